What follows belongs to an exercise in optimizing a design on an open flow for a short achievable clock period and few clock cycles; a production flow would make more cautious choices.
Function was checked by simulation only, so behaviour that the tests miss may differ from the original.
The runs stand in the order in which they began. Some may have run side by side, so a run need not build on the results above it, and the first need not be the original design.
Not every run is shown, and edits may drop behaviour that the tests do not exercise.
Power is estimated from default activity; no workload was simulated.

### design/flow/run.sh
#!/bin/bash
# synth_recipe.tcl (not shown) runs the flow's synth.tcl, then flattens the netlist and writes it again
# the make line also repeats each setting of config.mk as NAME=value (left out here)
make -C /OpenROAD-flow-scripts/flow DESIGN_CONFIG=/design/flow/config.mk WORK_HOME=/design/flow/orfs CLKGATE_MAP_FILE= SYNTH_SCRIPT=/design/flow/synth_recipe.tcl finish
### design/flow/config.mk
export PLATFORM = sky130hd
export DESIGN_NAME = fb_engine
export DESIGN_NICKNAME = fb_engine
export VERILOG_FILES = /design/flow/design.v
export SDC_FILE = /design/flow/constraint.sdc
export NUM_CORES = 4
export LEC_CHECK = 0
export CAP_MARGIN = 20
export CORE_MARGIN = 2
export CORE_UTILIZATION = 40
export SLEW_MARGIN = 20
### design/flow/constraint.sdc
create_clock -name core_clock -period 15.0 [get_ports {clk}]
set_input_delay 3.0000 -clock core_clock [delete_from_list [all_inputs] [get_ports {clk}]]
set_output_delay 3.0000 -clock core_clock [all_outputs]
set_load 0.01 [all_outputs]
### design/flow/design.v
module fb_engine (
    input  wire        clk,
    input  wire        rst,
    input  wire        cmd_valid,
    output wire        cmd_ready,
    input  wire [3:0]  cmd_op,
    input  wire        cmd_fb,
    input  wire [15:0] cmd_x1,
    input  wire [15:0] cmd_y1,
    input  wire [15:0] cmd_x2,
    input  wire [15:0] cmd_y2,
    input  wire [15:0] cmd_x3,
    input  wire [15:0] cmd_y3,
    input  wire [7:0]  cmd_color,
    input  wire [31:0] cmd_pal,
    input  wire        img_valid,
    output wire        img_ready,
    input  wire [7:0]  img_data,
    output wire        mem_rd_en,
    output wire [16:0] mem_rd_addr,
    input  wire [7:0]  mem_rd_data,
    output wire        mem_wr_en,
    output wire [16:0] mem_wr_addr,
    output wire [7:0]  mem_wr_data,
    output wire        busy,
    output reg         active_valid,
    output reg         active_fb,
    output reg         cursor_en
);
    localparam [3:0] OP_SETCLIP  = 4'd0,
                     OP_SETPIXEL = 4'd1,
                     OP_LINE     = 4'd2,
                     OP_RECT     = 4'd3,
                     OP_CLEAR    = 4'd4,
                     OP_COPYRECT = 4'd5,
                     OP_IMAGE    = 4'd7,
                     OP_SCROLLUP = 4'd8,
                     OP_ACTIVATE = 4'd9;
    localparam [1:0] K_FILL = 2'd0,
                     K_COPY = 2'd1,
                     K_IMG  = 2'd2,
                     K_LINE = 2'd3;
    localparam [2:0] F_LAST = 3'd5;
    reg [15:0] clx1_0, cly1_0, clx2_0, cly2_0;
    reg [15:0] clx1_1, cly1_1, clx2_1, cly2_1;
    reg cmd_ready_r, busy_r, img_ready_r;
    assign cmd_ready = cmd_ready_r;
    assign busy      = busy_r;
    assign img_ready = img_ready_r;
    wire accept = cmd_valid && cmd_ready_r;
    wire take   = img_valid && img_ready_r;
    reg        f_valid;
    reg [2:0]  f_st;
    reg [3:0]  f_op;
    reg        f_fb;
    reg [15:0] f_x1, f_y1, f_x2, f_y2, f_x3, f_y3;
    reg [7:0]  f_color;
    reg [31:0] f_pal;
    reg        f_w1go;
    wire f_is_rect = (f_op == OP_RECT) || (f_op == OP_CLEAR);
    wire f_is_line = (f_op == OP_LINE) || (f_op == OP_SETPIXEL);
    wire f_is_copy = (f_op == OP_COPYRECT) || (f_op == OP_SCROLLUP);
    wire f_is_img  = (f_op == OP_IMAGE);
    wire f_is_walk = f_is_rect || f_is_line || f_is_copy || f_is_img;
    wire [15:0] kx1 = f_fb ? clx1_1 : clx1_0;
    wire [15:0] ky1 = f_fb ? cly1_1 : cly1_0;
    wire [15:0] kx2 = f_fb ? clx2_1 : clx2_0;
    wire [15:0] ky2 = f_fb ? cly2_1 : cly2_0;
    reg [15:0] ex1, ey1, ex2, ey2, ex3, ey3;
    reg [15:0] gx1, gy1, gx2, gy2;
    always @(*) begin
        ex1 = f_x1; ey1 = f_y1; ex2 = f_x2; ey2 = f_y2; ex3 = f_x3; ey3 = f_y3;
        gx1 = kx1;  gy1 = ky1;  gx2 = kx2;  gy2 = ky2;
        case (f_op)
            OP_CLEAR: begin
                ex1 = 16'd0; ey1 = 16'd0; ex2 = 16'd480; ey2 = 16'd128;
            end
            OP_SETPIXEL: begin
                ex2 = f_x1; ey2 = f_y1;
            end
            OP_SCROLLUP: begin
                ex1 = 16'd0; ey1 = f_y1; ex2 = 16'd480; ey2 = f_y1 + 16'd128;
                ex3 = 16'd0; ey3 = 16'd0;
                gx1 = 16'd0; gy1 = 16'd0; gx2 = 16'd480; gy2 = 16'd136;
            end
            default: ;
        endcase
    end
    function signed [19:0] sx20;
        input [15:0] v;
        begin
            sx20 = $signed({4'b0000, v});
        end
    endfunction
    function signed [19:0] max3;
        input signed [19:0] a, b, c;
        reg signed [19:0] m;
        begin
            m = (a > b) ? a : b;
            max3 = (m > c) ? m : c;
        end
    endfunction
    reg signed [19:0] s_nx, s_ny, s_l1, s_l2, s_t1, s_t2, s_r1, s_r2, s_b1, s_b2;
    reg [15:0] s_a1, s_c1, s_a2, s_c2;           
    reg [15:0] s_lx2, s_ly2;                     
    reg signed [19:0] s_L, s_T, s_R, s_B;
    reg        s_rempty;
    reg [15:0] s_rwm1, s_rhm1;
    reg signed [19:0] s_adx, s_nady;
    reg        s_lsx, s_lsy;
    reg        s_cempty;
    reg [15:0] s_sx, s_sy, s_tx, s_ty, s_nxc, s_nyc;
    reg signed [19:0] s_err;
    reg [1:0]  d_kind;
    reg        d_empty;
    reg [15:0] d_colw, d_roww, d_colr, d_rowr;
    reg [15:0] d_wm1, d_hm1, d_jump;
    reg        d_neg;
    reg [15:0] d_aw, d_ar;
    wire crev_x = f_x3 > f_x1;           
    wire crev_y = ey3 > ey1;             
    always @(posedge clk) begin
        if (f_valid) begin
            s_nx  <= sx20(ex2) - sx20(ex1);
            s_ny  <= sx20(ey2) - sx20(ey1);
            s_l1  <= sx20(gx1) - sx20(ex1);
            s_l2  <= sx20(gx1) - sx20(ex3);
            s_t1  <= sx20(gy1) - sx20(ey1);
            s_t2  <= sx20(gy1) - sx20(ey3);
            s_r1  <= sx20(ex2) - sx20(gx2);
            s_r2  <= (sx20(ex3) - sx20(gx2)) + (sx20(ex2) - sx20(ex1));
            s_b1  <= sx20(ey2) - sx20(gy2);
            s_b2  <= (sx20(ey3) - sx20(gy2)) + (sx20(ey2) - sx20(ey1));
            s_a1  <= (ex1 > gx1) ? ex1 : gx1;
            s_c1  <= (ey1 > gy1) ? ey1 : gy1;
            s_a2  <= (ex2 < gx2) ? ex2 : gx2;
            s_c2  <= (ey2 < gy2) ? ey2 : gy2;
            s_lx2 <= ex2;
            s_ly2 <= ey2;
            s_L <= max3(20'sd0, s_l1, s_l2);
            s_T <= max3(20'sd0, s_t1, s_t2);
            s_R <= max3(20'sd0, s_r1, s_r2);
            s_B <= max3(20'sd0, s_b1, s_b2);
            s_rempty <= (s_a1 >= s_a2) || (s_c1 >= s_c2);
            s_rwm1 <= s_a2 - s_a1 - 16'd1;
            s_rhm1 <= s_c2 - s_c1 - 16'd1;
            s_adx  <= s_nx[19] ? -s_nx : s_nx;
            s_nady <= s_ny[19] ? s_ny : -s_ny;
            s_lsx  <= !(s_nx > 0);
            s_lsy  <= !(s_ny > 0);
            s_cempty <= (s_nx <= 0) || (s_ny <= 0) ||
                        (s_L + s_R >= s_nx) || (s_T + s_B >= s_ny) ||
                        (f_op == OP_SCROLLUP && f_y1 == 16'd0);
            s_sx  <= ex1 + s_L[15:0];
            s_sy  <= ey1 + s_T[15:0];
            s_tx  <= ex3 + s_L[15:0];
            s_ty  <= ey3 + s_T[15:0];
            s_nxc <= s_nx[15:0] - s_L[15:0] - s_R[15:0];
            s_nyc <= s_ny[15:0] - s_T[15:0] - s_B[15:0];
            s_err <= s_adx + s_nady;
            d_neg  <= 1'b0;
            d_colr <= 16'd0;
            d_rowr <= 16'd0;
            if (f_is_copy) begin
                d_kind  <= K_COPY;
                d_empty <= s_cempty;
                d_colr  <= crev_x ? s_sx + s_nxc - 16'd1 : s_sx;
                d_colw  <= crev_x ? s_tx + s_nxc - 16'd1 : s_tx;
                d_rowr  <= crev_y ? s_sy + s_nyc - 16'd1 : s_sy;
                d_roww  <= crev_y ? s_ty + s_nyc - 16'd1 : s_ty;
                d_wm1   <= s_nxc - 16'd1;
                d_hm1   <= s_nyc - 16'd1;
                d_jump  <= (crev_y ? -16'd480 : 16'd480) +
                           (crev_x ? s_nxc - 16'd1 : 16'd1 - s_nxc);
                d_neg   <= crev_x;
            end else if (f_is_img) begin
                d_kind  <= K_IMG;
                d_empty <= (f_x2 == 16'd0) || (f_y2 == 16'd0);
                d_colw  <= f_x1;
                d_roww  <= f_y1;
                d_wm1   <= f_x2 - 16'd1;
                d_hm1   <= f_y2 - 16'd1;
                d_jump  <= 16'd481 - f_x2;
            end else if (f_is_line) begin
                d_kind  <= K_LINE;
                d_empty <= 1'b0;
                d_colw  <= f_x1;
                d_roww  <= f_y1;
            end else begin
                d_kind  <= K_FILL;
                d_empty <= s_rempty;
                d_colw  <= s_a1;
                d_roww  <= s_c1;
                d_wm1   <= s_rwm1;
                d_hm1   <= s_rhm1;
                d_jump  <= 16'd480 - s_rwm1;
            end
            d_aw <= {d_roww[6:0], 9'd0} - {d_roww[10:0], 5'd0} + d_colw;
            d_ar <= {d_rowr[6:0], 9'd0} - {d_rowr[10:0], 5'd0} + d_colr;
        end
    end
    reg [7:0]  ff0, ff1, ff2, ff3;
    reg [1:0]  ff_wp, ff_rp;
    reg [2:0]  ff_cnt;
    wire [7:0] ff_head = (ff_rp == 2'd0) ? ff0 :
                         (ff_rp == 2'd1) ? ff1 :
                         (ff_rp == 2'd2) ? ff2 : ff3;
    reg        w1_act;
    reg [15:0] w1_cx, w1_cy, w1_wm1;
    reg [1:0]  w1_q;
    wire w1_last  = (w1_cx == 16'd0) && (w1_cy == 16'd0);
    wire w1_start = f_valid && f_is_img && !f_w1go && !w1_act &&
                    (f_x2 != 16'd0) && (f_y2 != 16'd0);
    wire w1_adv   = w1_act && ((w1_q != 2'd0) || take);
    reg        wk_valid;
    reg [1:0]  wk_kind;
    reg        wk_fb;
    reg [15:0] wk_aw, wk_ar, wk_cx, wk_cy, wk_wm1, wk_jump;
    reg        wk_neg;
    reg [15:0] wk_x, wk_y, wk_x0;
    reg [15:0] wk_kx1, wk_ky1, wk_kx2, wk_ky2;
    reg [7:0]  wk_color;
    reg [31:0] wk_pal;
    reg [7:0]  wk_byte;
    reg [1:0]  wk_q;
    reg [15:0] wk_lx2, wk_ly2;
    reg signed [19:0] wk_dx, wk_dy, wk_err;
    reg        wk_lsx, wk_lsy;
    wire wk_img  = (wk_kind == K_IMG);
    wire wk_line = (wk_kind == K_LINE);
    wire wk_copy = (wk_kind == K_COPY);
    wire ff_empty = (ff_cnt == 3'd0);
    wire emit     = wk_valid && !(wk_img && (wk_q == 2'd0) && ff_empty);
    wire pop      = emit && wk_img && (wk_q == 2'd0);
    wire rlast_x = (wk_cx == 16'd0);
    wire rlast_y = (wk_cy == 16'd0);
    wire l_last  = (wk_x == wk_lx2) && (wk_y == wk_ly2);
    wire wk_last = wk_line ? l_last : (rlast_x && rlast_y);
    wire wk_free = !wk_valid || (emit && wk_last);
    wire signed [19:0] e2 = {wk_err[18:0], 1'b0};
    wire l_stx = (e2 >= wk_dy);
    wire l_sty = (e2 <= wk_dx);
    wire [15:0] l_daddr = (l_stx ? (wk_lsx ? 16'hffff : 16'd1) : 16'd0) +
                          (l_sty ? (wk_lsy ? -16'd480 : 16'd480) : 16'd0);
    reg        p_valid, p_we, p_copy;
    reg [16:0] p_addr;
    reg [7:0]  p_data;
    reg        w_en;
    reg [16:0] w_addr;
    reg [7:0]  w_data;
    wire f_ready = f_valid && (f_st == F_LAST);
    wire copy_ok = !wk_valid && !(p_valid && p_we);
    wire load    = f_ready && !d_empty && wk_free &&
                   (d_kind != K_COPY || copy_ok) &&
                   (d_kind != K_IMG || f_w1go || w1_start);
    wire f_done  = f_valid && (((f_st == 3'd0) && !f_is_walk) ||
                               (f_ready && (d_empty || load)));
    always @(posedge clk) begin
        if (rst) begin
            f_valid      <= 1'b0;
            cmd_ready_r  <= 1'b1;
            busy_r       <= 1'b0;
            clx1_0 <= 16'd0; cly1_0 <= 16'd0; clx2_0 <= 16'd480; cly2_0 <= 16'd128;
            clx1_1 <= 16'd0; cly1_1 <= 16'd0; clx2_1 <= 16'd480; cly2_1 <= 16'd128;
            active_valid <= 1'b0;
            active_fb    <= 1'b0;
            cursor_en    <= 1'b0;
        end else begin
            cmd_ready_r <= !accept && (!f_valid || f_done);
            busy_r      <= accept || f_valid || wk_valid || p_valid || w1_act;
            if (accept) begin
                f_valid <= 1'b1;
                f_st    <= 3'd0;
                f_op    <= cmd_op;
                f_fb    <= cmd_fb;
                f_x1    <= cmd_x1;
                f_y1    <= cmd_y1;
                f_x2    <= cmd_x2;
                f_y2    <= cmd_y2;
                f_x3    <= cmd_x3;
                f_y3    <= cmd_y3;
                f_color <= cmd_color;
                f_pal   <= cmd_pal;
                f_w1go  <= 1'b0;
            end else if (f_valid) begin
                if (f_done) f_valid <= 1'b0;
                if (f_st != F_LAST) f_st <= f_st + 3'd1;
                if (w1_start) f_w1go <= 1'b1;
                if (f_st == 3'd0) begin
                    if (f_op == OP_SETCLIP) begin
                        if (f_fb) begin
                            clx1_1 <= f_x1; cly1_1 <= f_y1; clx2_1 <= f_x2; cly2_1 <= f_y2;
                        end else begin
                            clx1_0 <= f_x1; cly1_0 <= f_y1; clx2_0 <= f_x2; cly2_0 <= f_y2;
                        end
                    end
                    if (f_op == OP_ACTIVATE) begin
                        active_valid <= 1'b1;
                        active_fb    <= f_fb;
                        cursor_en    <= !f_fb;
                    end
                end
            end
        end
    end
    wire [2:0] ff_cnt_nx = ff_cnt + {2'b00, take} - {2'b00, pop};
    wire       space_nt  = (ff_cnt != 3'd4) || pop;      
    always @(posedge clk) begin
        if (rst) begin
            w1_act      <= 1'b0;
            img_ready_r <= 1'b0;
            ff_wp       <= 2'd0;
            ff_rp       <= 2'd0;
            ff_cnt      <= 3'd0;
        end else begin
            ff_cnt <= ff_cnt_nx;
            if (take) begin
                ff_wp <= ff_wp + 2'd1;
                case (ff_wp)
                    2'd0: ff0 <= img_data;
                    2'd1: ff1 <= img_data;
                    2'd2: ff2 <= img_data;
                    default: ff3 <= img_data;
                endcase
            end
            if (pop) ff_rp <= ff_rp + 2'd1;
            if (w1_start) begin
                w1_act <= 1'b1;
                w1_cx  <= f_x2 - 16'd1;
                w1_cy  <= f_y2 - 16'd1;
                w1_wm1 <= f_x2 - 16'd1;
                w1_q   <= 2'd0;
            end else if (w1_adv) begin
                w1_q <= w1_q + 2'd1;
                if (w1_cx == 16'd0) begin
                    w1_cx <= w1_wm1;
                    if (w1_cy == 16'd0) w1_act <= 1'b0;
                    else w1_cy <= w1_cy - 16'd1;
                end else begin
                    w1_cx <= w1_cx - 16'd1;
                end
            end
            if (w1_start)
                img_ready_r <= space_nt;
            else if (!w1_act || take)
                img_ready_r <= 1'b0;
            else if (w1_q == 2'd0)
                img_ready_r <= space_nt;
            else
                img_ready_r <= (w1_q == 2'd3) && !w1_last && space_nt;
        end
    end
    always @(posedge clk) begin
        if (rst) begin
            wk_valid <= 1'b0;
        end else if (load) begin
            wk_valid <= 1'b1;
            wk_kind  <= d_kind;
            wk_fb    <= f_fb;
            wk_aw    <= d_aw;
            wk_ar    <= d_ar;
            wk_cx    <= d_wm1;
            wk_cy    <= d_hm1;
            wk_wm1   <= d_wm1;
            wk_jump  <= d_jump;
            wk_neg   <= d_neg;
            wk_x     <= f_x1;
            wk_y     <= f_y1;
            wk_x0    <= f_x1;
            wk_kx1   <= kx1;
            wk_ky1   <= ky1;
            wk_kx2   <= kx2;
            wk_ky2   <= ky2;
            wk_color <= f_color;
            wk_pal   <= f_pal;
            wk_q     <= 2'd0;
            wk_lx2   <= s_lx2;
            wk_ly2   <= s_ly2;
            wk_dx    <= s_adx;
            wk_dy    <= s_nady;
            wk_err   <= s_err;
            wk_lsx   <= s_lsx;
            wk_lsy   <= s_lsy;
        end else if (emit) begin
            if (wk_last) wk_valid <= 1'b0;
            if (pop) wk_byte <= ff_head;
            if (wk_line) begin
                wk_err <= wk_err + (l_stx ? wk_dy : 20'sd0) + (l_sty ? wk_dx : 20'sd0);
                if (l_stx) wk_x <= wk_lsx ? wk_x - 16'd1 : wk_x + 16'd1;
                if (l_sty) wk_y <= wk_lsy ? wk_y - 16'd1 : wk_y + 16'd1;
                wk_aw <= wk_aw + l_daddr;
            end else begin
                wk_q <= wk_q + 2'd1;
                if (rlast_x) begin
                    wk_cx <= wk_wm1;
                    wk_cy <= wk_cy - 16'd1;
                    wk_x  <= wk_x0;
                    wk_y  <= wk_y + 16'd1;
                    wk_aw <= wk_aw + wk_jump;
                    wk_ar <= wk_ar + wk_jump;
                end else begin
                    wk_cx <= wk_cx - 16'd1;
                    wk_x  <= wk_x + 16'd1;
                    wk_aw <= wk_neg ? wk_aw - 16'd1 : wk_aw + 16'd1;
                    wk_ar <= wk_neg ? wk_ar - 16'd1 : wk_ar + 16'd1;
                end
            end
        end
    end
    wire in_clip = (wk_x >= wk_kx1) && (wk_x < wk_kx2) &&
                   (wk_y >= wk_ky1) && (wk_y < wk_ky2);
    wire [7:0] img_byte = (wk_q == 2'd0) ? ff_head : wk_byte;
    reg  [1:0] img_v;
    always @(*) begin
        case (wk_q)
            2'd0: img_v = img_byte[1:0];
            2'd1: img_v = img_byte[3:2];
            2'd2: img_v = img_byte[5:4];
            default: img_v = img_byte[7:6];
        endcase
    end
    wire [7:0] img_col = wk_pal[8*img_v +: 8];
    always @(posedge clk) begin
        if (rst) begin
            p_valid <= 1'b0;
            w_en    <= 1'b0;
        end else begin
            p_valid <= emit;
            w_en    <= p_valid && p_we;
        end
        p_we   <= (wk_line || wk_img) ? in_clip : 1'b1;
        p_copy <= wk_copy;
        p_addr <= {wk_fb, wk_aw};
        p_data <= wk_img ? img_col : wk_color;
        w_addr <= p_addr;
        w_data <= p_copy ? mem_rd_data : p_data;
    end
    assign mem_wr_en   = w_en && !rst;
    assign mem_wr_addr = w_addr;
    assign mem_wr_data = w_data;
    assign mem_rd_en   = wk_valid && wk_copy;
    assign mem_rd_addr = {wk_fb, wk_ar};
endmodule
==> impl_metrics.json, run 1 <==
{
  "status": "finished clean",
  "gp_congestion": 0.9786,
  "cts_sinks": 1435,
  "hold_path.class": "reg2reg",
  "synthArstFlopShare": 0,
  "io_buffers": 210,
  "synth_cell_types": 93,
  "synth_seq_cells": 1435,
  "grt_overflow_total": 0,
  "slowest_delay_ns": 0.67,
  "crit_buf_inv": 2,
  "ant_nets": 0,
  "grt_antenna_before_repair": 18,
  "hold_violations": 0,
  "drt_first_iter_violations": 6290,
  "r2r_setup_slack_ns": 7.80,
  "post_cts.repair.setup_buffers": 0,
  "path_clk_slew_ns": 0.05,
  "syn_avg_cell_area_um2": 10.30,
  "slew_headroom": 0.1877,
  "worstPathArrival_ns": 4.43,
  "route.vias.total": 65200,
  "first_global_vias": 62620,
  "drc": 0,
  "worst_path_max_delay_cell": "clkdlybuf4s50_1",
  "ir_drop_v": 0.0001068,
  "initial_core_util": 0.4020,
  "htreeDepth": 4,
  "synthFlopType": "edfxtp_1",
  "fmaxAchievable_ghz": 0.1347,
  "die_w_um": 476.2,
  "path_class": "in2out",
  "cellPowerDensity_nw_per_um2": 116.0,
  "layout.nets": 10060,
  "post_cts_resized": 0,
  "cts_buffers": 164,
  "cp-end-kind": "output pin",
  "cts_tree": "built",
  "drive_gt1_frac": 0.06837,
  "ioPinCount": 211,
  "fin_crit_sh": 0.4950,
  "slew_violations": 0,
  "critPathTopFamily": "buffers and inverters",
  "netlist_instances": 8660,
  "finish.utilization": 0.4545,
  "cellLeakagePower_nw": 40.68,
  "insertion_delay_ns": 0.85,
  "max_cap_viol_count": 0,
  "track_usage": 0.2367,
  "worstPathRequired_ns": 12.00,
  "crit_path_start_kind": "input pin",
  "ys_seq_area_frac": 0.4609,
  "viasPerCell": 5.430,
  "routed_wl_um": 275200,
  "die_h_um": 476.2,
  "clk_root_buffer_cell": "clkbuf_16",
  "die-area_um2": 226800,
  "synth_edf_count": 1237,
  "worst_slew_pin_slew_ns": 1.210,
  "clockBufferDepth": 3,
  "synthToLayoutAreaGrowth_pct": 13.06,
  "skew_ns": 0.07069,
  "fin_tns_setup_ns": 0,
  "final_common_cell": "edfxtp_1",
  "holdBufCountCts": 0,
  "fin_crit_ns": 7.425,
  "rows": 173,
  "synth_area_um2": 89200,
  "ys_warn_count": 1,
  "wire_per_inst_um": 22.92,
  "layout_common_cells": "edfxtp_1 (1237), inv_1 (937), ha_1 (914)",
  "grt_max_degree": 181,
  "grt_pass1_wl_um": 401700,
  "coreArea_um2": 221900,
  "first_pass_iters": 6,
  "rsz0062_at_grt": "no",
  "setup_violations": 0,
  "cp_max_fo": 16,
  "worstPathCellList": "buf_6, nor2b_1, clkdlybuf4s50_1",
  "hpwl_um": 212700
}
## final cells by class
class,instances,area [µm²]
clock buffers,207,4522
clock inverters,97,1315
well taps,2975,3722
repair buffers,321,2978
flip-flops and latches,1435,41110
diodes,8,20.02
fillers,20620,121000
inverters,940,3528
multi-input cells,6024,43650
## path summary, 6_finish.rpt
check | startpoint | end | cells after the start
worst max-delay path | rst | mem_wr_en | 3
worst max register to register | f_op[0]$_DFFE_PP_ | d_jump[15]$_DFFE_PP_ | 26
worst min register to register | p_addr[12]$_DFF_P_ | w_addr[12]$_DFF_P_ | 0
worst min-delay path | p_addr[12]$_DFF_P_ | w_addr[12]$_DFF_P_ | 0
## Yosys cell counts, drive strengths merged (111+ instances only)
master  number  share of area
a21o       159          0.013
a21oi      559          0.032
and2       111         0.0078
clkbuf     214         0.0091
dfxtp      198          0.044
edfxtp    1237           0.42
ha         914           0.13
inv        938          0.039
mux2       173          0.022
nand2      893          0.038
nand3      135         0.0076
nor2       536          0.023
nor2b      141         0.0099
nor3       164         0.0093
o21ai      483          0.027
xnor2      493          0.048
xor2       157          0.015
## routing by layer
metal,up-vias,global-route usage,share of wire
met1,31450,0.3355,0.45
met4,4,0.1184,0.053
met2,2318,0.3454,0.42
li1,30980,-,-
met5,-,0,0.000080
met3,448,0.04329,0.077
## cells by family after synthesis
logic type / synth area share
buf+inv: 0.05181
flops: 0.4609
other cells: 0.00004204
compound gates: 0.1225
fa+ha+maj: 0.1509
xor+xnor: 0.06382
simple gates: 0.1232
mux: 0.02689
## report_power, final
group / internal [mW] / switching [mW] / total [mW]
clock: 2.53 / 1.78 / 4.31
sequential: 4.67 / 0.218 / 4.89
combinational: 1.02 / 1.47 / 2.50
## registers in the layout, summed over array words and instances (netlist names), 18 cells and up
name and cells:
wk_dy 20, s_b2 18, s_nady 20, wk_pal 32, wk_err 19, f_pal 32
s_B 18, s_err 19, wk_dx 20, s_R 18, s_adx 20, s_r2 18
## stage by stage
stage          power (mW)  instance area, µm²  hold WS (ns)  instances  setup WS (ns)
5_1_grt             12.22              100800        0.3287      12000          7.159
6_report            11.70              100800        0.3246      12010          7.575
2_1_floorplan       6.656               89210        0.3096       8662          2.810
4_1_cts             11.76              100800        0.3259      12000          7.558
3_5_place_dp        7.434               94950        0.3121      11690          7.558
3_3_place_gp        7.381               94950        0.3131      11690          7.564
Testbench counts, summed over its fixed seeds: cycles 1,100,685.
==> run 2, diff against run 1 <==
==> design/flow/design.v (replaced) <==
module fb_engine (
    input  wire        clk,
    input  wire        rst,
    input  wire        cmd_valid,
    output wire        cmd_ready,
    input  wire [3:0]  cmd_op,
    input  wire        cmd_fb,
    input  wire [15:0] cmd_x1,
    input  wire [15:0] cmd_y1,
    input  wire [15:0] cmd_x2,
    input  wire [15:0] cmd_y2,
    input  wire [15:0] cmd_x3,
    input  wire [15:0] cmd_y3,
    input  wire [7:0]  cmd_color,
    input  wire [31:0] cmd_pal,
    input  wire        img_valid,
    output wire        img_ready,
    input  wire [7:0]  img_data,
    output wire        mem_rd_en,
    output wire [16:0] mem_rd_addr,
    input  wire [7:0]  mem_rd_data,
    output wire        mem_wr_en,
    output wire [16:0] mem_wr_addr,
    output wire [7:0]  mem_wr_data,
    output wire        busy,
    output reg         active_valid,
    output reg         active_fb,
    output reg         cursor_en
);
    localparam [3:0] OP_SETCLIP  = 4'd0,
                     OP_SETPIXEL = 4'd1,
                     OP_LINE     = 4'd2,
                     OP_RECT     = 4'd3,
                     OP_CLEAR    = 4'd4,
                     OP_COPYRECT = 4'd5,
                     OP_IMAGE    = 4'd7,
                     OP_SCROLLUP = 4'd8,
                     OP_ACTIVATE = 4'd9;
    localparam [1:0] K_FILL = 2'd0,
                     K_COPY = 2'd1,
                     K_IMG  = 2'd2,
                     K_LINE = 2'd3;
    localparam [2:0] F_LAST = 3'd7;
    reg [15:0] clx1_0, cly1_0, clx2_0, cly2_0;
    reg [15:0] clx1_1, cly1_1, clx2_1, cly2_1;
    reg cmd_ready_r, busy_r, img_ready_r;
    assign cmd_ready = cmd_ready_r;
    assign busy      = busy_r;
    assign img_ready = img_ready_r;
    wire accept = cmd_valid && cmd_ready_r;
    wire take   = img_valid && img_ready_r;
    reg        f_valid;
    reg [2:0]  f_st;
    reg [3:0]  f_op;
    reg        f_fb;
    reg [15:0] f_x1, f_y1, f_x2, f_y2, f_x3, f_y3;
    reg [7:0]  f_color;
    reg [31:0] f_pal;
    reg        f_w1go;
    reg        fl_setclip, fl_act, fl_pixel, fl_line, fl_rect, fl_clear;
    reg        fl_copy, fl_scroll, fl_img, fl_walk;
    reg        f_rdy;            
    wire [15:0] kx1 = f_fb ? clx1_1 : clx1_0;
    wire [15:0] ky1 = f_fb ? cly1_1 : cly1_0;
    wire [15:0] kx2 = f_fb ? clx2_1 : clx2_0;
    wire [15:0] ky2 = f_fb ? cly2_1 : cly2_0;
    function signed [19:0] sx20;
        input [15:0] v;
        begin
            sx20 = $signed({4'b0000, v});
        end
    endfunction
    function signed [19:0] max3;
        input signed [19:0] a, b, c;
        reg ab, ac, bc;
        begin
            ab = a >= b;
            ac = a >= c;
            bc = b >= c;
            max3 = (ab && ac) ? a : (!ab && bc) ? b : c;
        end
    endfunction
    reg [15:0] e_x1, e_y1, e_x2, e_y2, e_x3, e_y3;
    reg [15:0] g_x1, g_y1, g_x2, g_y2;
    reg signed [19:0] s_nx, s_ny, s_l1, s_l2, s_t1, s_t2, s_r1, s_r2a, s_b1, s_b2a;
    reg [15:0] s_a1, s_c1, s_a2, s_c2;           
    reg        s_crevx, s_crevy;                 
    reg        s_leq;                            
    reg signed [19:0] s_r2, s_b2;
    reg        s_rempty;
    reg [15:0] s_rwm1, s_rhm1;
    reg signed [19:0] s_adx, s_nady;
    reg        s_lsx, s_lsy;
    reg signed [19:0] s_L, s_T, s_R, s_B;
    reg signed [19:0] s_err;
    reg        s_lbeyond;
    reg [15:0] s_sx, s_sy, s_tx, s_ty;
    reg signed [19:0] s_nxc1, s_nyc1;
    reg [1:0]  d_kind;
    reg        d_empty;
    reg [15:0] d_colw, d_roww, d_colr, d_rowr;
    reg [15:0] d_wm1, d_hm1, d_jump;
    reg        d_neg;
    reg [15:0] d_aw, d_ar;
    reg        d_rlast, d_wm1z;
    always @(posedge clk) begin
        e_x1 <= (fl_clear || fl_scroll) ? 16'd0 : f_x1;
        e_y1 <= fl_clear ? 16'd0 : f_y1;
        e_x2 <= (fl_clear || fl_scroll) ? 16'd480 : fl_pixel ? f_x1 : f_x2;
        e_y2 <= fl_clear ? 16'd128 : fl_scroll ? f_y1 + 16'd128 : fl_pixel ? f_y1 : f_y2;
        e_x3 <= fl_scroll ? 16'd0 : f_x3;
        e_y3 <= fl_scroll ? 16'd0 : f_y3;
        g_x1 <= fl_scroll ? 16'd0   : kx1;
        g_y1 <= fl_scroll ? 16'd0   : ky1;
        g_x2 <= fl_scroll ? 16'd480 : kx2;
        g_y2 <= fl_scroll ? 16'd136 : ky2;
        s_nx  <= sx20(e_x2) - sx20(e_x1);
        s_ny  <= sx20(e_y2) - sx20(e_y1);
        s_l1  <= sx20(g_x1) - sx20(e_x1);
        s_l2  <= sx20(g_x1) - sx20(e_x3);
        s_t1  <= sx20(g_y1) - sx20(e_y1);
        s_t2  <= sx20(g_y1) - sx20(e_y3);
        s_r1  <= sx20(e_x2) - sx20(g_x2);
        s_r2a <= sx20(e_x3) - sx20(g_x2);
        s_b1  <= sx20(e_y2) - sx20(g_y2);
        s_b2a <= sx20(e_y3) - sx20(g_y2);
        s_a1  <= (e_x1 > g_x1) ? e_x1 : g_x1;
        s_c1  <= (e_y1 > g_y1) ? e_y1 : g_y1;
        s_a2  <= (e_x2 < g_x2) ? e_x2 : g_x2;
        s_c2  <= (e_y2 < g_y2) ? e_y2 : g_y2;
        s_crevx <= e_x3 > e_x1;
        s_crevy <= e_y3 > e_y1;
        s_leq   <= (e_x1 == e_x2) && (e_y1 == e_y2);
        s_r2 <= s_r2a + s_nx;
        s_b2 <= s_b2a + s_ny;
        s_rempty <= (s_a1 >= s_a2) || (s_c1 >= s_c2);
        s_rwm1 <= s_a2 + ~s_a1;
        s_rhm1 <= s_c2 + ~s_c1;
        s_adx  <= s_nx[19] ? -s_nx : s_nx;
        s_nady <= s_ny[19] ? s_ny : -s_ny;
        s_lsx  <= !(s_nx > 0);
        s_lsy  <= !(s_ny > 0);
        s_L <= max3(20'sd0, s_l1, s_l2);
        s_T <= max3(20'sd0, s_t1, s_t2);
        s_R <= max3(20'sd0, s_r1, s_r2);
        s_B <= max3(20'sd0, s_b1, s_b2);
        s_err <= s_adx + s_nady;
        s_lbeyond <= (s_lsx ? (e_x1 < g_x1) : (e_x1 >= g_x2)) ||
                     (s_lsy ? (e_y1 < g_y1) : (e_y1 >= g_y2));
        s_sx   <= e_x1 + s_L[15:0];
        s_sy   <= e_y1 + s_T[15:0];
        s_tx   <= e_x3 + s_L[15:0];
        s_ty   <= e_y3 + s_T[15:0];
        s_nxc1 <= s_nx + ~s_L + ~s_R + 20'sd1;      
        s_nyc1 <= s_ny + ~s_T + ~s_B + 20'sd1;
        d_neg  <= 1'b0;
        d_colr <= 16'd0;
        d_rowr <= 16'd0;
        if (fl_copy) begin
            d_kind  <= K_COPY;
            d_empty <= (s_nx <= 0) || (s_ny <= 0) || s_nxc1[19] || s_nyc1[19] ||
                       (fl_scroll && f_y1 == 16'd0);
            d_colr  <= s_crevx ? s_sx + s_nxc1[15:0] : s_sx;
            d_colw  <= s_crevx ? s_tx + s_nxc1[15:0] : s_tx;
            d_rowr  <= s_crevy ? s_sy + s_nyc1[15:0] : s_sy;
            d_roww  <= s_crevy ? s_ty + s_nyc1[15:0] : s_ty;
            d_wm1   <= s_nxc1[15:0];
            d_hm1   <= s_nyc1[15:0];
            d_jump  <= (s_crevy ? -16'd480 : 16'd480) +
                       (s_crevx ? s_nxc1[15:0] : ~s_nxc1[15:0]) + {15'd0, !s_crevx};
            d_neg   <= s_crevx;
        end else if (fl_img) begin
            d_kind  <= K_IMG;
            d_empty <= (f_x2 == 16'd0) || (f_y2 == 16'd0);
            d_colw  <= f_x1;
            d_roww  <= f_y1;
            d_wm1   <= f_x2 - 16'd1;
            d_hm1   <= f_y2 - 16'd1;
            d_jump  <= 16'd481 - f_x2;
        end else if (fl_line) begin
            d_kind  <= K_LINE;
            d_empty <= 1'b0;
            d_colw  <= f_x1;
            d_roww  <= f_y1;
        end else begin
            d_kind  <= K_FILL;
            d_empty <= s_rempty;
            d_colw  <= s_a1;
            d_roww  <= s_c1;
            d_wm1   <= s_rwm1;
            d_hm1   <= s_rhm1;
            d_jump  <= 16'd480 - s_rwm1;
        end
        d_aw    <= {d_roww[6:0], 9'd0} - {d_roww[10:0], 5'd0} + d_colw;
        d_ar    <= {d_rowr[6:0], 9'd0} - {d_rowr[10:0], 5'd0} + d_colr;
        d_wm1z  <= (d_wm1 == 16'd0);
        d_rlast <= (d_kind == K_LINE) ? (s_leq || s_lbeyond)
                                      : ((d_wm1 == 16'd0) && (d_hm1 == 16'd0));
    end
    reg [7:0]  ff0, ff1, ff2, ff3;
    reg [1:0]  ff_wp, ff_rp;
    reg [2:0]  ff_cnt;
    wire [7:0] ff_head = (ff_rp == 2'd0) ? ff0 :
                         (ff_rp == 2'd1) ? ff1 :
                         (ff_rp == 2'd2) ? ff2 : ff3;
    reg        w1_act;
    reg [15:0] w1_cx, w1_cy, w1_wm1;
    reg [1:0]  w1_q;
    wire w1_last  = (w1_cx == 16'd0) && (w1_cy == 16'd0);
    wire w1_start = f_valid && fl_img && !f_w1go && !w1_act &&
                    (f_x2 != 16'd0) && (f_y2 != 16'd0);
    wire w1_adv   = w1_act && ((w1_q != 2'd0) || take);
    reg        wk_valid;
    reg        wk_last;          
    reg        wk_rd;            
    reg [1:0]  wk_kind;
    reg        wk_fb;
    reg [15:0] wk_aw, wk_ar, wk_cx, wk_cy, wk_wm1, wk_jump;
    reg        wk_cxz, wk_wm1z, wk_neg;
    reg [15:0] wk_x, wk_y, wk_x0;
    reg [15:0] wk_kx1, wk_ky1, wk_kx2, wk_ky2;
    reg [7:0]  wk_color;
    reg [31:0] wk_pal;
    reg [7:0]  wk_byte;
    reg [1:0]  wk_q;
    reg [15:0] wk_lx2, wk_ly2;
    reg signed [19:0] wk_dx, wk_dy, wk_dxy, wk_err;
    reg        wk_lsx, wk_lsy;
    reg [15:0] wk_dax, wk_day, wk_daxy;
    wire wk_img  = (wk_kind == K_IMG);
    wire wk_line = (wk_kind == K_LINE);
    wire wk_copy = (wk_kind == K_COPY);
    wire ff_empty = (ff_cnt == 3'd0);
    wire emit     = wk_valid && !(wk_img && (wk_q == 2'd0) && ff_empty);
    wire pop      = emit && wk_img && (wk_q == 2'd0);
    wire wk_free  = !wk_valid || (emit && wk_last);
    wire signed [19:0] e2 = {wk_err[18:0], 1'b0};
    wire l_stx = (e2 >= wk_dy);
    wire l_sty = (e2 <= wk_dx);
    wire [15:0] l_xs = wk_lsx ? wk_x - 16'd1 : wk_x + 16'd1;
    wire [15:0] l_ys = wk_lsy ? wk_y - 16'd1 : wk_y + 16'd1;
    wire signed [19:0] l_err_x  = wk_err + wk_dy;
    wire signed [19:0] l_err_y  = wk_err + wk_dx;
    wire signed [19:0] l_err_xy = wk_err + wk_dxy;
    wire [15:0] l_aw_x  = wk_aw + wk_dax;
    wire [15:0] l_aw_y  = wk_aw + wk_day;
    wire [15:0] l_aw_xy = wk_aw + wk_daxy;
    wire l_eqx_c = (wk_x == wk_lx2), l_eqx_s = (l_xs == wk_lx2);
    wire l_eqy_c = (wk_y == wk_ly2), l_eqy_s = (l_ys == wk_ly2);
    wire l_bx_c  = wk_lsx ? (wk_x < wk_kx1) : (wk_x >= wk_kx2);
    wire l_bx_s  = wk_lsx ? (l_xs < wk_kx1) : (l_xs >= wk_kx2);
    wire l_by_c  = wk_lsy ? (wk_y < wk_ky1) : (wk_y >= wk_ky2);
    wire l_by_s  = wk_lsy ? (l_ys < wk_ky1) : (l_ys >= wk_ky2);
    wire l_eqx = l_stx ? l_eqx_s : l_eqx_c;
    wire l_eqy = l_sty ? l_eqy_s : l_eqy_c;
    wire l_bx  = l_stx ? l_bx_s : l_bx_c;
    wire l_by  = l_sty ? l_by_s : l_by_c;
    wire l_last_nx = (l_eqx && l_eqy) || l_bx || l_by;
    wire r_cy0 = (wk_cy == 16'd0);
    wire r_cy1 = (wk_cy == 16'd1);
    wire r_cx1 = (wk_cx == 16'd1);
    wire r_last_nx = wk_cxz ? (wk_wm1z && r_cy1) : (r_cx1 && r_cy0);
    reg        p_valid, p_we, p_copy;
    reg [16:0] p_addr;
    reg [7:0]  p_data;
    reg        w_en;
    reg [16:0] w_addr;
    reg [7:0]  w_data;
    wire copy_ok = !wk_valid && !(p_valid && p_we);
    wire load    = f_rdy && !d_empty && wk_free &&
                   (d_kind != K_COPY || copy_ok) &&
                   (d_kind != K_IMG || f_w1go || w1_start);
    wire f_done  = f_valid && ((!fl_walk && f_st == 3'd0) || (f_rdy && (d_empty || load)));
    always @(posedge clk) begin
        if (rst) begin
            f_valid      <= 1'b0;
            f_rdy        <= 1'b0;
            cmd_ready_r  <= 1'b1;
            busy_r       <= 1'b0;
            clx1_0 <= 16'd0; cly1_0 <= 16'd0; clx2_0 <= 16'd480; cly2_0 <= 16'd128;
            clx1_1 <= 16'd0; cly1_1 <= 16'd0; clx2_1 <= 16'd480; cly2_1 <= 16'd128;
            active_valid <= 1'b0;
            active_fb    <= 1'b0;
            cursor_en    <= 1'b0;
        end else begin
            cmd_ready_r <= !accept && (!f_valid || f_done);
            busy_r      <= accept || f_valid || wk_valid || p_valid || w1_act;
            if (accept) begin
                f_valid <= 1'b1;
                f_rdy   <= 1'b0;
                f_st    <= 3'd0;
                f_op    <= cmd_op;
                f_fb    <= cmd_fb;
                f_x1    <= cmd_x1;
                f_y1    <= cmd_y1;
                f_x2    <= cmd_x2;
                f_y2    <= cmd_y2;
                f_x3    <= cmd_x3;
                f_y3    <= cmd_y3;
                f_color <= cmd_color;
                f_pal   <= cmd_pal;
                f_w1go  <= 1'b0;
                fl_setclip <= (cmd_op == OP_SETCLIP);
                fl_act     <= (cmd_op == OP_ACTIVATE);
                fl_pixel   <= (cmd_op == OP_SETPIXEL);
                fl_line    <= (cmd_op == OP_LINE) || (cmd_op == OP_SETPIXEL);
                fl_rect    <= (cmd_op == OP_RECT) || (cmd_op == OP_CLEAR);
                fl_clear   <= (cmd_op == OP_CLEAR);
                fl_copy    <= (cmd_op == OP_COPYRECT) || (cmd_op == OP_SCROLLUP);
                fl_scroll  <= (cmd_op == OP_SCROLLUP);
                fl_img     <= (cmd_op == OP_IMAGE);
                fl_walk    <= (cmd_op == OP_SETPIXEL) || (cmd_op == OP_LINE) ||
                              (cmd_op == OP_RECT) || (cmd_op == OP_CLEAR) ||
                              (cmd_op == OP_COPYRECT) || (cmd_op == OP_SCROLLUP) ||
                              (cmd_op == OP_IMAGE);
            end else if (f_valid) begin
                if (f_done) f_valid <= 1'b0;
                if (f_done) f_rdy <= 1'b0;
                else if (f_st == F_LAST - 3'd1) f_rdy <= 1'b1;
                if (f_st != F_LAST) f_st <= f_st + 3'd1;
                if (w1_start) f_w1go <= 1'b1;
                if (f_st == 3'd0) begin
                    if (fl_setclip) begin
                        if (f_fb) begin
                            clx1_1 <= f_x1; cly1_1 <= f_y1; clx2_1 <= f_x2; cly2_1 <= f_y2;
                        end else begin
                            clx1_0 <= f_x1; cly1_0 <= f_y1; clx2_0 <= f_x2; cly2_0 <= f_y2;
                        end
                    end
                    if (fl_act) begin
                        active_valid <= 1'b1;
                        active_fb    <= f_fb;
                        cursor_en    <= !f_fb;
                    end
                end
            end
        end
    end
    wire [2:0] ff_cnt_nx = ff_cnt + {2'b00, take} - {2'b00, pop};
    wire       space_nt  = (ff_cnt != 3'd4) || pop;      
    always @(posedge clk) begin
        if (rst) begin
            w1_act      <= 1'b0;
            img_ready_r <= 1'b0;
            ff_wp       <= 2'd0;
            ff_rp       <= 2'd0;
            ff_cnt      <= 3'd0;
        end else begin
            ff_cnt <= ff_cnt_nx;
            if (take) begin
                ff_wp <= ff_wp + 2'd1;
                case (ff_wp)
                    2'd0: ff0 <= img_data;
                    2'd1: ff1 <= img_data;
                    2'd2: ff2 <= img_data;
                    default: ff3 <= img_data;
                endcase
            end
            if (pop) ff_rp <= ff_rp + 2'd1;
            if (w1_start) begin
                w1_act <= 1'b1;
                w1_cx  <= f_x2 - 16'd1;
                w1_cy  <= f_y2 - 16'd1;
                w1_wm1 <= f_x2 - 16'd1;
                w1_q   <= 2'd0;
            end else if (w1_adv) begin
                w1_q <= w1_q + 2'd1;
                if (w1_cx == 16'd0) begin
                    w1_cx <= w1_wm1;
                    if (w1_cy == 16'd0) w1_act <= 1'b0;
                    else w1_cy <= w1_cy - 16'd1;
                end else begin
                    w1_cx <= w1_cx - 16'd1;
                end
            end
            if (w1_start)
                img_ready_r <= space_nt;
            else if (!w1_act || take)
                img_ready_r <= 1'b0;
            else if (w1_q == 2'd0)
                img_ready_r <= space_nt;
            else
                img_ready_r <= (w1_q == 2'd3) && !w1_last && space_nt;
        end
    end
    always @(posedge clk) begin
        if (rst) begin
            wk_valid <= 1'b0;
            wk_rd    <= 1'b0;
        end else if (load) begin
            wk_valid <= 1'b1;
            wk_rd    <= (d_kind == K_COPY);
            wk_last  <= d_rlast;
            wk_kind  <= d_kind;
            wk_fb    <= f_fb;
            wk_aw    <= d_aw;
            wk_ar    <= d_ar;
            wk_cx    <= d_wm1;
            wk_cy    <= d_hm1;
            wk_wm1   <= d_wm1;
            wk_cxz   <= d_wm1z;
            wk_wm1z  <= d_wm1z;
            wk_jump  <= d_jump;
            wk_neg   <= d_neg;
            wk_x     <= f_x1;
            wk_y     <= f_y1;
            wk_x0    <= f_x1;
            wk_kx1   <= kx1;
            wk_ky1   <= ky1;
            wk_kx2   <= kx2;
            wk_ky2   <= ky2;
            wk_color <= f_color;
            wk_pal   <= f_pal;
            wk_q     <= 2'd0;
            wk_lx2   <= e_x2;
            wk_ly2   <= e_y2;
            wk_dx    <= s_adx;
            wk_dy    <= s_nady;
            wk_dxy   <= s_err;
            wk_err   <= s_err;
            wk_lsx   <= s_lsx;
            wk_lsy   <= s_lsy;
            wk_dax   <= s_lsx ? 16'hffff : 16'd1;
            wk_day   <= s_lsy ? -16'd480 : 16'd480;
            wk_daxy  <= s_lsx ? (s_lsy ? -16'd481 : 16'd479)
                              : (s_lsy ? -16'd479 : 16'd481);
        end else if (emit) begin
            if (wk_last) begin
                wk_valid <= 1'b0;
                wk_rd    <= 1'b0;
            end
            if (pop) wk_byte <= ff_head;
            if (wk_line) begin
                wk_last <= l_last_nx;
                if (l_stx && l_sty) begin
                    wk_err <= l_err_xy;
                    wk_aw  <= l_aw_xy;
                end else if (l_stx) begin
                    wk_err <= l_err_x;
                    wk_aw  <= l_aw_x;
                end else if (l_sty) begin
                    wk_err <= l_err_y;
                    wk_aw  <= l_aw_y;
                end
                if (l_stx) wk_x <= l_xs;
                if (l_sty) wk_y <= l_ys;
            end else begin
                wk_last <= r_last_nx;
                wk_q    <= wk_q + 2'd1;
                if (wk_cxz) begin
                    wk_cx  <= wk_wm1;
                    wk_cxz <= wk_wm1z;
                    wk_cy  <= wk_cy - 16'd1;
                    wk_x   <= wk_x0;
                    wk_y   <= wk_y + 16'd1;
                    wk_aw  <= wk_aw + wk_jump;
                    wk_ar  <= wk_ar + wk_jump;
                end else begin
                    wk_cx  <= wk_cx - 16'd1;
                    wk_cxz <= r_cx1;
                    wk_x   <= wk_x + 16'd1;
                    wk_aw  <= wk_neg ? wk_aw - 16'd1 : wk_aw + 16'd1;
                    wk_ar  <= wk_neg ? wk_ar - 16'd1 : wk_ar + 16'd1;
                end
            end
        end
    end
    wire in_clip = (wk_x >= wk_kx1) && (wk_x < wk_kx2) &&
                   (wk_y >= wk_ky1) && (wk_y < wk_ky2);
    wire [7:0] img_byte = (wk_q == 2'd0) ? ff_head : wk_byte;
    reg  [1:0] img_v;
    always @(*) begin
        case (wk_q)
            2'd0: img_v = img_byte[1:0];
            2'd1: img_v = img_byte[3:2];
            2'd2: img_v = img_byte[5:4];
            default: img_v = img_byte[7:6];
        endcase
    end
    wire [7:0] img_col = wk_pal[8*img_v +: 8];
    always @(posedge clk) begin
        if (rst) begin
            p_valid <= 1'b0;
            w_en    <= 1'b0;
        end else begin
            p_valid <= emit;
            w_en    <= p_valid && p_we;
        end
        p_we   <= (wk_line || wk_img) ? in_clip : 1'b1;
        p_copy <= wk_copy;
        p_addr <= {wk_fb, wk_aw};
        p_data <= wk_img ? img_col : wk_color;
        w_addr <= p_addr;
        w_data <= p_copy ? mem_rd_data : p_data;
    end
    assign mem_wr_en   = w_en && !rst;
    assign mem_wr_addr = w_addr;
    assign mem_wr_data = w_data;
    assign mem_rd_en   = wk_rd;
    assign mem_rd_addr = {wk_fb, wk_ar};
endmodule
==> design/flow/flow/run.sh (new file) <==
#!/bin/bash
# Standard ORFS layout with two additions: the reset pin is placed next to
# mem_wr_en, and timing repair aims for more setup slack than the default.
set -euo pipefail
here=$(pwd)
bash standard.sh IO_CONSTRAINTS="$here/flow/io.tcl" SETUP_SLACK_MARGIN=8.7 finish > "$here/orfs_make.log" 2>&1
==> design/flow/flow/io.tcl (new file) <==
# keep the reset input next to the write-enable output: the write enable is
# gated by reset, so this is the one path from an input straight to an output
set_io_pin_constraint -group -order -pin_names {rst mem_wr_en}
==> design/flow/standard.sh (new file) <==
#!/bin/bash
# synth_recipe.tcl (not shown) runs the flow's synth.tcl, then flattens the netlist and writes it again
# the make line also repeats each setting of config.mk as NAME=value (left out here)
make -C /OpenROAD-flow-scripts/flow DESIGN_CONFIG=/design/flow/config.mk WORK_HOME=/design/flow/orfs CLKGATE_MAP_FILE= SYNTH_SCRIPT=/design/flow/synth_recipe.tcl "${@:-finish}"
--- a/design/flow/config.mk
+++ b/design/flow/config.mk
@@ -5,6 +5,7 @@
 export SDC_FILE = /design/flow/constraint.sdc
 export NUM_CORES = 4
 export LEC_CHECK = 0
+export ABC_CLOCK_PERIOD_IN_PS = 4000
 export CAP_MARGIN = 20
 export CORE_MARGIN = 2
 export CORE_UTILIZATION = 40
removed: design/flow/run.sh
==> run 2 against run 1 <==
Still clean. Die area fell by 2.7%. Cell area shrank 2.1%. Clock skew is 0.0081 ns lower. Flip-flop and latch count grew 200. Sequential share of layout area is 0.94 points lower. Critical path depth did not move. Non-clock buffer count decreased by 42. Sequential power rose by 17%. Core utilization is 0.44 points higher. Fmax rose by 18%.
==> impl_metrics.json, run 2 <==
{
  "die-area_um2": 220700,
  "grt_antenna_before_repair": 21,
  "fmaxAchievable_ghz": 0.1587,
  "cellPowerDensity_nw_per_um2": 144.4,
  "synth_top_cell_by_area": "edfxtp_1",
  "cp-end-kind": "output pin",
  "netlist_instances": 8849,
  "syn_avg_cell_area_um2": 9.806,
  "routed_wl_um": 286400,
  "first_global_vias": 62980,
  "max_cap_viol_count": 0,
  "slew_violations": 0,
  "synthTopCellsByCount": "dfxtp_1 (978), ha_1 (853), nand2_1 (824)",
  "gp_congestion": 0.9669,
  "layout_common_cells": "dfxtp_1 (977), ha_1 (852), nand2_1 (821)",
  "coreArea_um2": 215000,
  "initial_core_util": 0.4035,
  "synth_cell_types": 87,
  "wire_per_inst_um": 23.76,
  "synthArstFlopShare": 0,
  "synth_most_common_cell": "dfxtp_1",
  "die_h_um": 469.8,
  "synth_area_um2": 86770,
  "reg.largest.list": "f_pal (32), wk_pal (32)",
  "synth_edf_count": 657,
  "grt_max_degree": 143,
  "grt_pass1_wl_um": 414100,
  "rsz0062_at_grt": "yes",
  "ys_seq_area_frac": 0.4530,
  "slew_headroom": 0.2730,
  "hold_path.class": "reg2reg",
  "io_buffers": 210,
  "rows": 170,
  "drive_gt1_frac": 0.06533,
  "cts_sinks": 1635,
  "path_class": "in2out",
  "grt_overflow_total": 0,
  "place_ws_ns": 8.189,
  "synthTopCellsByArea": "edfxtp_1 (23%), dfxtp_1 (23%), ha_1 (12%)",
  "worst_slew_pin_slew_ns": 1.087,
  "path_clk_slew_ns": 0.06,
  "ys_warn_count": 1,
  "final-instance-count-excl-fill": 12050,
  "cellLeakagePower_nw": 40.63,
  "crit_path_start_kind": "input pin",
  "skew_ns": 0.06262,
  "setup_ws_ns": 8.700,
  "worstPathArrival_ns": 3.30,
  "holdBufCountCts": 0,
  "route.vias.total": 66220,
  "cts_buffers": 182,
  "fin_crit_ns": 6.300,
  "track_usage": 0.2518,
  "place_inst": 11690,
  "hold_violations": 0,
  "viasPerCell": 5.494,
  "setup_violations": 0,
  "cts_tree": "built",
  "die_w_um": 469.8,
  "cp_max_fo": 2,
  "power_mw": 14.25,
  "status": "finished clean",
  "htreeDepth": 4,
  "fin_crit_sh": 0.4200,
  "drc": 0,
  "synthFlopType": "dfxtp_1",
  "synth_seq_cells": 1635,
  "final_common_cell": "dfxtp_1",
  "ant_nets": 0,
  "first_pass_iters": 7,
  "clk_root_buffer_cell": "clkbuf_16",
  "placed_area_um2": 92010,
  "fin_tns_setup_ns": 0,
  "insertion_delay_ns": 0.87,
  "synthToLayoutAreaGrowth_pct": 13.73,
  "layout.nets": 10130,
  "ir_drop_v": 0.0001401,
  "hpwl_um": 223200,
  "synth_top_area_share": 0.2274,
  "drt_first_iter_violations": 6521,
  "worstPathRequired_ns": 12.00,
  "final_area_um2": 98690,
  "ioPinCount": 211,
  "clockBufferDepth": 3
}
==> run 2: cell count changes after synthesis, sizes merged, moves of 40 or more <==
cell    before  now
xnor2      493  429
mux2       173  133
nand2      893  824
inv        938  770
mux2i       45  120
nor2       536  590
nor2b      141  225
a21oi      559  674
edfxtp    1237  657
ha         914  853
dfxtp      198  978
==> run 2: final timing paths <==
kind / start / end / slack, ns / cells after the start
hold reg to reg: p_addr[12]$_DFF_P_ / w_addr[12]$_DFF_P_ / 0.33 / 0
setup / recovery: rst / mem_wr_en / 8.70 / 3
hold / removal: p_addr[12]$_DFF_P_ / w_addr[12]$_DFF_P_ / 0.33 / 0
setup reg to reg: f_y2[0]$_DFFE_PP_ / wk_kx2[13]$_DFFE_PP_ / 9.02 / 12
==> run 2: per-stage QoR <==
stage | util | hold WS [ns]
2_1_floorplan | - | 0.3096
3_3_place_gp | 0.4277 | 0.3106
3_5_place_dp | 0.4279 | 0.3121
4_1_cts | 0.4583 | 0.3255
5_1_grt | 0.4588 | 0.3296
6_report | 0.4589 | 0.3250
==> run 2: layout make-up <==
class,instances,area (µm²)
diodes,16,40.04
clock buffers,242,5086
clock inverters,101,1434
fillers,20070,116400
inverters,770,2890
multi-input cells,6172,43730
flip-flops and latches,1635,39310
well taps,2838,3551
repair buffers,279,2653
==> run 2: cells by family (layout without fill, tap and decap cells) <==
| kind of cell | after synthesis | count (layout) | share of synthesized area |
|---|---|---|---|
| compound gates | 1882 | 1882 | 0.1305 |
| xor+xnor | 608 | 608 | 0.06137 |
| fa+ha+maj | 928 | 928 | 0.1403 |
| buf+inv | 1045 | 1392 | 0.04588 |
| flops | 1635 | 1635 | 0.4530 |
| mux | 253 | 253 | 0.03110 |
| other cells | 1 | 19 | 0.00004322 |
| simple gates | 2497 | 2498 | 0.1378 |
==> run 2: critical path, cell delays in order <==
cell     delay, ns
buf_16        0.10
nor2b_4       0.10
buf_6         0.10
==> run 2: power by group <==
group | internal [mW] | switching, mW | total, mW
Clock | 2.86 | 1.96 | 4.82
Combinational | 1.59 | 2.11 | 3.70
Sequential | 5.19 | 0.540 | 5.73
Total | 9.64 | 4.61 | 14.3
==> run 2: routing by layer <==
metal	up-vias	routed length (µm)	global-route usage
met2	2629	119900	0.3716
met3	454	23540	0.04522
li1	31300	-	-
met1	31830	132200	0.3658
met5	-	51	0
met4	8	10680	0.09250
==> run 2: what timing repair did <==
item	4_1_cts	5_1_grt
cloned	0	1
resized for setup	11	5
setup endpoints to repair	5	6
pin swaps	0	1
setup buffers	1	2
Testbench counts for the RTL of run 2, summed over its fixed seeds: cycles 1,097,552.
==> run 3, diff against run 2 <==
--- a/design/flow/design.v
+++ b/design/flow/design.v
@@ -82,6 +82,9 @@
     endfunction
     reg [15:0] e_x1, e_y1, e_x2, e_y2, e_x3, e_y3;
     reg [15:0] g_x1, g_y1, g_x2, g_y2;
+    reg [19:0] m_p0, m_p1, m_p2, m_p3;           
+    reg [31:0] m_prod;
+    reg [31:0] m_bytes;
     reg signed [19:0] s_nx, s_ny, s_l1, s_l2, s_t1, s_t2, s_r1, s_r2a, s_b1, s_b2a;
     reg [15:0] s_a1, s_c1, s_a2, s_c2;           
     reg        s_crevx, s_crevy;                 
@@ -114,6 +117,12 @@
         g_y1 <= fl_scroll ? 16'd0   : ky1;
         g_x2 <= fl_scroll ? 16'd480 : kx2;
         g_y2 <= fl_scroll ? 16'd136 : ky2;
+        m_p0 <= f_x2 * f_y2[3:0];
+        m_p1 <= f_x2 * f_y2[7:4];
+        m_p2 <= f_x2 * f_y2[11:8];
+        m_p3 <= f_x2 * f_y2[15:12];
+        m_prod  <= {12'd0, m_p0} + {8'd0, m_p1, 4'd0} + {4'd0, m_p2, 8'd0} + {m_p3, 12'd0};
+        m_bytes <= {2'b00, m_prod[31:2]} + {31'd0, (m_prod[1:0] != 2'b00)};
         s_nx  <= sx20(e_x2) - sx20(e_x1);
         s_ny  <= sx20(e_y2) - sx20(e_y1);
         s_l1  <= sx20(g_x1) - sx20(e_x1);
@@ -204,12 +213,9 @@
                          (ff_rp == 2'd1) ? ff1 :
                          (ff_rp == 2'd2) ? ff2 : ff3;
     reg        w1_act;
-    reg [15:0] w1_cx, w1_cy, w1_wm1;
-    reg [1:0]  w1_q;
-    wire w1_last  = (w1_cx == 16'd0) && (w1_cy == 16'd0);
-    wire w1_start = f_valid && fl_img && !f_w1go && !w1_act &&
+    reg [31:0] w1_cnt;           
+    wire w1_start = f_valid && fl_img && !f_w1go && !w1_act && (f_st >= 3'd3) &&
                     (f_x2 != 16'd0) && (f_y2 != 16'd0);
-    wire w1_adv   = w1_act && ((w1_q != 2'd0) || take);
     reg        wk_valid;
     reg        wk_last;          
     reg        wk_rd;            
@@ -231,9 +237,24 @@
     wire wk_line = (wk_kind == K_LINE);
     wire wk_copy = (wk_kind == K_COPY);
     wire ff_empty = (ff_cnt == 3'd0);
-    wire emit     = wk_valid && !(wk_img && (wk_q == 2'd0) && ff_empty);
-    wire pop      = emit && wk_img && (wk_q == 2'd0);
-    wire wk_free  = !wk_valid || (emit && wk_last);
+    wire adv      = wk_valid && !(wk_img && (wk_q == 2'd0) && ff_empty);
+    wire pop      = adv && wk_img && (wk_q == 2'd0);
+    wire i_vrow  = (wk_y >= wk_ky1) && (wk_y < wk_ky2);
+    wire i_left  = (wk_x < wk_kx1);
+    wire i_right = (wk_x >= wk_kx2);
+    wire i_out   = !i_vrow || i_left || i_right;
+    wire [15:0] i_ld = wk_kx1 - wk_x;
+    wire [2:0] i_a  = 3'd4 - {1'b0, wk_q};
+    wire       i_cxs = (wk_cx[15:2] == 14'd0);
+    wire [2:0] i_r  = i_cxs ? {1'b0, wk_cx[1:0]} + 3'd1 : 3'd4;
+    wire [2:0] i_l  = (i_vrow && i_left && (i_ld[15:2] == 14'd0)) ? {1'b0, i_ld[1:0]} : 3'd4;
+    wire [2:0] i_ar = (i_r < i_a) ? i_r : i_a;
+    wire [2:0] i_ks = (i_l < i_ar) ? i_l : i_ar;
+    wire [2:0] i_k  = i_out ? i_ks : 3'd1;
+    wire       i_rowend = i_cxs && ({1'b0, wk_cx[1:0]} + 3'd1 == i_k);
+    wire       i_done   = i_rowend && (wk_cy == 16'd0);
+    wire emit     = adv && !(wk_img && i_out);
+    wire wk_free  = !wk_valid || (adv && (wk_img ? i_done : wk_last));
     wire signed [19:0] e2 = {wk_err[18:0], 1'b0};
     wire l_stx = (e2 >= wk_dy);
     wire l_sty = (e2 <= wk_dx);
@@ -338,6 +359,8 @@
     end
     wire [2:0] ff_cnt_nx = ff_cnt + {2'b00, take} - {2'b00, pop};
     wire       space_nt  = (ff_cnt != 3'd4) || pop;      
+    wire       space_tk  = (ff_cnt[2:1] == 2'b00) || (ff_cnt == 3'd2) || (ff_cnt == 3'd3 && pop);
+    wire       w1_cnt1   = (w1_cnt == 32'd1);
     always @(posedge clk) begin
         if (rst) begin
             w1_act      <= 1'b0;
@@ -359,28 +382,19 @@
             if (pop) ff_rp <= ff_rp + 2'd1;
             if (w1_start) begin
                 w1_act <= 1'b1;
-                w1_cx  <= f_x2 - 16'd1;
-                w1_cy  <= f_y2 - 16'd1;
-                w1_wm1 <= f_x2 - 16'd1;
-                w1_q   <= 2'd0;
-            end else if (w1_adv) begin
-                w1_q <= w1_q + 2'd1;
-                if (w1_cx == 16'd0) begin
-                    w1_cx <= w1_wm1;
-                    if (w1_cy == 16'd0) w1_act <= 1'b0;
-                    else w1_cy <= w1_cy - 16'd1;
-                end else begin
-                    w1_cx <= w1_cx - 16'd1;
-                end
+                w1_cnt <= m_bytes;
+            end else if (take) begin
+                w1_cnt <= w1_cnt - 32'd1;
+                if (w1_cnt1) w1_act <= 1'b0;
             end
             if (w1_start)
                 img_ready_r <= space_nt;
-            else if (!w1_act || take)
+            else if (!w1_act)
                 img_ready_r <= 1'b0;
-            else if (w1_q == 2'd0)
-                img_ready_r <= space_nt;
+            else if (take)
+                img_ready_r <= !w1_cnt1 && space_tk;
             else
-                img_ready_r <= (w1_q == 2'd3) && !w1_last && space_nt;
+                img_ready_r <= space_nt;
         end
     end
     always @(posedge clk) begin
@@ -424,6 +438,21 @@
             wk_day   <= s_lsy ? -16'd480 : 16'd480;
             wk_daxy  <= s_lsx ? (s_lsy ? -16'd481 : 16'd479)
                               : (s_lsy ? -16'd479 : 16'd481);
+        end else if (adv && wk_img) begin
+            if (pop) wk_byte <= ff_head;
+            wk_q <= wk_q + i_k[1:0];
+            if (i_rowend) begin
+                if (wk_cy == 16'd0) wk_valid <= 1'b0;
+                wk_cx <= wk_wm1;
+                wk_cy <= wk_cy - 16'd1;
+                wk_x  <= wk_x0;
+                wk_y  <= wk_y + 16'd1;
+                wk_aw <= wk_aw + wk_jump + {13'd0, i_k - 3'd1};
+            end else begin
+                wk_cx <= wk_cx - {13'd0, i_k};
+                wk_x  <= wk_x + {13'd0, i_k};
+                wk_aw <= wk_aw + {13'd0, i_k};
+            end
         end else if (emit) begin
             if (wk_last) begin
                 wk_valid <= 1'b0;
==> run 3 against run 2 <==
Core utilization grew 1.5 points. Count of clock-buffer cells in the layout increased by 14. Worst setup slack got worse by 0.22 ns. Clock skew rose by 0.0082 ns. Fmax shrank 3.4%. Synthesized area is 19% higher. Synthesized cell count rose by 22%. Non-clock buffer count increased by 287. Largest cell class unchanged. Still clean on timing, DRC and antenna.
==> impl_metrics.json, run 3 <==
{
  "coreArea_um2": 256700,
  "die_w_um": 511.9,
  "clk_root_buffer_cell": "clkbuf_16",
  "hold_ws_ns": 0.3243,
  "place_inst": 14190,
  "fillCellCount": 23560,
  "cts_sinks": 1760,
  "status": "finished clean",
  "synth_cell_types": 103,
  "grtUsageMet2": 0.4059,
  "placed_area_um2": 109400,
  "synthArstFlopShare": 0,
  "ir_drop_v": 0.0002072,
  "worstPathArrival_ns": 7.10,
  "holdBufCountCts": 0,
  "worstPathRequired_ns": 15.57,
  "drt_first_iter_violations": 8979,
  "max_cap_viol_count": 0,
  "met3_usage": 0.05984,
  "die_h_um": 511.9,
  "rows": 186,
  "cp_max_fo": 11,
  "busiest_layer": "met2",
  "rsz0062_at_grt": "yes",
  "cp-end-kind": "register",
  "slew_violations": 0,
  "crit_path_start_kind": "register",
  "syn_avg_cell_area_um2": 9.531,
  "worst_path_max_delay_cell": "a221oi_1",
  "viasPerCell": 5.661,
  "grt_use_met1": 0.4040,
  "grt_pass1_wl_um": 543300,
  "die-area_um2": 262100,
  "synth_top_cell_by_area": "dfxtp_1",
  "ant_nets": 0,
  "setup_violations": 0,
  "clockBufferDepth": 3,
  "first_pass_iters": 6,
  "path_class": "reg2reg",
  "synth_area_um2": 103200,
  "seq_area_um2": 41630,
  "fin_tns_setup_ns": 0,
  "worstPathCellList": "buf_4, ha_1, a21o_1, a221o_1, a221oi_1, o21ai_0, nor2_1, a21oi_2, inv_2, ha_4, nor3_4, and4_4, o2111ai_4, mux2i_4, o2111ai_4, mux2i_4, nor2_4, buf_6, nor2_4, buf_8, buf_12, buf_12, buf_12, buf_16",
  "skew_ns": 0.07081,
  "cellLeakagePower_nw": 51.41,
  "layout_common_cells": "dfxtp_1 (1120), ha_1 (1030), nand2_1 (1014)",
  "final-instance-count-excl-fill": 14800,
  "final_area_um2": 121500,
  "hold_violations": 0,
  "place_ws_ns": 6.223,
  "layout.nets": 12660,
  "drc": 0,
  "hpwl_um": 286800,
  "hold_path.class": "reg2reg",
  "fin_crit_ns": 6.524,
  "track_usage": 0.2818,
  "setup_ws_ns": 8.476,
  "final_common_cell": "dfxtp_1",
  "route.vias.total": 83790,
  "ioPinCount": 211,
  "synth_most_common_cell": "dfxtp_1",
  "synth_seq_cells": 1760,
  "worst_slew_pin_slew_ns": 1.382,
  "slowest_delay_ns": 1.13,
  "insertion_delay_ns": 0.91,
  "cts_buffers": 195,
  "grt_antenna_before_repair": 45,
  "finish.utilization": 0.4735,
  "synth_edf_count": 639,
  "path_clk_slew_ns": 0.07,
  "power_mw": 17.21,
  "routed_wl_um": 388600,
  "fin_crit_sh": 0.4350,
  "synthTopCellsByArea": "dfxtp_1 (22%), edfxtp_1 (19%), ha_1 (13%)",
  "synthTopCellsByCount": "dfxtp_1 (1121), ha_1 (1048), nand2_1 (1019)",
  "fmaxAchievable_ghz": 0.1533,
  "slew_headroom": 0.07847,
  "htreeDepth": 4,
  "ys_seq_area_frac": 0.4034,
  "synthToLayoutAreaGrowth_pct": 17.77,
  "io_buffers": 210,
  "netlist_instances": 10830,
  "grt_overflow_total": 0,
  "ys_warn_count": 1,
  "cp_common_cell": "buf_12",
  "drive_gt1_frac": 0.09789,
  "wire_per_inst_um": 26.25,
  "cts_tree": "built",
  "grt_max_degree": 107,
  "first_global_vias": 79490,
  "multiInputGateArea_um2": 57820,
  "synthFlopType": "dfxtp_1",
  "cellPowerDensity_nw_per_um2": 141.6,
  "synth_top_area_share": 0.2175,
  "gp_congestion": 0.9713,
  "initial_core_util": 0.4020
}
run 3: changes by cell type after synthesis, sizes merged, moves of 143 or more:
cell / previous run / this run
inv: 770 / 1015
ha: 853 / 1048
nand2: 824 / 1019
nor2: 590 / 742
fa: 75 / 219
dfxtp: 978 / 1121
run 3: final timing paths:
path / slack [ns] / depth (start not counted) / from / to
min: 0.32 / 0 / p_addr[16]$_DFF_P_ / w_addr[16]$_DFF_P_
max: 8.48 / 24 / wk_x[10]$_DFFE_PP_ / wk_kx2[8]$_DFFE_PP_
min reg2reg: 0.32 / 0 / p_addr[16]$_DFF_P_ / w_addr[16]$_DFF_P_
max reg2reg: 8.48 / 24 / wk_x[10]$_DFFE_PP_ / wk_kx2[8]$_DFFE_PP_
run 3: metal layers:
layer  share of wire  vias to the layer above
li1                -                    38460
met1            0.44                    40760
met2            0.41                     3858
met3           0.097                      703
met4           0.048                       14
met5         0.00024                        -
run 3: cells by family (layout without fill, tap and decap cells):
group,after synthesis,in the layout,synth area share
flops,1760,1760,0.4034
other cells,1,21,0.00003634
fa+ha+maj,1267,1267,0.1695
xor+xnor,762,762,0.06480
mux,329,330,0.03389
buf+inv,1388,1956,0.05138
simple gates,3131,3132,0.1442
compound gates,2190,2191,0.1328
run 3: final cells by class:
type / count / share of cell area
Timing Repair Buffer: 566 / 0.05708
Clock inverter: 114 / 0.01213
Tap cell: 3384 / 0.03484
Antenna cell: 18 / 0.0003706
Sequential cell: 1760 / 0.3425
Inverter: 1020 / 0.03161
Clock buffer: 256 / 0.04567
Multi-Input combinational cell: 7685 / 0.4758
run 3: worst max-delay path: cells and delay by family (launching register included):
kind,cells,cell delay [ns]
AND/OR/NAND/NOR,5,1.04
adder cells (fa/ha/maj),2,0.53
multiplexers,2,0.58
flip-flops,1,0.40
AO/OA/AOI/OAI,7,2.52
buffers and inverters,8,1.09
run 3: power breakdown:
group          leakage, nW  switching [mW]  internal [mW]
combinational         32.8            3.29           2.26
sequential            15.2           0.756           5.70
clock                 3.41            2.21           3.00
total                 51.4            6.25           11.0
run 3: repair_timing:
| action | 4_1_cts | 5_1_grt |
|---|---|---|
| pin swaps | 27 | 35 |
| setup endpoints to repair | 500 | 500 |
| gates resized for setup | 145 | 260 |
| cloned | 33 | 44 |
| setup buffers | 100 | 52 |
| endpoints found under the hold margin | 0 | 0 |
Testbench counts for the RTL of run 3, summed over its fixed seeds: cycles 1,088,608.
==> run 4, diff against run 3 <==
--- a/design/flow/design.v
+++ b/design/flow/design.v
@@ -252,9 +252,8 @@
     wire [2:0] i_ks = (i_l < i_ar) ? i_l : i_ar;
     wire [2:0] i_k  = i_out ? i_ks : 3'd1;
     wire       i_rowend = i_cxs && ({1'b0, wk_cx[1:0]} + 3'd1 == i_k);
-    wire       i_done   = i_rowend && (wk_cy == 16'd0);
     wire emit     = adv && !(wk_img && i_out);
-    wire wk_free  = !wk_valid || (adv && (wk_img ? i_done : wk_last));
+    wire wk_free  = !wk_valid || (adv && !wk_img && wk_last);
     wire signed [19:0] e2 = {wk_err[18:0], 1'b0};
     wire l_stx = (e2 >= wk_dy);
     wire l_sty = (e2 <= wk_dx);
==> run 4 against run 3 <==
Worst setup slack gained 0.081 ns. Synthesized area shrank 0.71%. Via count shrank 1.9%. Largest power group unchanged.
==> impl_metrics.json, run 4 <==
{
  "status": "finished clean",
  "max_cap_viol_count": 0,
  "grtUsageMet2": 0.4068,
  "seq_area_um2": 41630,
  "drt_first_iter_violations": 8244,
  "initial_core_util": 0.4028,
  "drive_gt1_frac": 0.08156,
  "route.vias.total": 82170,
  "worst_slew_pin_slew_ns": 1.144,
  "met3_usage": 0.05322,
  "rows": 185,
  "hold_violations": 0,
  "busiest_layer": "met2",
  "synth_top_cell_by_area": "dfxtp_1",
  "slowest_delay_ns": 0.55,
  "ant_nets": 0,
  "cp_max_fo": 5,
  "cp_common_cell": "buf_6",
  "routed_wl_um": 366900,
  "grt_use_met1": 0.3887,
  "synth_seq_cells": 1760,
  "insertion_delay_ns": 0.89,
  "synthToLayoutAreaGrowth_pct": 14.89,
  "netSwitchingFraction": 0.3606,
  "worstPathArrival_ns": 7.13,
  "cts_tree": "built",
  "cp-end-kind": "register",
  "clockBufferDepth": 3,
  "crit_buf_inv": 23,
  "die_h_um": 510.1,
  "placed_area_um2": 108700,
  "grt_max_degree": 138,
  "grt_overflow_total": 0,
  "hold_path.class": "reg2reg",
  "ys_seq_area_frac": 0.4063,
  "p_sw_mw": 6.255,
  "synthTopCellsByCount": "dfxtp_1 (1121), nand2_1 (1108), ha_1 (1048)",
  "layout.nets": 12510,
  "multiInputGateArea_um2": 56680,
  "wire_per_inst_um": 25.05,
  "power_frac_comb": 0.330,
  "clkPwrFrac": 0.301,
  "gp_congestion": 0.9643,
  "htreeDepth": 4,
  "place_inst": 14130,
  "fillCellCount": 23680,
  "die-area_um2": 260200,
  "path_clk_slew_ns": 0.07,
  "synth_cell_types": 93,
  "synthFlopType": "dfxtp_1",
  "cellPowerDensity_nw_per_um2": 147.3,
  "first_global_vias": 78700,
  "ys_warn_count": 1,
  "fmaxAchievable_ghz": 0.1552,
  "viasPerCell": 5.610,
  "p_int_mw": 11.09,
  "final-instance-count-excl-fill": 14650,
  "fin_tns_setup_ns": 0,
  "synth_most_common_cell": "dfxtp_1",
  "synth_top_area_share": 0.2190,
  "synthTopCellsByArea": "dfxtp_1 (22%), edfxtp_1 (19%), ha_1 (13%)",
  "skew_ns": 0.06456,
  "ir_drop_v": 0.0002464,
  "fin_crit_sh": 0.4296,
  "cts_sinks": 1760,
  "fin_crit_ns": 6.444,
  "setup_violations": 0,
  "worst_path_max_delay_cell": "or4_4",
  "clk_root_buffer_cell": "clkbuf_16",
  "netlist_instances": 10780,
  "cts_buffers": 197,
  "final_common_cell": "dfxtp_1",
  "die_w_um": 510.1,
  "cellLeakagePower_nw": 49.23,
  "path_class": "reg2reg",
  "track_usage": 0.2742,
  "synth_area_um2": 102500,
  "hpwl_um": 283200,
  "rsz0062_at_grt": "yes",
  "io_buffers": 210,
  "crit_path_start_kind": "register",
  "holdBufCountCts": 0,
  "synthArstFlopShare": 0,
  "power_mw": 17.35,
  "sequentialPowerShare": 0.368,
  "grt_pass1_wl_um": 526700,
  "layout_common_cells": "dfxtp_1 (1120), nand2_1 (1102), ha_1 (1032)",
  "coreArea_um2": 254400,
  "grt_antenna_before_repair": 63,
  "synth_edf_count": 639,
  "place_ws_ns": 6.610,
  "worstPathRequired_ns": 15.69,
  "slew_headroom": 0.2343,
  "syn_avg_cell_area_um2": 9.507,
  "final_area_um2": 117700,
  "ioPinCount": 211,
  "first_pass_iters": 6,
  "drc": 0,
  "critPathTopFamily": "buffers and inverters",
  "setup_ws_ns": 8.556,
  "slew_violations": 0
}
-- run 4: cell types whose count changed after synthesis, sizes merged, moves of 27 or more --
cell,before,now
nand2,1019,1108
nand3,234,170
nand4,71,110
mux2i,185,149
nor2,742,707
inv,1015,981
o2111ai,55,23
o211ai,66,36
and3,71,44
mux2,143,116
-- run 4: metrics by stage --
stage	hold WS, ns	util
6_report	0.3165	0.4628
4_1_cts	0.3247	0.4598
3_5_place_dp	0.3121	0.4274
3_3_place_gp	0.3130	0.4272
5_1_grt	0.3272	0.4627
2_1_floorplan	0.3096	-
-- run 4: cell families after synthesis --
family | after synthesis | synth area share
AOI/OAI and AO/OA | 2207 | 0.1339
xor gates and xnor gates | 780 | 0.06667
adders and majority gates | 1267 | 0.1708
buffers and inverters | 1357 | 0.04988
DFF | 1760 | 0.4063
muxes | 265 | 0.02730
other | 1 | 0.00003660
and+or+nand+nor | 3141 | 0.1452
-- run 4: per-layer routing --
layer | wire [µm] | vias up | part of all wire
met1 | 163700 | 39900 | 0.45
met4 | 16600 | 18 | 0.045
met3 | 32980 | 662 | 0.090
met5 | 138 | - | 0.00038
li1 | - | 38120 | -
met2 | 153400 | 3470 | 0.42
-- run 4: layout make-up --
cell class | count | area share
Inverter | 985 | 0.03162
Clock buffer | 276 | 0.04972
Antenna cell | 26 | 0.0005526
Sequential cell | 1760 | 0.3536
Multi-Input combinational cell | 7665 | 0.4814
Timing Repair Buffer | 471 | 0.03662
Tap cell | 3366 | 0.03577
Clock inverter | 98 | 0.01070
-- run 4: final timing paths --
kind	startpoint	end	slack (ns)	cells past startpoint
hold reg to reg	p_addr[11]$_DFF_P_	w_addr[11]$_DFF_P_	0.32	0
setup / recovery	wk_x[6]$_DFFE_PP_	wk_aw[8]$_DFFE_PP_	8.56	40
hold / removal	p_addr[11]$_DFF_P_	w_addr[11]$_DFF_P_	0.32	0
setup reg to reg	wk_x[6]$_DFFE_PP_	wk_aw[8]$_DFFE_PP_	8.56	40
-- run 4: power groups by stage --
stage          logic, mW  clock network [mW]  registers [mW]
2_1_floorplan       3.95                   0            6.09
3_3_place_gp        5.44                   0            6.46
3_5_place_dp        5.58                   0            6.47
4_1_cts             5.63                5.30            6.36
5_1_grt             6.30                5.49            6.43
6_report            5.73                5.23            6.39
-- run 4: what timing repair did --
action,in CTS,in global routing
setup buffers,85,28
gates cloned,2,3
pin swaps,44,54
endpoints found under the setup margin,85,84
resized for setup,110,77
hold endpoints to repair,0,0
Testbench counts for the RTL of run 4, summed over its fixed seeds: cycles 1,089,067.
==> run 5, diff against run 4 <==
==> design/flow/flow/run.sh (replaced) <==
#!/bin/bash
# Standard ORFS layout with two additions: the reset pin is placed next to
# mem_wr_en, and timing repair aims for more setup slack than the default.
set -euo pipefail
here=$(pwd)
bash standard.sh IO_CONSTRAINTS="$here/flow/io.tcl" SETUP_SLACK_MARGIN=9.2 finish > "$here/orfs_make.log" 2>&1
==> run 5 against run 4 <==
Clock power is 3% lower. First-iteration DRC count grew 1.3%. Via count is 0.28% higher. Global-route usage about the same. Clock skew fell by 0.013 ns. Non-clock buffer count rose by 3. Combinational power about the same. Critical path depth decreased by 10. Count of clock-buffer cells in the layout is 13 higher. Routed wire length increased by 0.14%. Largest cell class unchanged.
==> impl_metrics.json, run 5 <==
{
  "cp_common_cell": "ha_4",
  "fin_crit_sh": 0.4315,
  "worstPathRequired_ns": 15.69,
  "wire_per_inst_um": 25.08,
  "synth_comb_area_leader": "adder cells",
  "p_int_mw": 11.03,
  "critPathLaunch": "wk_y[15]$_DFFE_PP_",
  "cp_max_fo": 5,
  "die_w_um": 510.1,
  "rsz0062_at_grt": "yes",
  "cts_sinks": 1760,
  "synth_most_common_cell": "dfxtp_1",
  "cellLeakagePower_nw": 49.20,
  "hold_path.class": "reg2reg",
  "worstReg2RegEnd": "wk_aw[9]$_DFFE_PP_",
  "fin_tns_setup_ns": 0,
  "first_global_vias": 78590,
  "setup_violations": 0,
  "rr_worst_depth": 30,
  "synth_fa_ha_area_frac": 0.1708,
  "sequentialPowerShare": 0.372,
  "htreeDepth": 4,
  "synth_cell_types": 93,
  "gp_congestion": 0.9801,
  "synth_area_um2": 102500,
  "final_common_cell": "dfxtp_1",
  "synth_edf_count": 639,
  "max_cap_viol_count": 0,
  "routed_wl_um": 367400,
  "synthTopCellsByCount": "dfxtp_1 (1121), nand2_1 (1108), ha_1 (1048)",
  "grt_overflow_total": 0,
  "ir_drop_v": 0.0002829,
  "status": "finished clean",
  "syn_avg_cell_area_um2": 9.507,
  "worst_slew_pin_slew_ns": 1.179,
  "io_buffers": 210,
  "crit_end": "wk_aw[9]$_DFFE_PP_",
  "fmaxAchievable_ghz": 0.1545,
  "layout_common_cells": "dfxtp_1 (1120), nand2_1 (1101), ha_1 (1025)",
  "grt_pass1_wl_um": 526100,
  "fin_crit_ns": 6.473,
  "slowest_delay_ns": 0.56,
  "first_pass_iters": 8,
  "synthFlopType": "dfxtp_1",
  "synth_seq_cells": 1760,
  "cts_buffers": 196,
  "ant_nets": 0,
  "skew_ns": 0.05198,
  "worstPathArrival_ns": 7.16,
  "grt_antenna_before_repair": 48,
  "netlist_instances": 10780,
  "path_class": "reg2reg",
  "synth_top_area_share": 0.2190,
  "synthToLayoutAreaGrowth_pct": 14.97,
  "ys_seq_area_frac": 0.4063,
  "multiInputGateArea_um2": 56830,
  "grt_max_degree": 110,
  "synthTopCellsByArea": "dfxtp_1 (22%), edfxtp_1 (19%), ha_1 (13%)",
  "ioPinCount": 211,
  "crit_path_start_kind": "register",
  "setup_ws_ns": 8.527,
  "layout.nets": 12510,
  "insertion_delay_ns": 0.88,
  "synth_top_cell_by_area": "dfxtp_1",
  "reg2reg_from": "wk_y[15]$_DFFE_PP_",
  "power_frac_comb": 0.333,
  "slew_headroom": 0.2112,
  "p_sw_mw": 6.201,
  "die-area_um2": 260200,
  "hpwl_um": 282700,
  "seq_area_um2": 41630,
  "place_ws_ns": 7.686,
  "viasPerCell": 5.625,
  "cts_tree": "built",
  "synthXorXnorAreaFrac": 0.06667,
  "die_h_um": 510.1,
  "synthMuxAreaShare": 0.02730,
  "cellPowerDensity_nw_per_um2": 146.2,
  "clkPwrFrac": 0.296,
  "drive_gt1_frac": 0.08133,
  "rows": 185,
  "path_clk_slew_ns": 0.06,
  "slew_violations": 0,
  "synth-simple-area-share": 0.1452,
  "clockBufferDepth": 3,
  "r2r_setup_slack_ns": 8.53,
  "initial_core_util": 0.4028,
  "coreArea_um2": 254400,
  "netSwitchingFraction": 0.3599,
  "drt_first_iter_violations": 8355,
  "clk_root_buffer_cell": "clkbuf_16",
  "fillCellCount": 23650,
  "synth_compound_area_frac": 0.1339,
  "synthArstFlopShare": 0,
  "track_usage": 0.2744,
  "cp-end-kind": "register",
  "worst_path_max_delay_cell": "or4_4",
  "ys_warn_count": 1,
  "hold_violations": 0,
  "route.vias.total": 82400,
  "drc": 0
}
## run 5: cell counts after synthesis
Identical to the previous run, type by type.
## run 5: power groups by stage
stage	logic (mW)	clock network (mW)	registers (mW)
after floorplan	3.95	0	6.09
after global placement	5.42	0	6.47
after detailed placement	5.54	0	6.48
after CTS	5.60	5.18	6.38
after global routing	6.28	5.35	6.44
final	5.73	5.09	6.40
## run 5: cell families (layout without fill, tap and decap cells)
kind of cell,Yosys count,in the layout
compound gates,2207,2208
xor+xnor,780,780
fa+ha+maj,1267,1267
buf+inv,1357,1826
flops,1760,1760
mux,265,265
other cells,1,35
simple gates,3141,3142
## run 5: area by class of cell
cell class,instances,area share
Sequential cell,1760,0.3534
Multi-Input combinational cell,7665,0.4824
Inverter,985,0.03161
Antenna cell,32,0.0006797
Clock buffer,289,0.04990
Tap cell,3366,0.03575
Clock inverter,78,0.008475
Timing Repair Buffer,474,0.03782
## run 5: what timing repair did
item	4_1_cts	5_1_grt
setup buffers	79	34
resized for setup	92	84
pin swaps	51	64
cloned	5	3
hold buffers	0	0
endpoints found under the setup margin	116	192
## run 5: per-stage QoR
stage               area (µm²)  hold slack, ns    util  instances  power [mW]
finish                  117800          0.3167  0.4631      14650       17.23
global route            117800          0.3205  0.4629      14630       18.07
CTS                     117000          0.3157  0.4598      14580       17.15
detailed placement      108900          0.3121  0.4281      14130       12.02
global placement        108900          0.3111  0.4280      14130       11.89
floorplan               102800          0.3096       -      10780       10.04
## run 5: how the worst min path moves through the flow
stage	startpoint	to	slack, ns	cells after the start
5_1_grt	p_addr[5]$_DFF_P_	w_addr[5]$_DFF_P_	0.32	0
6_report	p_addr[5]$_DFF_P_	w_addr[5]$_DFF_P_	0.32	0
3_3_place_gp	p_addr[16]$_DFF_P_	w_addr[16]$_DFF_P_	0.31	0
2_1_floorplan	d_colr[0]$_SDFF_PN0_	d_ar[0]$_DFF_P_	0.31	0
3_5_place_dp	m_p0[0]$_DFF_P_	m_prod[0]$_DFF_P_	0.31	0
4_1_cts	p_addr[5]$_DFF_P_	w_addr[5]$_DFF_P_	0.32	0
## run 5: metal layers
metal | GRT usage | share of wire | vias to the layer above
li1 | - | - | 38090
met1 | 0.3899 | 0.45 | 40000
met2 | 0.4077 | 0.42 | 3580
met3 | 0.04856 | 0.087 | 726
met4 | 0.1176 | 0.047 | 8
met5 | 0 | 0.00017 | -
## run 5: critical path, delay by kind of cell (launching register included)
kind | cells | cell delay [ns]
AND/OR/NAND/NOR | 10 | 2.27
XOR/XNOR | 1 | 0.13
AO/OA/AOI/OAI | 8 | 1.50
buffers and inverters | 7 | 0.85
flip-flops | 1 | 0.47
adder cells (fa/ha/maj) | 4 | 1.08
==> run 6, diff against run 5 <==
--- a/design/flow/design.v
+++ b/design/flow/design.v
@@ -70,6 +70,12 @@
             sx20 = $signed({4'b0000, v});
         end
     endfunction
+    function signed [16:0] sx17;
+        input [15:0] v;
+        begin
+            sx17 = $signed({1'b0, v});
+        end
+    endfunction
     function signed [19:0] max3;
         input signed [19:0] a, b, c;
         reg ab, ac, bc;
@@ -224,6 +230,7 @@
     reg [15:0] wk_aw, wk_ar, wk_cx, wk_cy, wk_wm1, wk_jump;
     reg        wk_cxz, wk_wm1z, wk_neg;
     reg [15:0] wk_x, wk_y, wk_x0;
+    reg signed [16:0] wk_xr1, wk_xr2, wk_yr1, wk_yr2, wk_xr1_0, wk_xr2_0;
     reg [15:0] wk_kx1, wk_ky1, wk_kx2, wk_ky2;
     reg [7:0]  wk_color;
     reg [31:0] wk_pal;
@@ -239,15 +246,15 @@
     wire ff_empty = (ff_cnt == 3'd0);
     wire adv      = wk_valid && !(wk_img && (wk_q == 2'd0) && ff_empty);
     wire pop      = adv && wk_img && (wk_q == 2'd0);
-    wire i_vrow  = (wk_y >= wk_ky1) && (wk_y < wk_ky2);
-    wire i_left  = (wk_x < wk_kx1);
-    wire i_right = (wk_x >= wk_kx2);
+    wire i_vrow  = !wk_yr1[16] && wk_yr2[16];
+    wire i_left  = wk_xr1[16];
+    wire i_right = !wk_xr2[16];
     wire i_out   = !i_vrow || i_left || i_right;
-    wire [15:0] i_ld = wk_kx1 - wk_x;
+    wire [15:0] i_ld = {14'd0, 2'd0 - wk_xr1[1:0]};
     wire [2:0] i_a  = 3'd4 - {1'b0, wk_q};
     wire       i_cxs = (wk_cx[15:2] == 14'd0);
     wire [2:0] i_r  = i_cxs ? {1'b0, wk_cx[1:0]} + 3'd1 : 3'd4;
-    wire [2:0] i_l  = (i_vrow && i_left && (i_ld[15:2] == 14'd0)) ? {1'b0, i_ld[1:0]} : 3'd4;
+    wire [2:0] i_l  = (i_vrow && i_left && (wk_xr1[15:2] == 14'h3fff) && (wk_xr1[1:0] != 2'b00)) ? {1'b0, i_ld[1:0]} : 3'd4;
     wire [2:0] i_ar = (i_r < i_a) ? i_r : i_a;
     wire [2:0] i_ks = (i_l < i_ar) ? i_l : i_ar;
     wire [2:0] i_k  = i_out ? i_ks : 3'd1;
@@ -418,6 +425,12 @@
             wk_x     <= f_x1;
             wk_y     <= f_y1;
             wk_x0    <= f_x1;
+            wk_xr1   <= sx17(f_x1) - sx17(kx1);
+            wk_xr2   <= sx17(f_x1) - sx17(kx2);
+            wk_yr1   <= sx17(f_y1) - sx17(ky1);
+            wk_yr2   <= sx17(f_y1) - sx17(ky2);
+            wk_xr1_0 <= sx17(f_x1) - sx17(kx1);
+            wk_xr2_0 <= sx17(f_x1) - sx17(kx2);
             wk_kx1   <= kx1;
             wk_ky1   <= ky1;
             wk_kx2   <= kx2;
@@ -444,12 +457,15 @@
                 if (wk_cy == 16'd0) wk_valid <= 1'b0;
                 wk_cx <= wk_wm1;
                 wk_cy <= wk_cy - 16'd1;
-                wk_x  <= wk_x0;
-                wk_y  <= wk_y + 16'd1;
+                wk_xr1 <= wk_xr1_0;
+                wk_xr2 <= wk_xr2_0;
+                wk_yr1 <= wk_yr1 + 17'sd1;
+                wk_yr2 <= wk_yr2 + 17'sd1;
                 wk_aw <= wk_aw + wk_jump + {13'd0, i_k - 3'd1};
             end else begin
                 wk_cx <= wk_cx - {13'd0, i_k};
-                wk_x  <= wk_x + {13'd0, i_k};
+                wk_xr1 <= wk_xr1 + $signed({14'd0, i_k});
+                wk_xr2 <= wk_xr2 + $signed({14'd0, i_k});
                 wk_aw <= wk_aw + {13'd0, i_k};
             end
         end else if (emit) begin
@@ -514,7 +530,7 @@
             p_valid <= emit;
             w_en    <= p_valid && p_we;
         end
-        p_we   <= (wk_line || wk_img) ? in_clip : 1'b1;
+        p_we   <= wk_line ? in_clip : 1'b1;
         p_copy <= wk_copy;
         p_addr <= {wk_fb, wk_aw};
         p_data <= wk_img ? img_col : wk_color;
==> run 6 against run 5 <==
Clock power is 5.3% higher. Routed wire length grew 3.2%. Critical path depth down 27. Worst hold slack worse by 0.0039 ns. Still clean. Critical path type is now in2out. Largest cell class unchanged. Cell area rose by 5.2%. Non-clock buffer count down 42. Synthesized area increased by 6.5%. Worst setup slack better by 0.16 ns. Sequential power is 4.8% higher.
==> impl_metrics.json, run 6 <==
{
  "cts_tree": "built",
  "cp_max_fo": 2,
  "ir_drop_v": 0.0002005,
  "hold_path.class": "reg2reg",
  "worstPathRequired_ns": 12.00,
  "drc": 0,
  "routed_wl_um": 379200,
  "crit_path_start_kind": "input pin",
  "hold_violations": 0,
  "viasPerCell": 5.574,
  "initial_core_util": 0.4028,
  "max_cap_viol_count": 0,
  "synth_edf_count": 741,
  "netSwitchingFraction": 0.3569,
  "grt_antenna_before_repair": 55,
  "netlist_instances": 11500,
  "synth_top_area_share": 0.2056,
  "seq_area_um2": 44690,
  "fillCellCount": 25620,
  "hpwl_um": 289000,
  "worstPathArrival_ns": 3.32,
  "grt_overflow_total": 0,
  "cts_sinks": 1862,
  "layout.nets": 13270,
  "first_global_vias": 83010,
  "setup_violations": 0,
  "synthFlopType": "dfxtp_1",
  "met3_usage": 0.05157,
  "grt_pass1_wl_um": 549100,
  "ant_nets": 0,
  "die_w_um": 526.4,
  "synthTopCellsByCount": "nand2_1 (1189), dfxtp_1 (1121), ha_1 (1117)",
  "clockBufferDepth": 4,
  "drt_first_iter_violations": 8352,
  "sequentialPowerShare": 0.378,
  "synth_most_common_cell": "nand2_1",
  "syn_avg_cell_area_um2": 9.490,
  "cts_buffers": 209,
  "hold_ws_ns": 0.3128,
  "slowest_delay_ns": 0.13,
  "fin_tns_setup_ns": 0,
  "power_mw": 17.74,
  "coreArea_um2": 271000,
  "die_h_um": 526.4,
  "p_int_mw": 11.41,
  "path_class": "in2out",
  "worst_path_max_delay_cell": "buf_2",
  "cellLeakagePower_nw": 52.58,
  "worstPathCellList": "buf_12, nor2b_1, buf_2",
  "synthTopCellsByArea": "dfxtp_1 (21%), edfxtp_1 (20%), ha_1 (13%)",
  "fin_crit_ns": 6.315,
  "synth_area_um2": 109200,
  "insertion_delay_ns": 0.93,
  "clkPwrFrac": 0.302,
  "fmaxAchievable_ghz": 0.1584,
  "gp_congestion": 0.9816,
  "grtUsageMet2": 0.4037,
  "skew_ns": 0.07227,
  "rows": 191,
  "clk_root_buffer_cell": "clkbuf_16",
  "ys_warn_count": 1,
  "grt_use_met1": 0.3721,
  "rsz0062_at_grt": "yes",
  "grt_max_degree": 162,
  "power_frac_comb": 0.320,
  "synth_seq_cells": 1862,
  "ys_seq_area_frac": 0.4094,
  "p_sw_mw": 6.331,
  "wire_per_inst_um": 24.42,
  "slew_headroom": 0.1617,
  "synth_top_cell_by_area": "dfxtp_1",
  "htreeDepth": 4,
  "layout_common_cells": "nand2_1 (1186), dfxtp_1 (1120), ha_1 (1112)",
  "die-area_um2": 277100,
  "final_common_cell": "nand2_1",
  "track_usage": 0.2659,
  "route.vias.total": 86570,
  "status": "finished clean",
  "first_pass_iters": 7,
  "busiest_layer": "met2",
  "cellPowerDensity_nw_per_um2": 143.1,
  "fin_crit_sh": 0.4210,
  "io_buffers": 210,
  "synthToLayoutAreaGrowth_pct": 13.58,
  "ioPinCount": 211,
  "multiInputGateArea_um2": 59620,
  "slew_violations": 0,
  "drive_gt1_frac": 0.06706,
  "worst_slew_pin_slew_ns": 1.248,
  "synth_cell_types": 92,
  "path_clk_slew_ns": 0.06,
  "cp-end-kind": "output pin",
  "synthArstFlopShare": 0
}
run 6: worst max-delay path: cells and delay by family:
| kind | cells | cell delay (ns) |
|---|---|---|
| buf+inv | 2 | 0.23 |
| simple gates | 1 | 0.08 |
run 6: per-layer routing:
| metal | vias to the layer above | share of wire |
|---|---|---|
| li1 | 40490 | - |
| met1 | 42040 | 0.45 |
| met2 | 3327 | 0.43 |
| met3 | 692 | 0.084 |
| met4 | 20 | 0.043 |
| met5 | - | 0.00031 |
run 6: path summary, 6_finish.rpt:
check | depth (start not counted) | slack (ns) | to | from
worst min-delay path | 0 | 0.31 | w_addr[6]$_DFF_P_ | p_addr[6]$_DFF_P_
worst max register to register | 29 | 9.16 | wk_aw[15]$_DFFE_PP_ | wk_cx[14]$_DFFE_PP_
worst max-delay path | 3 | 8.68 | mem_wr_en | rst
worst min register to register | 0 | 0.31 | w_addr[6]$_DFF_P_ | p_addr[6]$_DFF_P_
run 6: kinds of logic after synthesis:
family	count (synthesis)	share of synthesized area
xor gates and xnor gates	822	0.06613
and+or+nand+nor	3401	0.1459
AOI/OAI and AO/OA	2325	0.1314
DFF	1862	0.4094
buffers and inverters	1459	0.05056
other	1	0.00003435
muxes	292	0.02764
adders and majority gates	1340	0.1689
run 6: area by class of cell:
type                       instances  area share
tap                             3570     0.03603
multi-input combinational       8185      0.4808
inverter                        1081     0.03285
timing repair buffer             432     0.03174
clock buffer                     283     0.04886
antenna                           17   0.0003431
clock inverter                   101    0.008850
sequential                      1862      0.3605
run 6: metrics by stage:
step	cell area (µm²)	worst slack (ns)	utilization	std cells
6_report	124000	8.685	0.4575	15530
5_1_grt	123900	8.654	0.4574	15520
4_1_cts	123400	8.682	0.4554	15490
3_5_place_dp	115800	8.168	0.4271	15070
3_3_place_gp	115700	7.696	0.4269	15070
2_1_floorplan	109200	6.973	-	11500
run 6: repair_timing:
| action | in CTS | in global routing |
|---|---|---|
| hold buffers | 0 | 0 |
| gates cloned | 3 | 0 |
| endpoints found under the setup margin | 492 | 248 |
| pin swaps | 20 | 28 |
| resized for setup | 40 | 61 |
| setup buffers | 31 | 21 |
run 6: power by group through the flow:
stage,registers [mW],logic (mW),clock network (mW)
finish,6.71,5.67,5.36
global route,6.74,6.25,5.64
CTS,6.68,5.56,5.45
detailed placement,6.79,5.51,0
global placement,6.78,5.38,0
floorplan,6.39,3.93,0
Testbench counts for the RTL of run 6, summed over its fixed seeds: cycles 1,089,067.
==> run 7, diff against run 6 <==
--- a/design/flow/design.v
+++ b/design/flow/design.v
@@ -111,6 +111,7 @@
     reg [15:0] d_wm1, d_hm1, d_jump;
     reg        d_neg;
     reg [15:0] d_aw, d_ar;
+    reg [15:0] d_jump1, d_jump2, d_jump3;
     reg        d_rlast, d_wm1z;
     always @(posedge clk) begin
         e_x1 <= (fl_clear || fl_scroll) ? 16'd0 : f_x1;
@@ -209,6 +210,9 @@
         d_aw    <= {d_roww[6:0], 9'd0} - {d_roww[10:0], 5'd0} + d_colw;
         d_ar    <= {d_rowr[6:0], 9'd0} - {d_rowr[10:0], 5'd0} + d_colr;
         d_wm1z  <= (d_wm1 == 16'd0);
+        d_jump1 <= d_jump + 16'd1;
+        d_jump2 <= d_jump + 16'd2;
+        d_jump3 <= d_jump + 16'd3;
         d_rlast <= (d_kind == K_LINE) ? (s_leq || s_lbeyond)
                                       : ((d_wm1 == 16'd0) && (d_hm1 == 16'd0));
     end
@@ -228,6 +232,7 @@
     reg [1:0]  wk_kind;
     reg        wk_fb;
     reg [15:0] wk_aw, wk_ar, wk_cx, wk_cy, wk_wm1, wk_jump;
+    reg [15:0] wk_jump1, wk_jump2, wk_jump3;
     reg        wk_cxz, wk_wm1z, wk_neg;
     reg [15:0] wk_x, wk_y, wk_x0;
     reg signed [16:0] wk_xr1, wk_xr2, wk_yr1, wk_yr2, wk_xr1_0, wk_xr2_0;
@@ -250,15 +255,45 @@
     wire i_left  = wk_xr1[16];
     wire i_right = !wk_xr2[16];
     wire i_out   = !i_vrow || i_left || i_right;
-    wire [15:0] i_ld = {14'd0, 2'd0 - wk_xr1[1:0]};
-    wire [2:0] i_a  = 3'd4 - {1'b0, wk_q};
     wire       i_cxs = (wk_cx[15:2] == 14'd0);
-    wire [2:0] i_r  = i_cxs ? {1'b0, wk_cx[1:0]} + 3'd1 : 3'd4;
-    wire [2:0] i_l  = (i_vrow && i_left && (wk_xr1[15:2] == 14'h3fff) && (wk_xr1[1:0] != 2'b00)) ? {1'b0, i_ld[1:0]} : 3'd4;
-    wire [2:0] i_ar = (i_r < i_a) ? i_r : i_a;
-    wire [2:0] i_ks = (i_l < i_ar) ? i_l : i_ar;
-    wire [2:0] i_k  = i_out ? i_ks : 3'd1;
-    wire       i_rowend = i_cxs && ({1'b0, wk_cx[1:0]} + 3'd1 == i_k);
+    wire       i_cx0 = i_cxs && (wk_cx[1:0] == 2'd0);
+    wire       i_cx1 = i_cxs && (wk_cx[1:0] == 2'd1);
+    wire       i_cx2 = i_cxs && (wk_cx[1:0] == 2'd2);
+    wire       i_cx3 = i_cxs && (wk_cx[1:0] == 2'd3);
+    wire       i_lim = i_vrow && i_left && (wk_xr1[15:2] == 14'h3fff);
+    wire       i_ld1 = i_lim && (wk_xr1[1:0] == 2'b11);      
+    wire       i_ld2 = i_lim && (wk_xr1[1:0] == 2'b10);
+    wire       i_ld3 = i_lim && (wk_xr1[1:0] == 2'b01);
+    wire       i_ge2 = i_out && (wk_q != 2'd3) && !i_cx0 && !i_ld1;
+    wire       i_ge3 = i_out && !wk_q[1] && !i_cx0 && !i_cx1 && !i_ld1 && !i_ld2;
+    wire       i_ge4 = i_out && (wk_q == 2'd0) && !i_cx0 && !i_cx1 && !i_cx2 &&
+                       !i_ld1 && !i_ld2 && !i_ld3;
+    wire       i_k1 = !i_ge2;
+    wire       i_k2 = i_ge2 && !i_ge3;
+    wire       i_k3 = i_ge3 && !i_ge4;
+    wire       i_k4 = i_ge4;
+    wire [1:0] i_k2b = {i_k2 | i_k3, i_k1 | i_k3};            
+    wire       i_rowend = (i_cx0 && i_k1) || (i_cx1 && i_k2) ||
+                          (i_cx2 && i_k3) || (i_cx3 && i_k4);
+    function [15:0] sel4;
+        input s1, s2, s3, s4;
+        input [15:0] v1, v2, v3, v4;
+        begin
+            sel4 = ({16{s1}} & v1) | ({16{s2}} & v2) | ({16{s3}} & v3) | ({16{s4}} & v4);
+        end
+    endfunction
+    wire [15:0] i_aw_n  = sel4(i_k1, i_k2, i_k3, i_k4, wk_aw + 16'd1, wk_aw + 16'd2,
+                               wk_aw + 16'd3, wk_aw + 16'd4);
+    wire [15:0] i_aw_r  = sel4(i_k1, i_k2, i_k3, i_k4, wk_aw + wk_jump, wk_aw + wk_jump1,
+                               wk_aw + wk_jump2, wk_aw + wk_jump3);
+    wire [15:0] i_cx_n  = sel4(i_k1, i_k2, i_k3, i_k4, wk_cx - 16'd1, wk_cx - 16'd2,
+                               wk_cx - 16'd3, wk_cx - 16'd4);
+    wire [15:0] i_xr1_n = sel4(i_k1, i_k2, i_k3, i_k4, wk_xr1[15:0] + 16'd1, wk_xr1[15:0] + 16'd2,
+                               wk_xr1[15:0] + 16'd3, wk_xr1[15:0] + 16'd4);
+    wire [15:0] i_xr2_n = sel4(i_k1, i_k2, i_k3, i_k4, wk_xr2[15:0] + 16'd1, wk_xr2[15:0] + 16'd2,
+                               wk_xr2[15:0] + 16'd3, wk_xr2[15:0] + 16'd4);
+    wire i_xr1_s = wk_xr1[16] && !(i_xr1_n[15] == 1'b0 && wk_xr1[15] == 1'b1);
+    wire i_xr2_s = wk_xr2[16] && !(i_xr2_n[15] == 1'b0 && wk_xr2[15] == 1'b1);
     wire emit     = adv && !(wk_img && i_out);
     wire wk_free  = !wk_valid || (adv && !wk_img && wk_last);
     wire signed [19:0] e2 = {wk_err[18:0], 1'b0};
@@ -421,6 +456,9 @@
             wk_cxz   <= d_wm1z;
             wk_wm1z  <= d_wm1z;
             wk_jump  <= d_jump;
+            wk_jump1 <= d_jump1;
+            wk_jump2 <= d_jump2;
+            wk_jump3 <= d_jump3;
             wk_neg   <= d_neg;
             wk_x     <= f_x1;
             wk_y     <= f_y1;
@@ -452,7 +490,7 @@
                               : (s_lsy ? -16'd479 : 16'd481);
         end else if (adv && wk_img) begin
             if (pop) wk_byte <= ff_head;
-            wk_q <= wk_q + i_k[1:0];
+            wk_q <= wk_q + i_k2b;
             if (i_rowend) begin
                 if (wk_cy == 16'd0) wk_valid <= 1'b0;
                 wk_cx <= wk_wm1;
@@ -461,12 +499,12 @@
                 wk_xr2 <= wk_xr2_0;
                 wk_yr1 <= wk_yr1 + 17'sd1;
                 wk_yr2 <= wk_yr2 + 17'sd1;
-                wk_aw <= wk_aw + wk_jump + {13'd0, i_k - 3'd1};
+                wk_aw <= i_aw_r;
             end else begin
-                wk_cx <= wk_cx - {13'd0, i_k};
-                wk_xr1 <= wk_xr1 + $signed({14'd0, i_k});
-                wk_xr2 <= wk_xr2 + $signed({14'd0, i_k});
-                wk_aw <= wk_aw + {13'd0, i_k};
+                wk_cx <= i_cx_n;
+                wk_xr1 <= {i_xr1_s, i_xr1_n};
+                wk_xr2 <= {i_xr2_s, i_xr2_n};
+                wk_aw <= i_aw_n;
             end
         end else if (emit) begin
             if (wk_last) begin
==> run 7 against run 6 <==
Highest routed layer unchanged. Clock power grew 5.6%. Die area increased by 5.1%. Flip-flop and latch count is 94 higher. Critical path type unchanged. Combinational power decreased by 8.5%. Worst hold slack better by 0.012 ns. Largest cell class unchanged.
==> impl_metrics.json, run 7 <==
{
  "rows": 196,
  "holdBufCountCts": 0,
  "worstPathArrival_ns": 3.33,
  "synthArstFlopShare": 0,
  "drive_gt1_frac": 0.06012,
  "syn_avg_cell_area_um2": 9.499,
  "cellPowerDensity_nw_per_um2": 138.5,
  "synthToLayoutAreaGrowth_pct": 12.81,
  "htreeDepth": 4,
  "reg2reg_from": "f_y2[0]$_DFFE_PP_",
  "rr_worst_depth": 16,
  "path_class": "in2out",
  "synthFlopType": "dfxtp_1",
  "final_common_cell": "nand2_1",
  "synth_cell_types": 91,
  "synth_top_cell_by_area": "edfxtp_1",
  "finish.utilization": 0.4538,
  "hold_path.class": "reg2reg",
  "cts_buffers": 220,
  "layout.nets": 13820,
  "status": "finished clean",
  "insertion_delay_ns": 0.94,
  "synthTopCellsByCount": "nand2_1 (1199), dfxtp_1 (1168), ha_1 (1153)",
  "drt_first_iter_violations": 9297,
  "gp_congestion": 0.9830,
  "grt_overflow_total": 0,
  "place_inst": 15810,
  "slew_violations": 0,
  "hold_path_end": "w_addr[3]$_DFF_P_",
  "track_usage": 0.2577,
  "final-instance-count-excl-fill": 16260,
  "first_pass_iters": 9,
  "slew_headroom": 0.1730,
  "clockBufferDepth": 4,
  "viasPerCell": 5.506,
  "worst_slew_pin_slew_ns": 1.240,
  "path_clk_slew_ns": 0.06,
  "fin_crit_sh": 0.4220,
  "hold_violations": 0,
  "ys_seq_area_frac": 0.4097,
  "drc": 0,
  "netlist_instances": 12090,
  "coreArea_um2": 285500,
  "synth_seq_cells": 1956,
  "synth_top_area_share": 0.2061,
  "worst_path_max_delay_cell": "buf_2",
  "hp-start": "p_addr[3]$_DFF_P_",
  "cp-end-kind": "output pin",
  "fin_tns_setup_ns": 0,
  "fin_crit_ns": 6.330,
  "route.vias.total": 89540,
  "ioPinCount": 211,
  "worstPathCellList": "buf_16, nor2b_1, buf_2",
  "first_global_vias": 84530,
  "crit_path_start_kind": "input pin",
  "cts_tree": "built",
  "ys_warn_count": 1,
  "worstPathRequired_ns": 12.00,
  "initial_core_util": 0.4022,
  "synth_most_common_cell": "nand2_1",
  "die-area_um2": 291300,
  "cts_sinks": 1956,
  "die_h_um": 539.8,
  "skew_ns": 0.07062,
  "r2r_setup_slack_ns": 9.38,
  "crit_buf_inv": 2,
  "die_w_um": 539.8,
  "setup_violations": 0,
  "synthTopCellsByArea": "edfxtp_1 (21%), dfxtp_1 (20%), ha_1 (13%)",
  "fmaxAchievable_ghz": 0.1580,
  "grt_max_degree": 161,
  "ir_drop_v": 0.0001514,
  "critPathTopFamily": "buffers and inverters",
  "rsz0062_at_grt": "yes",
  "grt_pass1_wl_um": 560900,
  "hpwl_um": 288500,
  "ant_nets": 0,
  "slowest_delay_ns": 0.13,
  "grt_antenna_before_repair": 35,
  "synth_edf_count": 788,
  "synth_area_um2": 114800,
  "wire_per_inst_um": 23.67,
  "routed_wl_um": 384900,
  "min_path_cells": 0,
  "worstReg2RegEnd": "wk_yr2[9]$_DFFE_PP_",
  "cellLeakagePower_nw": 54.33,
  "io_buffers": 210,
  "cp_max_fo": 2,
  "layout_common_cells": "nand2_1 (1196), dfxtp_1 (1167), ha_1 (1153)",
  "max_cap_viol_count": 0,
  "clk_root_buffer_cell": "clkbuf_16"
}
## run 7: cell count changes after synthesis, sizes merged, moves of 36 or more
cell    previous run  this run
a21oi            704       842
clkbuf           306       368
dfxtp           1121      1168
edfxtp           741       788
ha              1117      1153
nor2             831       955
xnor2            580       650
## run 7: routing by layer
layer / vias to the layer above / track usage / share of wire
met1: 42500 / 0.3479 / 0.43
met2: 3581 / 0.3941 / 0.43
li1: 42600 / - / -
met3: 855 / 0.04071 / 0.079
met5: - / 0 / 0.00019
met4: 12 / 0.1415 / 0.062
## run 7: worst max-delay path by stage
stage | startpoint | depth (start not counted) | to | slack (ns)
finish | rst | 3 | mem_wr_en | 8.67
global route | rst | 3 | mem_wr_en | 8.66
CTS | rst | 3 | mem_wr_en | 8.68
detailed placement | f_y2[0]$_DFFE_PP_ | 16 | wk_x[9]$_DFFE_PP_ | 8.12
global placement | rst | 3 | mem_wr_en | 8.17
floorplan | rst | 4 | wk_color[0]$_DFFE_PP_ | 6.28
## run 7: kinds of logic (layout without fill, tap and decap cells)
logic type / count (synthesis) / after routing / share of synthesized area
compound gates: 2535 / 2538 / 0.1371
xor+xnor: 910 / 910 / 0.06941
fa+ha+maj: 1373 / 1373 / 0.1640
buf+inv: 1476 / 1859 / 0.04841
flops: 1956 / 1956 / 0.4097
mux: 317 / 317 / 0.02957
other cells: 1 / 29 / 0.00003266
simple gates: 3520 / 3520 / 0.1417
## run 7: what timing repair did
item	in CTS	in global routing
gates cloned	4	0
resized for setup	14	15
pin swaps	2	0
endpoints found under the setup margin	577	301
endpoints found under the hold margin	0	0
setup buffers	4	1
## run 7: cell type report
cell class | instances | area [µm²]
Fill cell | 27410 | 155900
Multi-Input combinational cell | 8661 | 62550
Sequential cell | 1956 | 47050
Clock buffer | 301 | 6351
Tap cell | 3762 | 4707
Inverter | 1049 | 3938
Timing Repair Buffer | 398 | 3679
Clock inverter | 111 | 1196
Antenna cell | 26 | 65.06
## run 7: stage by stage
| stage | area (µm²) | worst slack (ns) | total power [mW] | hold WS, ns |
|---|---|---|---|---|
| finish | 129500 | 8.670 | 17.94 | 0.3249 |
| detailed placement | 121600 | 8.118 | 12.35 | 0.3121 |
| floorplan | 114900 | 6.280 | 10.73 | 0.3096 |
| global route | 129500 | 8.664 | 18.94 | 0.3298 |
| CTS | 129300 | 8.675 | 18.03 | 0.3256 |
| global placement | 121600 | 8.166 | 12.30 | 0.3100 |
## run 7: where the power goes
part	leakage [nW]	total, mW	internal, mW	switching, mW
registers	16.9	7.09	6.36	0.722
logic	33.7	5.19	2.30	2.89
clock network	3.68	5.66	3.26	2.40
total	54.3	17.9	11.9	6.01
Testbench counts for the RTL of run 7, summed over its fixed seeds: cycles 1,089,067.

afterwards: timing with drivers on the ports:
In the flow no input, the clock included, has a driving cell. The finished layouts below were timed again as built, in two steps. Step 1 (the two cells are an assumption about what drives the block):
set clk [get_ports {clk}]
set_driving_cell -lib_cell sky130_fd_sc_hd__clkbuf_16 $clk
set_driving_cell -lib_cell sky130_fd_sc_hd__buf_2 [delete_from_list [all_inputs] $clk]
Step 2 times the ports against the registers' clock, not the clock port: input delays grow and output delays shrink by t, the midpoint of the rising clock arrivals with the driver on. Three values: ideal ports, drivers, drivers and shift; two values: the first two.
| run | shift t [ns] | setup WS [ns] | worst slew at a driven data input, ns |
|---|---|---|---|
| run 1 | 0.897 | 7.575 / 7.525 / 7.525 | 0.09 |
| run 2 | 0.942 | 8.700 / 8.638 / 8.489 | 0.09 |
| run 3 | 0.967 | 8.476 / 8.338 / 8.338 | 0.52 |
| run 4 | 0.957 | 8.556 / 8.556 / 8.556 | 0.15 |
| run 5 | 0.961 | 8.527 / 8.527 / 8.527 | 0.15 |
| run 6 | 1.000 | 8.685 / 8.630 / 8.630 | 0.08 |
| run 7 | 1.016 | 8.670 / 8.563 / 8.563 | 0.41 |
After both steps setup and hold are still met in every run listed. The setup slack of run 2, which loses most, moves by -0.062 ns with the drivers and by -0.211 ns with both steps.
